Context: an optimization exercise on an open-source flow, tuned for small area, a short achievable clock period and few clock cycles. The choices shown serve that exercise and are no tape-out recipe.
RTL that was checked went through simulation tests only; none was proved equivalent to the original.
Order is by start time. A run may have started before the one above it ended, and the first run may already hold edits.
Some runs may be left out. An edit can pass the tests and still lose a function that they never use.
Only the layout flow was run in runs 2 to 5 and 9; the RTL was not checked for function there.

--- design/flow/run.sh ---
#!/bin/bash
# synth_recipe.tcl (not shown) runs the flow's synth.tcl, then flattens the netlist and writes it again
# the make line also repeats each setting of config.mk as NAME=value (left out here)
make -C /OpenROAD-flow-scripts/flow DESIGN_CONFIG=/design/flow/config.mk WORK_HOME=/design/flow/orfs CLKGATE_MAP_FILE= SYNTH_SCRIPT=/design/flow/synth_recipe.tcl finish
--- design/flow/config.mk ---
export PLATFORM = sky130hd
export DESIGN_NAME = ascii_line_rx
export DESIGN_NICKNAME = ascii_line_rx
export VERILOG_FILES = /design/flow/design.v
export SDC_FILE = /design/flow/constraint.sdc
export NUM_CORES = 4
export LEC_CHECK = 0
export CAP_MARGIN = 20
export CORE_MARGIN = 2
export CORE_UTILIZATION = 40
export GPL_ROUTABILITY_DRIVEN = 1
export PLACE_DENSITY = 0.5
export SLEW_MARGIN = 20
--- design/flow/constraint.sdc ---
create_clock -name core_clock -period 7.0 [get_ports {clk}]
set_input_delay 1.4000 -clock core_clock [delete_from_list [all_inputs] [get_ports {clk}]]
set_output_delay 1.4000 -clock core_clock [all_outputs]
set_load 0.01 [all_outputs]
--- design/flow/design.v ---
module ascii_line_rx (
    input  wire        clk,
    input  wire        rst,
    input  wire        in_valid,
    input  wire [7:0]  in_data,
    output wire        in_ready,
    output wire        out_valid,
    input  wire        out_ready,
    output wire        out_head,
    output wire        out_last,
    output wire [2:0]  out_status,
    output wire [7:0]  out_src,
    output wire [7:0]  out_dst,
    output wire [3:0]  out_prio,
    output wire [23:0] out_pgn,
    output wire [7:0]  out_plen,
    output wire [7:0]  out_data
);
    localparam integer LINE_CAP    = 300;
    localparam integer MAX_PAYLOAD = 223;
    localparam integer HDR_LEN     = 24;
    localparam [7:0]   MARKER      = 8'h41;   
    localparam [7:0]   TERM        = 8'h0A;   
    localparam [2:0] ST_OK             = 3'd0;
    localparam [2:0] ST_INVALID_START  = 3'd1;
    localparam [2:0] ST_TOO_SHORT      = 3'd2;
    localparam [2:0] ST_PAYLOAD_TOOLONG = 3'd3;
    localparam [1:0] S_ACC  = 2'd0;   
    localparam [1:0] S_HEAD = 2'd1;   
    localparam [1:0] S_PAY  = 2'd2;   
    function [3:0] hexval(input [7:0] c);
        begin
            if (c >= 8'h30 && c <= 8'h39)
                hexval = c[3:0];
            else if ((c >= 8'h41 && c <= 8'h46) || (c >= 8'h61 && c <= 8'h66))
                hexval = c[3:0] + 4'd9;
            else
                hexval = 4'd0;
        end
    endfunction
    reg [1:0] state;
    reg [8:0] lb_len;
    reg [7:0] lb [0:LINE_CAP-1];
    reg [7:0] pay_idx;
    assign in_ready = (state == S_ACC);
    wire in_fire  = in_valid && in_ready;
    wire is_term  = (in_data == TERM);
    always @(posedge clk) begin
        if (in_fire && !is_term && lb_len < LINE_CAP)
            lb[lb_len] <= in_data;
    end
    wire [8:0] npairs_full = (lb_len >= HDR_LEN) ? ((lb_len - HDR_LEN) >> 1) : 9'd0;
    wire [7:0] npairs      = npairs_full[7:0];
    reg [2:0] status;
    always @(*) begin
        if (lb[0] != MARKER)
            status = ST_INVALID_START;
        else if (lb_len < HDR_LEN)
            status = ST_TOO_SHORT;
        else if (npairs_full > MAX_PAYLOAD)
            status = ST_PAYLOAD_TOOLONG;
        else
            status = ST_OK;
    end
    wire [7:0]  f_src  = {hexval(lb[12]), hexval(lb[13])};
    wire [7:0]  f_dst  = {hexval(lb[14]), hexval(lb[15])};
    wire [3:0]  f_prio = hexval(lb[16]);
    wire [23:0] f_pgn  = {4'd0, hexval(lb[18]), hexval(lb[19]), hexval(lb[20]),
                          hexval(lb[21]), hexval(lb[22])};
    wire [8:0] pay_pos = HDR_LEN + {pay_idx, 1'b0};
    wire [7:0] f_byte  = {hexval(lb[pay_pos]), hexval(lb[pay_pos + 9'd1])};
    wire head_last = (status != ST_OK) || (npairs == 8'd0);
    wire pay_last  = (pay_idx == npairs - 8'd1);
    assign out_valid  = (state == S_HEAD) || (state == S_PAY);
    assign out_head   = (state == S_HEAD);
    assign out_last   = (state == S_HEAD) ? head_last : pay_last;
    assign out_status = status;
    assign out_src    = f_src;
    assign out_dst    = f_dst;
    assign out_prio   = f_prio;
    assign out_pgn    = f_pgn;
    assign out_plen   = npairs;
    assign out_data   = f_byte;
    wire out_fire = out_valid && out_ready;
    always @(posedge clk) begin
        if (rst) begin
            state   <= S_ACC;
            lb_len  <= 9'd0;
            pay_idx <= 8'd0;
        end else begin
            case (state)
                S_ACC: begin
                    if (in_fire) begin
                        if (is_term) begin
                            if (lb_len != 9'd0)
                                state <= S_HEAD;
                        end else if (lb_len < LINE_CAP) begin
                            lb_len <= lb_len + 9'd1;
                        end
                    end
                end
                S_HEAD: begin
                    if (out_fire) begin
                        pay_idx <= 8'd0;
                        if (head_last) begin
                            state  <= S_ACC;
                            lb_len <= 9'd0;
                        end else begin
                            state <= S_PAY;
                        end
                    end
                end
                S_PAY: begin
                    if (out_fire) begin
                        pay_idx <= pay_idx + 8'd1;
                        if (pay_last) begin
                            state  <= S_ACC;
                            lb_len <= 9'd0;
                        end
                    end
                end
                default: state <= S_ACC;
            endcase
        end
    end
endmodule
==> results of run 1 <==
-- flip-flops by register name, summed over array words and instances, names as in the netlist --
register,flops
lb,2432
lb_len,9
pay_idx,8
state,2
-- cell type report --
type                    instances  area (um^2)  area share (%)
diodes                          5         12.5          0.0110
clock buffers                 355         7440            6.56
clock inverters               109          997           0.880
inverters                      65          259           0.229
multi-input cells            2116        23700            20.9
flip-flops and latches       2451        73400            64.8
well taps                    3220         4030            3.56
repair buffers                357         3510            3.09
-- layer usage --
metal	vias to the layer above	wire, um	track usage (%)
met3	455	16200	3.51
li1	21000	-	-
met4	6	8660	6.62
met2	1717	138000	36.6
met5	-	26	0
met1	27500	125000	32.1
-- worst min-delay path by stage --
stage | startpoint | end | slack, ps | depth (start not counted)
floorplan | lb_len[0]$_SDFFE_PP0P_ | lb_len[0]$_SDFFE_PP0P_ | 480 | 1
global placement | lb_len[0]$_SDFFE_PP0P_ | lb_len[0]$_SDFFE_PP0P_ | 520 | 1
detailed placement | lb_len[0]$_SDFFE_PP0P_ | lb_len[0]$_SDFFE_PP0P_ | 540 | 1
CTS | lb_len[0]$_SDFFE_PP0P_ | lb_len[0]$_SDFFE_PP0P_ | 540 | 1
global route | lb_len[0]$_SDFFE_PP0P_ | lb_len[0]$_SDFFE_PP0P_ | 570 | 1
finish | lb_len[0]$_SDFFE_PP0P_ | lb_len[0]$_SDFFE_PP0P_ | 550 | 1
-- synthesized netlist by cell type (all sizes together) (9+ instances only) --
library cell	number	area (um^2)
ha	51	638
mux2i	114	1140
nor2	419	1580
nor4b	12	111
nand3	72	360
o311ai	11	104
and2	14	87.6
and3	15	93.8
xnor2	15	131
mux2	26	293
mux4	635	14400
a32oi	9	78.8
nand2	188	706
o21a	11	82.6
clkbuf	102	383
a31oi	20	125
a2111oi	13	123
buf	186	1310
o32ai	12	105
dfxtp	19	380
o211ai	9	67.6
edfxtp	2432	73000
a22oi	36	270
inv	63	236
nor3	30	155
a211oi	15	118
or3	11	68.8
o21ai	62	314
nor2b	17	106
nand4	37	231
a21oi	58	294
nor4	10	62.6
o22ai	48	307
nand2b	24	150
-- stage by stage --
step           utilization [%]  worst slack [ps]  instances  instance area (um^2)
3_5_place_dp              42.5               374       8183                104000
5_1_grt                   46.2             -26.8       8674                113000
2_1_floorplan                -               338       4920                 98700
4_1_cts                   46.0              6.33       8659                113000
6_report                  46.2              93.4       8678                113000
3_3_place_gp              42.5               130       8182                104000
-- cells by family (layout without fill, tap and decap cells) --
logic type	count (synthesis)	count (layout)	synth area share [%]
AOI/OAI and AO/OA	385	385	2.74
adders and majority gates	51	51	0.647
DFF	2451	2451	74.4
xor gates and xnor gates	22	22	0.195
and+or+nand+nor	878	878	4.01
muxes	775	775	16.0
buffers and inverters	353	886	1.96
other	1	10	0.00380
-- repair_timing --
action / in CTS / in global routing
endpoints found under the setup margin: 8 / 8
pin swaps: 1 / 4
resized for setup: 29 / 35
gates cloned: 1 / 2
hold buffers: 0 / 0
setup buffers: 11 / 9
-- critical path, delay by kind of cell (launching register included) --
kind,cells,cell delay (ps)
buf+inv,5,1220
compound gates,4,1200
mux,2,1160
flops,1,410
simple gates,3,280
fa+ha+maj,1,190
==> results by group, run 1 <==
Route
  • Violation count after the first detailed-route iteration: between 5,000 and 6,000
  • Via total after detailed routing: 50,700
  • DR vias/cell: 5.85
  • Drt first pass iters: 5
  • Per-cell routed wire length: 33.1 um
  • DRC Markers: 0
  • ANT nets after route: 0
  • Final wirelength: approximately 290 mm

Clock network
  • Sink Count: around 2,500
  • CTS tree: done
  • Root buffer cell: clkbuf_16
  • Worst-Skew Late Latency: 920 ps
  • CTS buffer count: 279
  • Bufs on Longest Clock Path: 4
  • Clock-pin slew on the worst setup and hold paths: 60 ps
  • H-tree levels: 5

Logic synthesis
  • Distinct cells, synth: 92
  • Seq cells post-synth: between 2,000 and 2,500
  • EDFF count, synth: 2,432
  • Cell Area, Synth: 98,600 um^2
  • Syn Area/Cell: 20.1 um^2
  • Cells after synthesis: a little under 5,000
  • Main synth FF type: edfxtp_1
  • Async SR Flop Fraction: 0%
  • Synth warn: 1
  • Sequential area share after synthesis: 74.4%

Floorplanning
  • Ports: 79
  • Overall die area: 251,000 um^2
  • Die width: 501 um
  • Core footprint: 245,000 um^2
  • Initial Utilization: between 40 and 50%
  • Row cnt: 182
  • Die height: 501 um

Finish
  • Most common cell after layout, fill and taps aside: edfxtp_1
  • Most frequent cells in the layout: edfxtp_1 (2,432), mux4_2 (616), nor2_1 (413), clkbuf_16 (289), buf_4 (231)
  • Nets: 5,333
  • Share of layout cells above drive strength 1: 24.9%
  • Synth-to-Final Area Change: 14.9%
  • Fillers: 20,700

Global route
  • GRT Util Overall: a little under a quarter
  • Initial antenna violation count: 9
  • First-pass GRT wire length: approximately 400 mm
  • Largest net degree at the start of global routing: 184
  • Overflow after GRT: 0
  • Vias in the first global route: about 51,000

Flow run
  • Max_cap viols: 0

Placement
  • # port buffers: 73
  • GP Congestion: 0.849
  • HPWL Detailed: 180 mm

Timing
  • Final period util: 98.7%
  • Hold Slack: 549 ps
  • Post-route setup TNS: 0 ps
  • Final Critical Period: 6910 ps
  • Endpoints failing hold: 0
  • Clk_skew: 45.4 ps
  • Fin. max-slew vios: 0
  • Setup violators final: 0
  • Worst Tran Pin Value: 1170 ps
  • Fmax: approximately 0.14 GHz
  • RSZ-0062 raised after global routing: true
  • Relative slew slack: between 20 and 25%

Worst setup path
  • Setup crit end: out_data[6]
  • Flop-to-flop setup slack: 2280 ps
  • Critical Path Start: pay_idx[0]$_SDFFE_PP0P_
  • Critical Path AT: 5510 ps
  • CP peak stage delay: 620 ps
  • R2r endpoint: lb_len[8]$_SDFFE_PP0P_
  • Req. time, crit path: approximately 5600 ps
  • Critical path, cell by cell: buf_12 -> buf_12 -> mux4_1 -> mux4_2 -> o32ai_2 -> nor4_1 -> a311oi_2 -> buf_4 -> inv_1 -> ha_1 -> nor2_1 -> nor2_1 -> o21a_1 -> a211o_1 -> clkdlybuf4s50_1
  • CP Class: reg -> out
  • Critical Path Source Type: flop
  • Critical Path Fanout Max: 22
  • FF-to-FF path depth: 13
  • Crit path max-delay cell type: mux4_1
  • Reg2reg start: lb_len[8]$_SDFFE_PP0P_
  • Critical Path Sink Type: output pin

Hold path
  • Hold WC Path Type: reg -> reg

Outcome
  • Outcome: complete, no violations
Testbench counts, summed over its fixed seeds: cycles 38,245.
Power of run 1 is not shown: the default activity estimate is doubtful for this run.
==> run 2, diff against run 1 <==
==> design/flow/design.v (replaced) <==
module ascii_line_rx (
    input  wire        clk,
    input  wire        rst,
    input  wire        in_valid,
    input  wire [7:0]  in_data,
    output wire        in_ready,
    output wire        out_valid,
    input  wire        out_ready,
    output wire        out_head,
    output wire        out_last,
    output wire [2:0]  out_status,
    output wire [7:0]  out_src,
    output wire [7:0]  out_dst,
    output wire [3:0]  out_prio,
    output wire [23:0] out_pgn,
    output wire [7:0]  out_plen,
    output wire [7:0]  out_data
);
    localparam integer LINE_CAP = 300;
    localparam integer HDR_LEN  = 24;
    localparam integer FIFO_CAP = 139;    
    localparam [7:0]   MARKER   = 8'h41;  
    localparam [7:0]   TERM     = 8'h0A;  
    function [3:0] hexval(input [7:0] c);
        begin
            if (c >= 8'h30 && c <= 8'h39)
                hexval = c[3:0];
            else if ((c >= 8'h41 && c <= 8'h46) || (c >= 8'h61 && c <= 8'h66))
                hexval = c[3:0] + 4'd9;
            else
                hexval = 4'd0;
        end
    endfunction
    reg       rdy;
    reg       iv;
    reg [7:0] id;
    assign in_ready = rdy;
    always @(posedge clk) begin
        id <= in_data;
        iv <= in_valid && rdy && !rst;
    end
    reg  [8:0]  n;         
    reg         mk;        
    reg  [39:0] hdr;       
    reg  [3:0]  hi;        
    reg  [7:0]  wp;        
    reg  [7:0]  occ;       
    reg         rd_r;      
    reg         pend;      
    reg  [1:0]  pst;       
    reg  [7:0]  pplen;     
    reg  [7:0]  mem [0:FIFO_CAP-1];
    wire [3:0] hx      = hexval(id);
    wire       is_term = (id == TERM);
    wire       take    = iv && !is_term && (n < LINE_CAP);
    wire       lineend = iv && is_term && (n != 9'd0);
    wire       hdr_pos = (n >= 9'd12 && n <= 9'd16) || (n >= 9'd18 && n <= 9'd22);
    wire       in_pay  = (n >= HDR_LEN);
    wire       wr      = take && mk && in_pay && n[0];
    wire [8:0] plen_full = (n - HDR_LEN) >> 1;
    wire [1:0] st_end    = !mk ? 2'd1 : (!in_pay ? 2'd2 : 2'd0);
    reg         hv;
    reg  [1:0]  h_st;
    reg  [39:0] h_hdr;
    reg  [7:0]  h_plen;
    wire hload = pend && !hv;
    always @(posedge clk) begin
        if (take && hdr_pos)
            hdr <= {hdr[35:0], hx};
        if (take && in_pay && !n[0])
            hi <= hx;
        if (wr)
            mem[wp] <= {hi, hx};
        if (lineend) begin
            pst   <= st_end;
            pplen <= (st_end == 2'd0) ? plen_full[7:0] : 8'd0;
        end
        if (take && n == 9'd0)
            mk <= (id == MARKER);
        if (hload) begin
            h_st   <= pst;
            h_hdr  <= hdr;
            h_plen <= pplen;
        end
    end
    always @(posedge clk) begin
        if (rst) begin
            n    <= 9'd0;
            wp   <= 8'd0;
            occ  <= 8'd0;
            pend <= 1'b0;
        end else begin
            if (iv && is_term)
                n <= 9'd0;
            else if (take)
                n <= n + 9'd1;
            if (wr)
                wp <= (wp == FIFO_CAP - 1) ? 8'd0 : wp + 8'd1;
            case ({wr, rd_r})
                2'b10:   occ <= occ + 8'd1;
                2'b01:   occ <= occ - 8'd1;
                default: occ <= occ;
            endcase
            if (lineend)
                pend <= 1'b1;
            else if (hload)
                pend <= 1'b0;
        end
    end
    wire stall = (occ >= FIFO_CAP - 2) ||
                 (pend && hv) || (lineend && (hv || pend));
    always @(posedge clk) begin
        if (rst)
            rdy <= 1'b1;
        else
            rdy <= !stall;
    end
    reg        ov, oh, ol;
    reg  [7:0] rp;
    reg  [7:0] rem;        
    reg  [7:0] dout;
    wire adv     = !ov || out_ready;        
    wire more    = ov && !ol;               
    wire ld_pay  = adv && more;
    wire ld_head = adv && !more && hv && !oh;
    always @(posedge clk) begin
        if (ld_pay)
            dout <= mem[rp];
    end
    always @(posedge clk) begin
        if (rst) begin
            ov   <= 1'b0;
            oh   <= 1'b0;
            ol   <= 1'b0;
            hv   <= 1'b0;
            rp   <= 8'd0;
            rem  <= 8'd0;
            rd_r <= 1'b0;
        end else begin
            rd_r <= ld_pay;
            if (ld_pay) begin
                ov  <= 1'b1;
                oh  <= 1'b0;
                ol  <= (rem == 8'd1);
                rem <= rem - 8'd1;
                rp  <= (rp == FIFO_CAP - 1) ? 8'd0 : rp + 8'd1;
            end else if (ld_head) begin
                ov  <= 1'b1;
                oh  <= 1'b1;
                ol  <= (h_plen == 8'd0);
                rem <= h_plen;
            end else if (adv) begin
                ov  <= 1'b0;
                oh  <= 1'b0;
            end
            if (hload)
                hv <= 1'b1;
            else if (ov && oh && out_ready)
                hv <= 1'b0;
        end
    end
    assign out_valid  = ov;
    assign out_head   = oh;
    assign out_last   = ol;
    assign out_status = {1'b0, h_st};
    assign out_src    = h_hdr[39:32];
    assign out_dst    = h_hdr[31:24];
    assign out_prio   = h_hdr[23:20];
    assign out_pgn    = {4'd0, h_hdr[19:0]};
    assign out_plen   = h_plen;
    assign out_data   = dout;
endmodule
==> run 2 against run 1 <==
Worst setup slack improved by 2300 ps. Non-clock buffer count decreased by 235. Critical path depth is 2 lower. Final cell count down 48%. Synthesized cell count down 46%. Critical endpoint is now occ[4]$_SDFFE_PP0P_. Highest routed layer is now met4.
==> results by group, run 2 <==
Logic synthesis
  • Distinct cells, synth: 69
  • Main synth FF type: edfxtp_1
  • EDFF count, synth: 1,225
  • Commonest cells in the netlist: edfxtp_1 (1,225), mux4_2 (231), nor2_1 (224)
  • Syn Area/Cell: roughly 19 um^2
  • Top-area cell type share of the netlist area: 73.6%
  • Synth area leaders: edfxtp_1 (74%), mux4_2 (10%), mux2i_1 (2.9%)
  • Sequential area share after synthesis: between 70% and 80%
  • Most common cell in the netlist: edfxtp_1
  • Synth warn: 1
  • Dominant cell type by area after synthesis: edfxtp_1
  • Cells after synthesis: 2,637
  • Cell Area, Synth: 50,000 um^2
  • Async SR Flop Fraction: 0%
  • Seq cells post-synth: 1,282

Placement
  • HPWL Detailed: about 82 mm
  • # port buffers: 73
  • GP Congestion: 0.864
  • Pre-CTS setup slack: 2430 ps
  • Area after DPL: around 53,000 um^2

Route
  • Per-cell routed wire length: 29.0 um
  • ANT nets after route: 0
  • Violation count after the first detailed-route iteration: 2,707
  • Drt first pass iters: 5
  • DRC Markers: 0
  • Final wirelength: 131 mm
  • DR vias/cell: 5.64
  • Via total after detailed routing: ~25,000

Clock network
  • Bufs on Longest Clock Path: 3
  • H-tree levels: 4
  • Post-CTS sizing: 0
  • Root buffer cell: clkbuf_16
  • Clock-pin slew on the worst setup and hold paths: 60 ps
  • CTS tree: done
  • Sink Count: 1,282
  • CTS buffer count: 139
  • Post CTS Setup Buffer Count: 0
  • Worst-Skew Late Latency: 740 ps
  • Hold buffer count at CTS: 0

Flow run
  • Max_cap viols: 0

Finish
  • Multi-input logic area: 11,400 um^2
  • Most frequent cells in the layout: edfxtp_1 (1,225), mux4_2 (231), nor2_1 (223), clkbuf_16 (144), mux2i_1 (143)
  • Register area: 37,900 um^2
  • Nets: 2,799
  • Cell area after layout: 57,100 um^2
  • Top Registers: mem (1112), h_hdr (40), hdr (40)
  • Synth-to-Final Area Change: 14.3%
  • Share of layout cells above drive strength 1: ~18%
  • Fillers: roughly 10,000
  • Largest register FFs: 1,112
  • Most common cell after layout, fill and taps aside: edfxtp_1
  • Biggest register: mem

Worst setup path
  • FF-to-FF path depth: 13
  • Critical Path Fanout Max: 20
  • Critical path, cell by cell: or3_1 -> o41ai_1 -> a2111oi_4 -> inv_2 -> ha_1 -> xor2_1 -> ha_1 -> a21oi_1 -> o21ai_0 -> a221oi_1 -> xor2_1 -> or3_1 -> a21oi_1
  • Reg2reg start: id[2]$_DFF_P_
  • Crit path max-delay cell type: o41ai_1
  • Critical Path Start: id[2]$_DFF_P_
  • Critical Path AT: 5270 ps
  • CP delay by family, top: compound AO/OA/AOI/OAI gates
  • Flop-to-flop setup slack: 2380 ps
  • Critical Path Source Type: flop
  • R2r endpoint: occ[4]$_SDFFE_PP0P_
  • Bufs and invs on worst path: 1
  • CP peak stage delay: 960 ps
  • Critical Path Sink Type: flop
  • Req. time, crit path: 7640 ps
  • Setup crit end: occ[4]$_SDFFE_PP0P_
  • Levels on crit path: 13
  • CP Class: reg -> reg

Floorplanning
  • Row cnt: approximately 130
  • Core footprint: around 120,000 um^2
  • Overall die area: 128,000 um^2
  • Die height: 358 um
  • Ports: 79
  • Die width: 358 um
  • Initial Utilization: between 40% and 50%

Hold path
  • Hold WC Path Type: reg -> reg

Global route
  • First-pass GRT wire length: 189 mm
  • GRT Util Overall: around a fifth
  • Initial antenna violation count: 4
  • Largest net degree at the start of global routing: 142
  • Vias in the first global route: 25,900
  • Overflow after GRT: 0

Timing
  • Clk_skew: 23.9 ps
  • Fin. max-slew vios: 0
  • Worst Tran Pin Value: 1140 ps
  • Fmax: 0.216 GHz
  • Final Critical Period: approximately 4600 ps
  • Post-route setup TNS: 0 ps
  • Final period util: 66.0%
  • Relative slew slack: between 20% and 30%
  • Setup violators final: 0
  • RSZ-0062 raised after global routing: false
  • Final Worst Setup Slack: 2380 ps
  • Endpoints failing hold: 0

Outcome
  • Outcome: complete, no violations
run 2: cell types whose count changed after synthesis, sizes merged, moves of 31 or more:
cell / previous run / this run
buf: 186 / 82
clkbuf: 102 / 56
dfxtp: 19 / 57
edfxtp: 2432 / 1225
inv: 63 / 25
mux4: 635 / 231
nand2: 188 / 135
nand3: 72 / 27
nor2: 419 / 224
o21ai: 62 / 31
run 2: final cells by class:
class	instances	area share [%]
flip-flops and latches	1282	66.4
multi-input cells	1194	20.0
clock buffers	181	6.58
well taps	1637	3.58
repair buffers	122	2.09
clock inverters	65	1.22
inverters	27	0.177
diodes	1	0.00438
run 2: worst reg2reg max path: cells and delay by family, from the launching register on:
family	cells	cell delay, ps
buffers and inverters	1	280
AND/OR/NAND/NOR	2	710
XOR/XNOR	2	280
adder cells (fa/ha/maj)	2	860
AO/OA/AOI/OAI	6	2020
flip-flops	1	370
run 2: per-stage QoR:
stage	hold WS, ps	utilization, %	std cells
2_1_floorplan	400	-	2641
3_3_place_gp	403	42.5	4259
3_5_place_dp	405	42.5	4260
4_1_cts	417	46.1	4506
5_1_grt	423	46.2	4508
6_report	413	46.2	4509
run 2: layer usage:
layer,share of wire (%),vias up,global-route usage (%)
li1,-,10900,-
met1,42,13400,28.6
met2,49,929,33.5
met3,6.4,176,3.64
met4,2.6,0,6.22
met5,0,-,0
run 2: cells by family (layout without fill, tap and decap cells):
kind of cell,Yosys count,after routing,synth area share (%)
simple gates,490,490,4.34
fa+ha+maj,22,22,0.546
xor+xnor,29,29,0.508
mux,392,392,13.7
buf+inv,165,395,1.48
other cells,1,6,0.00750
compound gates,256,256,3.57
flops,1282,1282,75.9
run 2: worst min path at each step:
stage	start	to	slack, ps	depth (start not counted)
detailed placement	pplen[5]$_SDFFCE_PP0P_	h_plen[5]$_DFFE_PP_	410	0
finish	pplen[0]$_SDFFCE_PP0P_	h_plen[0]$_DFFE_PP_	410	0
global route	pplen[0]$_SDFFCE_PP0P_	h_plen[0]$_DFFE_PP_	420	0
floorplan	hdr[36]$_DFFE_PP_	h_hdr[36]$_DFFE_PP_	400	0
CTS	pplen[0]$_SDFFCE_PP0P_	h_plen[0]$_DFFE_PP_	420	0
global placement	pst[1]$_DFFE_PP_	h_st[1]$_DFFE_PP_	400	0
Power of run 2 is not shown: the default activity estimate is doubtful for this run.
==> run 3, diff against run 2 <==
==> design/flow/design.v (replaced) <==
module ascii_line_rx (
    input  wire        clk,
    input  wire        rst,
    input  wire        in_valid,
    input  wire [7:0]  in_data,
    output wire        in_ready,
    output wire        out_valid,
    input  wire        out_ready,
    output wire        out_head,
    output wire        out_last,
    output wire [2:0]  out_status,
    output wire [7:0]  out_src,
    output wire [7:0]  out_dst,
    output wire [3:0]  out_prio,
    output wire [23:0] out_pgn,
    output wire [7:0]  out_plen,
    output wire [7:0]  out_data
);
    localparam integer LINE_CAP = 300;
    localparam integer HDR_LEN  = 24;
    localparam integer FIFO_CAP = 138;    
    localparam [7:0]   MARKER   = 8'h41;  
    localparam [7:0]   TERM     = 8'h0A;  
    function [3:0] hexval(input [7:0] c);
        begin
            if (c >= 8'h30 && c <= 8'h39)
                hexval = c[3:0];
            else if ((c >= 8'h41 && c <= 8'h46) || (c >= 8'h61 && c <= 8'h66))
                hexval = c[3:0] + 4'd9;
            else
                hexval = 4'd0;
        end
    endfunction
    reg       rdy;
    reg       av, bv;
    reg [7:0] ad, bd;
    assign in_ready = rdy;
    wire in_fire = in_valid && rdy;
    reg  [8:0]  n;         
    reg         mk;        
    reg  [39:0] hdr;       
    reg  [3:0]  hi;        
    reg  [7:0]  wp;        
    reg  [7:0]  occ;       
    reg         rd_r;      
    reg         pend;      
    reg  [1:0]  pst;       
    reg  [7:0]  pplen;     
    reg         hv;
    reg  [1:0]  h_st;
    reg  [39:0] h_hdr;
    reg  [7:0]  h_plen;
    reg  [7:0]  mem [0:FIFO_CAP-1];
    wire [3:0] hx      = hexval(ad);
    wire       is_term = (ad == TERM);
    wire       stor    = !is_term && (n < LINE_CAP);
    wire       hdr_pos = (n >= 9'd12 && n <= 9'd16) || (n >= 9'd18 && n <= 9'd22);
    wire       in_pay  = (n >= HDR_LEN);
    wire       wr_pos  = stor && mk && in_pay && n[0];
    wire block = (pend && is_term && n != 9'd0) ||
                 (pend && stor && hdr_pos) ||
                 (wr_pos && occ == FIFO_CAP);
    wire proc    = av && !block;
    wire take    = proc && stor;
    wire lineend = proc && is_term && n != 9'd0;
    wire wr      = proc && wr_pos;
    wire a_free  = !av || !block;
    wire       hload   = pend && !hv;
    wire [8:0] plen_full = (n - HDR_LEN) >> 1;
    wire [1:0] st_end    = !mk ? 2'd1 : (!in_pay ? 2'd2 : 2'd0);
    always @(posedge clk) begin
        if (a_free)
            ad <= bv ? bd : in_data;
        if (in_fire)
            bd <= in_data;
    end
    always @(posedge clk) begin
        if (rst) begin
            av  <= 1'b0;
            bv  <= 1'b0;
            rdy <= 1'b1;
        end else begin
            if (a_free) begin
                av <= bv || in_fire;
                bv <= 1'b0;
                rdy <= 1'b1;
            end else begin
                bv <= bv || in_fire;
                rdy <= !(bv || in_fire);
            end
        end
    end
    always @(posedge clk) begin
        if (take && hdr_pos)
            hdr <= {hdr[35:0], hx};
        if (take && in_pay && !n[0])
            hi <= hx;
        if (wr)
            mem[wp] <= {hi, hx};
        if (lineend) begin
            pst   <= st_end;
            pplen <= (st_end == 2'd0) ? plen_full[7:0] : 8'd0;
        end
        if (hload) begin
            h_st   <= pst;
            h_hdr  <= hdr;
            h_plen <= pplen;
        end
        if (take && n == 9'd0)
            mk <= (ad == MARKER);
    end
    reg        ov, oh, ol;
    reg  [7:0] rp;
    reg  [7:0] rem;        
    reg  [7:0] dout;
    wire adv     = !ov || out_ready;        
    wire more    = ov && !ol;               
    wire ld_pay  = adv && more;
    wire ld_head = adv && !more && hv && !oh;
    always @(posedge clk) begin
        if (ld_pay)
            dout <= mem[rp];
    end
    always @(posedge clk) begin
        if (rst) begin
            n    <= 9'd0;
            wp   <= 8'd0;
            occ  <= 8'd0;
            rd_r <= 1'b0;
            pend <= 1'b0;
            hv   <= 1'b0;
            ov   <= 1'b0;
            oh   <= 1'b0;
            ol   <= 1'b0;
            rp   <= 8'd0;
            rem  <= 8'd0;
        end else begin
            if (proc && is_term)
                n <= 9'd0;
            else if (take)
                n <= n + 9'd1;
            if (wr)
                wp <= (wp == FIFO_CAP - 1) ? 8'd0 : wp + 8'd1;
            case ({wr, rd_r})
                2'b10:   occ <= occ + 8'd1;
                2'b01:   occ <= occ - 8'd1;
                default: occ <= occ;
            endcase
            rd_r <= ld_pay;
            if (lineend)
                pend <= 1'b1;
            else if (hload)
                pend <= 1'b0;
            if (hload)
                hv <= 1'b1;
            else if (ov && oh && out_ready)
                hv <= 1'b0;
            if (ld_pay) begin
                ov  <= 1'b1;
                oh  <= 1'b0;
                ol  <= (rem == 8'd1);
                rem <= rem - 8'd1;
                rp  <= (rp == FIFO_CAP - 1) ? 8'd0 : rp + 8'd1;
            end else if (ld_head) begin
                ov  <= 1'b1;
                oh  <= 1'b1;
                ol  <= (h_plen == 8'd0);
                rem <= h_plen;
            end else if (adv) begin
                ov  <= 1'b0;
                oh  <= 1'b0;
            end
        end
    end
    assign out_valid  = ov;
    assign out_head   = oh;
    assign out_last   = ol;
    assign out_status = {1'b0, h_st};
    assign out_src    = h_hdr[39:32];
    assign out_dst    = h_hdr[31:24];
    assign out_prio   = h_hdr[23:20];
    assign out_pgn    = {4'd0, h_hdr[19:0]};
    assign out_plen   = h_plen;
    assign out_data   = dout;
endmodule
--- a/design/flow/config.mk
+++ b/design/flow/config.mk
@@ -10,4 +10,5 @@
 export CORE_UTILIZATION = 40
 export GPL_ROUTABILITY_DRIVEN = 1
 export PLACE_DENSITY = 0.5
+export SETUP_SLACK_MARGIN = 4.2
 export SLEW_MARGIN = 20
==> run 3 against run 2 <==
Still clean. Final cell count grew 6.5%. Via count grew 6.5%. Sequential share of layout area shrank 7.4 points. Die area grew 0.54%. Flip-flop and latch count grew 1. Hold slack lost 6.4 ps. Worst setup slack gained 900 ps. Count of clock-buffer cells in the layout shrank 7. Register-to-register slack gained 900 ps. Fmax grew 24%. Critical endpoint is now occ[6]$_SDFFE_PP0P_.
==> results by group, run 3 <==
Timing
  • Fmax: 0.269 GHz
  • Relative slew slack: 27.7%
  • Clk_skew: roughly 26 ps
  • Setup violators final: 0
  • Final period util: 53.2%
  • Fin. max-slew vios: 0
  • Post-route setup TNS: 0 ps
  • RSZ-0062 raised after global routing: true
  • Final Critical Period: 3720 ps
  • Endpoints failing hold: 0
  • Worst Tran Pin Value: 1080 ps

Global route
  • Overflow after GRT: 0
  • Largest net degree at the start of global routing: 91
  • Initial antenna violation count: 1
  • GRT Util Overall: 22.6%
  • Vias in the first global route: 27,700
  • First-pass GRT wire length: ~210 mm

Worst setup path
  • Most used cell, CP: ha_4
  • Critical Path Fanout Max: 4
  • CP Class: reg -> reg
  • Critical Path Source Type: flop
  • Critical Path AT: 4330 ps
  • FF-to-FF path depth: 18
  • Bufs and invs on worst path: 2
  • Critical Path Sink Type: flop
  • Reg2reg start: n[4]$_SDFFE_PP0P_
  • Critical path, cell by cell: inv_4 -> ha_4 -> a21oi_2 -> o21ai_1 -> a211o_2 -> or4_4 -> nor2_4 -> inv_2 -> ha_4 -> xor2_2 -> ha_2 -> a21oi_4 -> o22ai_2 -> a221oi_2 -> mux2_4 -> a31oi_4 -> xnor2_2 -> nor2_1
  • CP peak stage delay: between 400 and 500 ps
  • Req. time, crit path: around 7600 ps
  • R2r endpoint: occ[6]$_SDFFE_PP0P_
  • Crit path max-delay cell type: or4_4
  • Flop-to-flop setup slack: between 3000 and 4000 ps
  • CP delay by family, top: compound AO/OA/AOI/OAI gates

Finish
  • Most frequent cells in the layout: edfxtp_1 (1,233), mux4_2 (272), buf_4 (163), clkbuf_16 (147), nor2_4 (134)
  • Biggest register: mem
  • Synth-to-Final Area Change: 28.5%
  • Share of layout cells above drive strength 1: 40.6%
  • Antenna diodes: 0
  • Most common cell after layout, fill and taps aside: edfxtp_1
  • Nets: 3,072
  • Largest register FFs: between 1,000 and 1,500
  • Top Registers: mem (1104), h_hdr (40), hdr (40)

Logic synthesis
  • Top-area cell type share of the netlist area: 73.7%
  • Distinct cells, synth: between 70 and 80
  • Async SR Flop Fraction: 0%
  • Most common cell in the netlist: edfxtp_1
  • Synth area leaders: edfxtp_1 (74%), mux4_2 (12%), dfxtp_1 (2.0%)
  • Main synth FF type: edfxtp_1
  • Commonest cells in the netlist: edfxtp_1 (1,233), mux4_2 (272), nor2_1 (206)
  • EDFF count, synth: 1,233
  • Synth warn: 1
  • Cell Area, Synth: 50,300 um^2
  • Dominant cell type by area after synthesis: edfxtp_1
  • Sequential area share after synthesis: around 76%
  • Cells after synthesis: 2,543
  • Seq cells post-synth: 1,283
  • Syn Area/Cell: 19.8 um^2

Route
  • DR top layer: met4
  • Violation count after the first detailed-route iteration: 2,754
  • DRC Markers: 0
  • Final wirelength: 144 mm
  • Via total after detailed routing: between 20,000 and 30,000
  • Drt first pass iters: 5
  • ANT nets after route: 0
  • Routed length on met2: 71.7 mm
  • Per-cell routed wire length: 30.1 um
  • DR vias/cell: 5.64
  • M1 WL: 60.9 mm
  • Met3 WL: 8.66 mm

Floorplanning
  • Row cnt: 130
  • Initial Utilization: 40.2%
  • Die height: 358 um
  • Overall die area: around 130,000 um^2
  • Ports: 79
  • Core footprint: approximately 130,000 um^2
  • Die width: about 360 um

Clock network
  • Clock-pin slew on the worst setup and hold paths: 60 ps
  • CTS buffer count: approximately 140
  • Worst-Skew Late Latency: 750 ps
  • H-tree levels: 4
  • Bufs on Longest Clock Path: 3
  • Sink Count: about 1,300
  • Root buffer cell: clkbuf_16
  • CTS tree: done

Flow run
  • Max_cap viols: 0

Placement
  • GP Congestion: between 0.8 and 0.9
  • # port buffers: 73
  • HPWL Detailed: 77.2 mm

Hold path
  • Hold path depth: 0
  • Hold WC Path Type: reg -> reg
  • Worst Hold End: h_hdr[36]$_DFFE_PP_
  • Worst min-delay path startpoint: hdr[36]$_DFFE_PP_

Outcome
  • Outcome: complete, no violations
[run 3: cells by family (layout without fill, tap and decap cells)]
group	count (synthesis)	after routing	share of synthesized area, %
DFF	1283	1283	75.7
and+or+nand+nor	461	464	4.45
muxes	386	386	14.5
AOI/OAI and AO/OA	193	196	2.67
buffers and inverters	166	764	1.61
xor gates and xnor gates	32	32	0.558
adders and majority gates	21	21	0.523
other	1	5	0.00746
[run 3: final cells by class]
cell class	instances	area [um^2]
clock inverters	78	888
fillers	9748	60500
flip-flops and latches	1283	38100
inverters	25	133
multi-input cells	1104	13600
repair buffers	487	6030
clock buffers	174	3770
well taps	1650	2060
[run 3: worst max-delay path by stage]
| stage | start | end | slack (ps) | cells after the start |
|---|---|---|---|---|
| finish | n[4]$_SDFFE_PP0P_ | occ[6]$_SDFFE_PP0P_ | 3280 | 18 |
| global route | n[4]$_SDFFE_PP0P_ | occ[6]$_SDFFE_PP0P_ | 3140 | 18 |
| CTS | n[4]$_SDFFE_PP0P_ | occ[6]$_SDFFE_PP0P_ | 3200 | 18 |
| detailed placement | ad[0]$_DFFE_PP_ | occ[6]$_SDFFE_PP0P_ | 2400 | 18 |
| global placement | ad[0]$_DFFE_PP_ | occ[6]$_SDFFE_PP0P_ | 2390 | 18 |
| floorplan | ad[0]$_DFFE_PP_ | occ[6]$_SDFFE_PP0P_ | 3070 | 20 |
[run 3: what timing repair did]
action                     4_1_cts  5_1_grt
setup endpoints to repair     1790     1503
hold buffers                     0        0
pin swaps                      142       68
gates resized for setup        735      155
setup buffers                  287       64
gates cloned                    21        2
[run 3: per-stage QoR]
| step | utilization, % | hold WS [ps] | std cells | cell area [um^2] | setup slack, ps |
|---|---|---|---|---|---|
| 2_1_floorplan | - | 400 | 2547 | 50300 | 3070 |
| 3_3_place_gp | 42.3 | 402 | 4173 | 52900 | 2390 |
| 3_5_place_dp | 42.3 | 405 | 4173 | 52900 | 2400 |
| 4_1_cts | 50.6 | 410 | 4733 | 63300 | 3200 |
| 5_1_grt | 51.6 | 419 | 4801 | 64600 | 3140 |
| 6_report | 51.6 | 407 | 4801 | 64600 | 3280 |
[run 3: per-layer routing]
metal	GRT usage (%)	up-vias
li1	-	11400
met1	31.1	14500
met2	37.5	946
met3	3.88	175
met4	5.67	0
met5	0	-
Power of run 3 is not shown: the default activity estimate is doubtful for this run.
==> run 4, diff against run 3 <==
==> design/flow/design.v (replaced) <==
module ascii_line_rx (
    input  wire        clk,
    input  wire        rst,
    input  wire        in_valid,
    input  wire [7:0]  in_data,
    output wire        in_ready,
    output wire        out_valid,
    input  wire        out_ready,
    output wire        out_head,
    output wire        out_last,
    output wire [2:0]  out_status,
    output wire [7:0]  out_src,
    output wire [7:0]  out_dst,
    output wire [3:0]  out_prio,
    output wire [23:0] out_pgn,
    output wire [7:0]  out_plen,
    output wire [7:0]  out_data
);
    localparam integer LINE_CAP = 300;
    localparam integer HDR_LEN  = 24;
    localparam integer FIFO_CAP = 138;    
    localparam [7:0]   MARKER   = 8'h41;  
    localparam [7:0]   TERM     = 8'h0A;  
    function [3:0] hexval(input [7:0] c);
        begin
            if (c >= 8'h30 && c <= 8'h39)
                hexval = c[3:0];
            else if ((c >= 8'h41 && c <= 8'h46) || (c >= 8'h61 && c <= 8'h66))
                hexval = c[3:0] + 4'd9;
            else
                hexval = 4'd0;
        end
    endfunction
    reg       rdy;
    reg       av, bv;
    reg [5:0] ad, bd;
    assign in_ready = rdy;
    wire       in_fire = in_valid && rdy;
    wire [5:0] in_code = {in_data == TERM, in_data == MARKER, hexval(in_data)};
    wire       a_term = ad[5];
    wire       a_mark = ad[4];
    wire [3:0] a_hex  = ad[3:0];
    reg  [8:0]  n;         
    reg         f_nz;      
    reg         f_cap;     
    reg         f_hdr;     
    reg         f_pay;     
    reg         f_pe;      
    reg         f_po;      
    reg         mk;        
    reg  [39:0] hdr;       
    reg  [3:0]  hi;        
    reg         wv;        
    reg  [7:0]  wb;
    reg         pend;      
    reg  [1:0]  pst;       
    reg  [7:0]  pplen;     
    reg         hv;
    reg  [1:0]  h_st;
    reg  [39:0] h_hdr;
    reg  [7:0]  h_plen;
    reg  [7:0]  mem [0:FIFO_CAP-1];
    reg  [7:0]  ri;        
    reg         full;      
    wire wr_pos = !a_term && f_po && mk;
    wire wdr    = wv && !full;           
    wire block = (pend && a_term && f_nz) ||
                 (pend && !a_term && f_hdr) ||
                 (wr_pos && wv && full);
    wire proc    = av && !block;
    wire take    = proc && !a_term && f_cap;
    wire lineend = proc && a_term && f_nz;
    wire a_free  = !av || !block;
    wire hload   = pend && !hv;
    wire [7:0] plen_n = n[8:1] - 8'd12;
    wire [1:0] st_end = !mk ? 2'd1 : (!f_pay ? 2'd2 : 2'd0);
    always @(posedge clk) begin
        if (a_free)
            ad <= bv ? bd : in_code;
        if (in_fire)
            bd <= in_code;
    end
    always @(posedge clk) begin
        if (rst) begin
            av  <= 1'b0;
            bv  <= 1'b0;
            rdy <= 1'b1;
        end else begin
            if (a_free) begin
                av  <= bv || in_fire;
                bv  <= 1'b0;
                rdy <= 1'b1;
            end else begin
                bv  <= bv || in_fire;
                rdy <= !(bv || in_fire);
            end
        end
    end
    always @(posedge clk) begin
        if (take && f_hdr)
            hdr <= {hdr[35:0], a_hex};
        if (take && f_pe)
            hi <= a_hex;
        if (proc && wr_pos)
            wb <= {hi, a_hex};
        if (wdr) begin : shift
            integer i;
            for (i = FIFO_CAP - 1; i > 0; i = i - 1)
                mem[i] <= mem[i - 1];
            mem[0] <= wb;
        end
        if (lineend) begin
            pst   <= st_end;
            pplen <= (st_end == 2'd0) ? plen_n : 8'd0;
        end
        if (take && !f_nz)
            mk <= a_mark;
        if (hload) begin
            h_st   <= pst;
            h_hdr  <= hdr;
            h_plen <= pplen;
        end
    end
    reg        ov, oh, ol;
    reg  [7:0] rem;        
    reg  [7:0] dout;
    wire adv     = !ov || out_ready;        
    wire more    = ov && !ol;               
    wire ld_pay  = adv && more;
    wire ld_head = adv && !more && hv && !oh;
    always @(posedge clk) begin
        if (ld_pay)
            dout <= mem[ri];
    end
    always @(posedge clk) begin
        if (rst) begin
            n     <= 9'd0;
            f_nz  <= 1'b0;
            f_cap <= 1'b1;
            f_hdr <= 1'b0;
            f_pay <= 1'b0;
            f_pe  <= 1'b0;
            f_po  <= 1'b0;
            wv    <= 1'b0;
            ri    <= 8'hff;
            full  <= 1'b0;
            pend  <= 1'b0;
            hv    <= 1'b0;
            ov    <= 1'b0;
            oh    <= 1'b0;
            ol    <= 1'b0;
            rem   <= 8'd0;
        end else begin
            if (proc && a_term) begin
                n     <= 9'd0;
                f_nz  <= 1'b0;
                f_cap <= 1'b1;
                f_hdr <= 1'b0;
                f_pay <= 1'b0;
                f_pe  <= 1'b0;
                f_po  <= 1'b0;
            end else if (take) begin
                n     <= n + 9'd1;
                f_nz  <= 1'b1;
                f_cap <= (n < LINE_CAP - 1);
                f_hdr <= (n >= 9'd11 && n <= 9'd15) || (n >= 9'd17 && n <= 9'd21);
                f_pay <= (n >= HDR_LEN - 1);
                f_pe  <= (n >= HDR_LEN - 1) && (n < LINE_CAP - 1) && n[0];
                f_po  <= (n >= HDR_LEN - 1) && (n < LINE_CAP - 1) && !n[0];
            end
            if (proc && wr_pos)
                wv <= 1'b1;
            else if (wdr)
                wv <= 1'b0;
            case ({wdr, ld_pay})
                2'b10: begin
                    ri   <= ri + 8'd1;
                    full <= (ri == FIFO_CAP - 2);
                end
                2'b01: begin
                    ri   <= ri - 8'd1;
                    full <= 1'b0;
                end
                default: ;
            endcase
            if (lineend)
                pend <= 1'b1;
            else if (hload)
                pend <= 1'b0;
            if (hload)
                hv <= 1'b1;
            else if (ov && oh && out_ready)
                hv <= 1'b0;
            if (ld_pay) begin
                ov  <= 1'b1;
                oh  <= 1'b0;
                ol  <= (rem == 8'd1);
                rem <= rem - 8'd1;
            end else if (ld_head) begin
                ov  <= 1'b1;
                oh  <= 1'b1;
                ol  <= (h_plen == 8'd0);
                rem <= h_plen;
            end else if (adv) begin
                ov  <= 1'b0;
                oh  <= 1'b0;
            end
        end
    end
    assign out_valid  = ov;
    assign out_head   = oh;
    assign out_last   = ol;
    assign out_status = {1'b0, h_st};
    assign out_src    = h_hdr[39:32];
    assign out_dst    = h_hdr[31:24];
    assign out_prio   = h_hdr[23:20];
    assign out_pgn    = {4'd0, h_hdr[19:0]};
    assign out_plen   = h_plen;
    assign out_data   = dout;
endmodule
--- a/design/flow/config.mk
+++ b/design/flow/config.mk
@@ -10,5 +10,5 @@
 export CORE_UTILIZATION = 40
 export GPL_ROUTABILITY_DRIVEN = 1
 export PLACE_DENSITY = 0.5
-export SETUP_SLACK_MARGIN = 4.2
+export SETUP_SLACK_MARGIN = 4.3
 export SLEW_MARGIN = 20
==> run 4 against run 3 <==
Synthesized cell count grew 8.9%. Register-to-register slack improved by 560 ps. Via count is 29% higher. Still clean on timing, DRC and antenna. Critical path type unchanged. Highest routed layer is now met5. Die area down 4.9%. Fmax grew 18%. Routed wire length rose by 61%. Flip-flop and latch count is 5 lower. Area after synthesis is 4.9% lower. Design area is 7.2% lower. Utilization down 0.96 points.
==> results by group, run 4 <==
Logic synthesis
  • Commonest cells in the netlist: edfxtp_1 (1,237), a22oi_1 (276), nor2_1 (179)
  • Distinct cells, synth: 76
  • Cell Area, Synth: 47,800 um^2
  • Seq cells post-synth: 1,278
  • EDFF count, synth: 1,237
  • Syn Area/Cell: 17.3 um^2
  • Sequential area share after synthesis: between 70% and 80%
  • Most common cell in the netlist: edfxtp_1
  • Main synth FF type: edfxtp_1
  • Dominant cell type by area after synthesis: edfxtp_1
  • Async SR Flop Fraction: 0%
  • Top-area cell type share of the netlist area: 77.7%
  • Cells after synthesis: 2,770
  • Synth area leaders: edfxtp_1 (78%), a22oi_1 (4.3%), dfxtp_1 (1.7%)
  • Synth warn: 2

Timing
  • Clk_skew: 45.5 ps
  • Endpoints failing hold: 0
  • Final period util: 45.2%
  • Fin. max-slew vios: 0
  • Post-route setup TNS: 0 ps
  • Worst Tran Pin Value: ~1200 ps
  • Relative slew slack: 16.9%
  • RSZ-0062 raised after global routing: true
  • Final Critical Period: ~3200 ps
  • Fmax: 0.316 GHz
  • Setup violators final: 0

Floorplanning
  • Row cnt: 126
  • Initial Utilization: 40.4%
  • Die width: approximately 350 um
  • Ports: 79
  • Core footprint: 118,000 um^2
  • Overall die area: 122,000 um^2
  • Die height: 350 um

Route
  • DR vias/cell: 7.12
  • Per-cell routed wire length: between 40 and 50 um
  • ANT nets after route: 0
  • Final wirelength: 232 mm
  • Via total after detailed routing: between 30,000 and 40,000
  • DRC Markers: 0
  • Drt first pass iters: 8
  • Violation count after the first detailed-route iteration: 7,548

Clock network
  • CTS buffer count: 139
  • Root buffer cell: clkbuf_16
  • Clock-pin slew on the worst setup and hold paths: ~60 ps
  • CTS tree: done
  • Worst-Skew Late Latency: 820 ps
  • H-tree levels: 4
  • Bufs on Longest Clock Path: 3
  • Sink Count: 1,278
  • Hold buffer count at CTS: 0

Worst setup path
  • CP delay by family, top: simple AND/OR/NAND/NOR gates
  • Bufs and invs on worst path: 3
  • Critical Path Sink Type: flop
  • Req. time, crit path: 7510 ps
  • Critical Path AT: 3670 ps
  • Critical path, cell by cell: buf_4 -> nor4bb_4 -> buf_4 -> buf_4 -> a22oi_2 -> nor2_1 -> a221oi_1 -> nand3_1 -> nor4_4 -> o2111ai_1
  • Critical Path Source Type: flop
  • CP Class: reg -> reg
  • Crit path max-delay cell type: dfxtp_4
  • CP peak stage delay: slightly below 400 ps
  • Most used cell, CP: buf_4
  • Critical Path Fanout Max: 17

Placement
  • HPWL Detailed: 150 mm
  • GP Congestion: 1.06
  • Placed Cells: 4,420
  • # port buffers: 73

Finish
  • Finished Layout Cells: 4,923
  • Largest register FFs: 1,104
  • Share of layout cells above drive strength 1: between 20% and 30%
  • Nets: 3,286
  • Top Registers: mem (1104), h_hdr (40), hdr (40)
  • Fillers: 9,790
  • Synth-to-Final Area Change: 25.4%
  • Biggest register: mem
  • Most frequent cells in the layout: edfxtp_1 (1,237), buf_4 (254), a22oi_1 (249), clkbuf_16 (144), nor2_1 (102)
  • Most common cell after layout, fill and taps aside: edfxtp_1

Global route
  • Overflow after GRT: 0
  • Initial antenna violation count: 28
  • Vias in the first global route: roughly 32,000
  • First-pass GRT wire length: 299 mm
  • GRT Util Overall: 37.4%
  • Largest net degree at the start of global routing: 208

Flow run
  • Max_cap viols: 0

Outcome
  • Outcome: complete, no violations

Hold path
  • Hold WC Path Type: reg -> reg
-- run 4: changes by cell type after synthesis, sizes merged, moves of 22 or more --
cell / delta
a21oi: +22
a221oi: +26
a22o: +61
a22oi: +265
a32oi: +72
and3: +24
mux2i: -66
mux4: -272
nand2: -24
nand3: +45
nand4: +68
nor2: -29
nor4: +35
-- run 4: logic make-up after synthesis --
logic type,Yosys count,synth area share [%]
AO/OA/AOI/OAI,662,10.7
XOR/XNOR,17,0.312
adder cells (fa/ha/maj),18,0.471
buffers and inverters,144,1.40
flip-flops,1278,79.5
multiplexers,29,0.639
other,1,0.00785
AND/OR/NAND/NOR,621,7.05
-- run 4: per-stage QoR --
step | setup slack, ps | hold slack (ps) | cell area [um^2] | utilization (%)
final | 3830 | 416 | 59900 | 50.7
after global routing | 3890 | 428 | 59900 | 50.6
after CTS | 3970 | 418 | 58500 | 49.5
after floorplan | -10510 | 400 | 47900 | -
after detailed placement | 2400 | 405 | 51500 | 43.5
after global placement | 2400 | 404 | 51400 | 43.5
-- run 4: area by class of cell --
type,instances,area (um^2),share of cell area [%]
Antenna cell,29,72.6,0.121
Clock buffer,163,3590,5.99
Clock inverter,80,957,1.60
Inverter,24,109,0.182
Multi-Input combinational cell,1353,10700,17.8
Sequential cell,1278,38000,63.4
Tap cell,1536,1920,3.21
Timing Repair Buffer,459,4590,7.67
Timing Repair inverter,1,5.00,0.00835
-- run 4: worst register-to-register path, cell delays in order (launching register included) --
cell       delay (ps)
dfxtp_4           390
buf_4             170
nor4bb_4          170
buf_4             270
buf_4             320
a22oi_2           360
nor2_1            160
a221oi_1          250
nand3_1           250
nor4_4            350
o2111ai_1         170
-- run 4: final timing paths --
path                                             start                   to  slack (ps)  cells past startpoint
worst max-delay path                ri[5]$_SDFFE_PP1P_    dout[1]$_DFFE_PP_        3830                     10
worst min-delay path            pplen[7]$_SDFFCE_PP0P_  h_plen[7]$_DFFE_PP_         420                      0
worst max register to register      ri[5]$_SDFFE_PP1P_    dout[1]$_DFFE_PP_        3830                     10
worst min register to register  pplen[7]$_SDFFCE_PP0P_  h_plen[7]$_DFFE_PP_         420                      0
-- run 4: repair_timing --
item | 4_1_cts | 5_1_grt
gates cloned | 9 | 3
setup endpoints to repair | 993 | 170
hold endpoints to repair | 0 | 0
gates resized for setup | 520 | 127
pin swaps | 51 | 60
setup buffers | 151 | 67
-- run 4: routing by layer --
metal / track usage, % / up-vias / part of all wire, %
li1: - / 12600 / -
met1: 45.6 / 17800 / 35
met2: 51.9 / 3634 / 41
met3: 18.0 / 1004 / 15
met4: 26.1 / 30 / 8.4
met5: 0.785 / - / 0.19
Power of run 4 is not shown: the default activity estimate is doubtful for this run.
==> run 5, diff against run 4 <==
--- a/design/flow/design.v
+++ b/design/flow/design.v
@@ -60,7 +60,10 @@
     reg  [39:0] h_hdr;
     reg  [7:0]  h_plen;
     reg  [7:0]  mem [0:FIFO_CAP-1];
-    reg  [7:0]  ri;        
+    localparam integer LANES  = 12;
+    localparam integer GROUPS = (FIFO_CAP + LANES) / LANES;
+    reg  [LANES-1:0]  occ_l;
+    reg  [GROUPS-1:0] occ_g;
     reg         full;      
     wire wr_pos = !a_term && f_po && mk;
     wire wdr    = wv && !full;           
@@ -128,9 +131,18 @@
     wire more    = ov && !ol;               
     wire ld_pay  = adv && more;
     wire ld_head = adv && !more && hv && !oh;
+    reg [7:0] oldest;
+    always @(*) begin : rdmux
+        integer g, l;
+        oldest = 8'd0;
+        for (g = 0; g < GROUPS; g = g + 1)
+            for (l = 0; l < LANES; l = l + 1)
+                if (g * LANES + l >= 1 && g * LANES + l <= FIFO_CAP)
+                    oldest = oldest | ({8{occ_g[g] & occ_l[l]}} & mem[g * LANES + l - 1]);
+    end
     always @(posedge clk) begin
         if (ld_pay)
-            dout <= mem[ri];
+            dout <= oldest;
     end
     always @(posedge clk) begin
         if (rst) begin
@@ -142,7 +154,8 @@
             f_pe  <= 1'b0;
             f_po  <= 1'b0;
             wv    <= 1'b0;
-            ri    <= 8'hff;
+            occ_l <= {{(LANES-1){1'b0}}, 1'b1};
+            occ_g <= {{(GROUPS-1){1'b0}}, 1'b1};
             full  <= 1'b0;
             pend  <= 1'b0;
             hv    <= 1'b0;
@@ -174,11 +187,15 @@
                 wv <= 1'b0;
             case ({wdr, ld_pay})
                 2'b10: begin
-                    ri   <= ri + 8'd1;
-                    full <= (ri == FIFO_CAP - 2);
+                    occ_l <= {occ_l[LANES-2:0], occ_l[LANES-1]};
+                    if (occ_l[LANES-1])
+                        occ_g <= {occ_g[GROUPS-2:0], 1'b0};
+                    full <= occ_g[(FIFO_CAP - 1) / LANES] & occ_l[(FIFO_CAP - 1) % LANES];
                 end
                 2'b01: begin
-                    ri   <= ri - 8'd1;
+                    occ_l <= {occ_l[0], occ_l[LANES-1:1]};
+                    if (occ_l[0])
+                        occ_g <= {1'b0, occ_g[GROUPS-1:1]};
                     full <= 1'b0;
                 end
                 default: ;
--- a/design/flow/config.mk
+++ b/design/flow/config.mk
@@ -7,8 +7,10 @@
 export LEC_CHECK = 0
 export CAP_MARGIN = 20
 export CORE_MARGIN = 2
-export CORE_UTILIZATION = 40
+export CORE_UTILIZATION = 50
+export CTS_BUF_LIST = sky130_fd_sc_hd__clkbuf_8
+export CTS_CLUSTER_SIZE = 30
 export GPL_ROUTABILITY_DRIVEN = 1
-export PLACE_DENSITY = 0.5
-export SETUP_SLACK_MARGIN = 4.3
+export PLACE_DENSITY = 0.6
+export SETUP_SLACK_MARGIN = 3.9
 export SLEW_MARGIN = 20
==> run 5 against run 4 <==
Synthesized cell count is 3.4% higher. Area after synthesis is 0.69% higher. Non-clock buffer count is 329 lower. Via count is 17% lower. Critical endpoint unchanged. Utilization is 5.8 points higher. Highest routed layer unchanged. Critical path depth is 3 lower. Worst setup slack better by 55 ps. First-iteration DRC count is 45% lower. Register-to-register slack better by 60 ps.
==> results by group, run 5 <==
Worst setup path
  • Critical Path AT: around 3700 ps
  • Critical Path Fanout Max: 41
  • CP Class: reg -> reg
  • FF-to-FF path depth: 7
  • R2r endpoint: dout[1]$_DFFE_PP_
  • Flop-to-flop setup slack: between 3000 and 4000 ps
  • Critical Path Sink Type: flop
  • Setup crit end: dout[1]$_DFFE_PP_
  • Critical Path Start: occ_g[1]$_SDFFE_PP0P_
  • Reg2reg start: occ_g[1]$_SDFFE_PP0P_
  • Req. time, crit path: 7610 ps
  • Critical Path Source Type: flop

Finish
  • Share of layout cells above drive strength 1: between 10 and 15%
  • Register area: 38,300 um^2
  • Largest register FFs: 1,104
  • Most frequent cells in the layout: edfxtp_1 (1,237), nand3_1 (245), a22oi_1 (237), clkbuf_8 (203), a22o_1 (195)
  • Most common cell after layout, fill and taps aside: edfxtp_1
  • Top Registers: mem (1104), h_hdr (40), hdr (40)
  • Fillers: 7,408
  • Biggest register: mem
  • Cell area after layout: 53,800 um^2
  • Nets: 3,014
  • Synth-to-Final Area Change: 11.8%
  • Multi-input logic area: 8910 um^2

Logic synthesis
  • Commonest cells in the netlist: edfxtp_1 (1,237), nand3_1 (245), a22oi_1 (237)
  • Sequential area share after synthesis: 79.6%
  • Synth warn: 2
  • Dominant cell type by area after synthesis: edfxtp_1
  • Main synth FF type: edfxtp_1
  • Cells after synthesis: approximately 2,900
  • EDFF count, synth: 1,237
  • Top-area cell type share of the netlist area: 77.2%
  • Cell Area, Synth: 48,100 um^2
  • Seq cells post-synth: between 1,000 and 1,500
  • Synth area leaders: edfxtp_1 (77%), a22oi_1 (3.7%), a22o_1 (3.5%)
  • Async SR Flop Fraction: 0%
  • Most common cell in the netlist: edfxtp_1
  • Distinct cells, synth: 65
  • Syn Area/Cell: 16.8 um^2

Timing
  • Final Worst Setup Slack: slightly below 4000 ps
  • Endpoints failing hold: 0
  • Fin. max-slew vios: 0
  • Setup violators final: 0
  • RSZ-0062 raised after global routing: false
  • Post-route setup TNS: 0 ps
  • Final Critical Period: 3110 ps
  • Worst Tran Pin Value: around 1100 ps
  • Hold Slack: about 410 ps
  • Relative slew slack: about a quarter
  • Final period util: 44.4%
  • Fmax: 0.321 GHz
  • Clk_skew: 51.3 ps

Outcome
  • Outcome: complete, no violations

Route
  • Per-cell routed wire length: 29.5 um
  • Violation count after the first detailed-route iteration: a little over 4,000
  • DR top layer: met5
  • Met3 WL: around 14 mm
  • DRC Markers: 0
  • Via total after detailed routing: 29,000
  • Routed length on met2: 59.7 mm
  • M1 WL: 52.1 mm
  • ANT nets after route: 0
  • DR vias/cell: 6.57
  • Drt first pass iters: 9
  • Final wirelength: 130 mm

Clock network
  • CTS tree: done
  • Sink Count: 1,294
  • Worst-Skew Late Latency: 890 ps
  • Clock-pin slew on the worst setup and hold paths: 60 ps
  • Root buffer cell: clkbuf_8
  • Bufs on Longest Clock Path: 3
  • Hold buffer count at CTS: 0
  • H-tree levels: 4
  • CTS buffer count: 202

Floorplanning
  • Overall die area: 98,700 um^2
  • Ports: 79
  • Initial Utilization: between 50 and 60%
  • Core footprint: 95,200 um^2
  • Die height: around 310 um
  • Die width: 314 um
  • Row cnt: 113

Placement
  • # port buffers: 73
  • Pre-CTS setup slack: 2510 ps
  • HPWL Detailed: between 70 and 80 mm
  • Area after DPL: 50,100 um^2
  • GP Congestion: 0.877

Global route
  • GRT Util Overall: a little over a quarter
  • Initial antenna violation count: 4
  • Largest net degree at the start of global routing: 210
  • First-pass GRT wire length: 191 mm
  • Vias in the first global route: 29,300
  • Overflow after GRT: 0

Flow run
  • Max_cap viols: 0

Hold path
  • Hold WC Path Type: reg -> reg
==> run 5: cell types whose count changed after synthesis, sizes merged, moves of 22 or more <==
cell	change
clkbuf	+70
nand2	+33
buf	+24
nor3	-22
a32oi	-57
nor2	-92
nand3	+160
nor4	-30
a22oi	-39
a22o	+131
==> run 5: cells by family after synthesis <==
kind of cell,Yosys count,synth area share (%)
adder cells (fa/ha/maj),13,0.338
buffers and inverters,242,2.00
multiplexers,27,0.580
AO/OA/AOI/OAI,693,11.2
XOR/XNOR,13,0.237
flip-flops,1294,79.6
other,1,0.00779
AND/OR/NAND/NOR,582,6.03
==> run 5: through the flow <==
stage / utilization [%] / cells
2_1_floorplan: - / 2869
3_3_place_gp: 52.6 / 4043
5_1_grt: 56.5 / 4415
6_report: 56.5 / 4415
3_5_place_dp: 52.6 / 4043
4_1_cts: 56.4 / 4411
==> run 5: worst max-delay path, cell delays in order (launching register included) <==
cell,delay (ps)
dfxtp_2,590
buf_4,470
a22o_1,300
a222oi_1,510
o2111ai_1,180
a211oi_1,280
nand4_1,120
or3_1,390
==> run 5: final cells by class <==
class                   count  area share, %
multi-input cells        1333           16.6
well taps                1265           2.94
clock buffers             203           5.20
flip-flops and latches   1294           71.3
clock inverters           160           1.59
repair buffers            130           2.13
diodes                      2        0.00931
inverters                  28          0.251
==> run 5: worst min path at each step <==
stage	from	slack [ps]	depth (start not counted)	end
floorplan	hdr[36]$_DFFE_PP_	400	0	h_hdr[36]$_DFFE_PP_
global placement	wb[4]$_DFFE_PP_	400	0	mem[0][4]$_DFFE_PP_
detailed placement	hdr[37]$_DFFE_PP_	400	0	h_hdr[37]$_DFFE_PP_
CTS	mem[12][1]$_DFFE_PP_	410	0	mem[13][1]$_DFFE_PP_
global route	wb[1]$_DFFE_PP_	420	0	mem[0][1]$_DFFE_PP_
finish	hdr[39]$_DFFE_PP_	410	0	h_hdr[39]$_DFFE_PP_
==> run 5: what timing repair did <==
action | 4_1_cts | 5_1_grt
setup buffers | 5 | 1
pin swaps | 0 | 0
endpoints found under the hold margin | 0 | 0
setup endpoints to repair | 89 | 232
gates cloned | 0 | 0
gates resized for setup | 79 | 10
==> run 5: metal layers <==
layer / vias up / track usage [%]
met5: - / 0
met4: 2 / 9.63
met3: 311 / 6.37
met2: 1991 / 39.9
met1: 14700 / 37.0
li1: 12000 / -
Power of run 5 is not shown: the default activity estimate is doubtful for this run.
==> run 6, diff against run 5 <==
--- a/design/flow/design.v
+++ b/design/flow/design.v
@@ -18,7 +18,7 @@
 );
     localparam integer LINE_CAP = 300;
     localparam integer HDR_LEN  = 24;
-    localparam integer FIFO_CAP = 138;    
+    localparam integer FIFO_CAP = 137;    
     localparam [7:0]   MARKER   = 8'h41;  
     localparam [7:0]   TERM     = 8'h0A;  
     function [3:0] hexval(input [7:0] c);
==> run 6 against run 5 <==
Worst setup slack lost 18 ps. Clock skew shrank 19 ps. Still clean on timing, DRC and antenna. Global-route usage grew 1.7 points. Largest cell class unchanged. Register-to-register slack lost 20 ps.
==> results by group, run 6 <==
Clock network
  • Clock-pin slew on the worst setup and hold paths: around 60 ps
  • Bufs on Longest Clock Path: 3
  • Root buffer cell: clkbuf_8
  • Sink Count: 1,286
  • H-tree levels: 4
  • Hold buffer count at CTS: 0
  • CTS tree: done
  • Worst-Skew Late Latency: between 800 and 900 ps
  • CTS buffer count: 197

Worst setup path
  • Bufs and invs on worst path: 2
  • Critical Path Sink Type: flop
  • Critical path, cell by cell: buf_4 -> buf_4 -> a22oi_1 -> a21oi_1 -> a2111oi_0 -> nand3_1 -> or4_1
  • Critical Path Source Type: flop
  • Most used cell, CP: buf_4
  • Critical Path Start: occ_l[5]$_SDFFE_PP0P_
  • Req. time, crit path: 7570 ps
  • CP delay by family, top: compound AO/OA/AOI/OAI gates
  • CP Class: reg -> reg
  • Critical Path AT: around 3700 ps
  • R2r endpoint: dout[1]$_DFFE_PP_
  • Flop-to-flop setup slack: 3870 ps
  • Crit path max-delay cell type: a2111oi_0
  • Reg2reg start: occ_l[5]$_SDFFE_PP0P_
  • CP peak stage delay: 600 ps
  • Critical Path Fanout Max: 32
  • FF-to-FF path depth: 7

Global route
  • Largest net degree at the start of global routing: 209
  • First-pass GRT wire length: 198 mm
  • Overflow after GRT: 0
  • Initial antenna violation count: 3
  • Vias in the first global route: 28,900
  • GRT Util Overall: 28.0%

Logic synthesis
  • Post-synthesis mux area share: 0.444%
  • Commonest cells in the netlist: edfxtp_1 (1,229), a22oi_1 (381), nand3_1 (228)
  • Async SR Flop Fraction: 0%
  • Cell Area, Synth: between 40,000 and 50,000 um^2
  • Main combinational cell family by area after synthesis: compound AO/OA/AOI/OAI gates
  • Dominant cell type by area after synthesis: edfxtp_1
  • Top-area cell type share of the netlist area: 77.9%
  • Main synth FF type: edfxtp_1
  • Seq cells post-synth: 1,286
  • Synth warn: 2
  • Synth area leaders: edfxtp_1 (78%), a22oi_1 (6.0%), dfxtp_1 (2.4%)
  • Simple-gate share of the synthesized area: between 5 and 6%
  • EDFF count, synth: 1,229
  • Syn Area/Cell: 16.9 um^2
  • Complex-gate fraction of the synthesized area: between 10 and 15%
  • Distinct cells, synth: 61
  • Cells after synthesis: 2,810
  • Adder-cell area share of the yosys netlist: 0.343%
  • Sequential area share after synthesis: between 80 and 90%
  • Xor/xnor share of the synthesized area: less than 1%
  • Most common cell in the netlist: edfxtp_1

Timing
  • Final Critical Period: approximately 3100 ps
  • Fmax: between 0.3 and 0.4 GHz
  • Endpoints failing hold: 0
  • Hold Slack: 412 ps
  • Relative slew slack: ~17%
  • Post-route setup TNS: 0 ps
  • RSZ-0062 raised after global routing: false
  • Worst Tran Pin Value: 1240 ps
  • Final Worst Setup Slack: 3870 ps
  • Clk_skew: roughly 32 ps
  • Setup violators final: 0
  • Final period util: 44.7%
  • Fin. max-slew vios: 0

Floorplanning
  • Core footprint: approximately 94,000 um^2
  • Overall die area: 97,200 um^2
  • Die height: 312 um
  • Die width: 312 um
  • Row cnt: 112
  • Ports: 79
  • Initial Utilization: 50.6%

Finish
  • Finished Layout Cells: 4,387
  • Most common cell after layout, fill and taps aside: edfxtp_1
  • Top Registers: mem (1096), h_hdr (40), hdr (40)
  • Largest register FFs: 1,096
  • Most frequent cells in the layout: edfxtp_1 (1,229), a22oi_1 (381), nand3_1 (228), clkbuf_8 (206), o22ai_1 (100)
  • Synth-to-Final Area Change: 12.4%
  • Share of layout cells above drive strength 1: around an eighth
  • Nets: 2,980
  • Biggest register: mem

Hold path
  • Hold WC Path Type: reg -> reg
  • Hold path depth: 0
  • Worst Hold End: wb[4]$_DFFE_PP_
  • Worst min-delay path startpoint: hi[0]$_DFFE_PP_

Placement
  • Placed Cells: 4,005
  • # port buffers: 73
  • GP Congestion: 0.876
  • HPWL Detailed: 78.0 mm
  • Pre-CTS setup slack: 2350 ps

Route
  • DRC Markers: 0
  • Violation count after the first detailed-route iteration: 4,465
  • ANT nets after route: 0
  • Final wirelength: 139 mm
  • Via total after detailed routing: about 29,000
  • Per-cell routed wire length: ~32 um
  • DR vias/cell: 6.71
  • Drt first pass iters: 6

Flow run
  • Max_cap viols: 0

Outcome
  • Outcome: complete, no violations
-- run 6: cell type report --
| cell class | count | area (um^2) |
|---|---|---|
| clock inverters | 163 | 888 |
| clock buffers | 206 | 2840 |
| multi-input cells | 1289 | 8420 |
| diodes | 8 | 20.0 |
| well taps | 1254 | 1570 |
| inverters | 40 | 166 |
| fillers | 7417 | 40400 |
| repair buffers | 141 | 1240 |
| flip-flops and latches | 1286 | 38100 |
-- run 6: through the flow --
stage                     util (%)  area, um^2
final                         56.9       53200
after CTS                     56.8       53200
after global placement        52.9       49500
after detailed placement      52.9       49500
after global routing          56.9       53200
after floorplan                  -       47400
-- run 6: worst max path at each step --
stage	end	slack (ps)	depth (start not counted)
after floorplan	occ_g[7]$_SDFFE_PP0P_	-11240	7
after global placement	occ_g[1]$_SDFFE_PP0P_	2460	8
after detailed placement	occ_g[1]$_SDFFE_PP0P_	2350	8
after CTS	out_data[6]	3910	1
after global routing	dout[0]$_DFFE_PP_	3900	6
final	dout[1]$_DFFE_PP_	3870	7
-- run 6: per-layer routing --
layer | vias to the layer above | routed length [um] | global-route usage [%]
li1 | 11900 | - | -
met1 | 14900 | 53300 | 39.5
met2 | 2304 | 62200 | 41.4
met3 | 342 | 17800 | 7.53
met4 | 2 | 5280 | 11.4
met5 | - | 12 | 0
-- run 6: repair_timing --
action,CTS,global route
setup buffers,4,0
setup endpoints to repair,92,4
gates resized for setup,70,2
-- run 6: cells by family (layout without fill, tap and decap cells) --
logic type	count (synthesis)	after routing
multiplexers	20	20
other	1	13
flip-flops	1286	1286
adder cells (fa/ha/maj)	13	13
AND/OR/NAND/NOR	509	509
buffers and inverters	239	550
XOR/XNOR	12	12
AO/OA/AOI/OAI	730	730
Testbench counts for the RTL of run 6, summed over its fixed seeds: cycles 29,874.
Power of run 6 is not shown: the default activity estimate is doubtful for this run.
==> run 7, diff against run 6 <==
--- a/design/flow/config.mk
+++ b/design/flow/config.mk
@@ -8,9 +8,11 @@
 export CAP_MARGIN = 20
 export CORE_MARGIN = 2
 export CORE_UTILIZATION = 50
-export CTS_BUF_LIST = sky130_fd_sc_hd__clkbuf_8
+export CTS_BUF_LIST = sky130_fd_sc_hd__clkbuf_16
+export CTS_CLUSTER_DIAMETER = 80
 export CTS_CLUSTER_SIZE = 30
 export GPL_ROUTABILITY_DRIVEN = 1
 export PLACE_DENSITY = 0.6
-export SETUP_SLACK_MARGIN = 3.9
+export SETUP_SLACK_MARGIN = 4.4
 export SLEW_MARGIN = 20
+export TNS_END_PERCENT = 0
==> run 7 against run 6 <==
Clock skew down 6.4 ps. Fmax up 9.0%. Critical endpoint is now dout[0]$_DFFE_PP_. Die area unchanged. Synthesized cell count unchanged. Global-route usage down 0.63 points. Sequential share of layout area up 2.2 points. Register-to-register slack better by 260 ps. Via count down 2.8%. Routed wire length down 0.87%.
==> results by group, run 7 <==
Outcome
  • Outcome: complete, no violations

Floorplanning
  • Initial Utilization: 50.6%
  • Core footprint: 93,600 um^2
  • Die width: 312 um
  • Row cnt: 112
  • Overall die area: 97,200 um^2
  • Die height: 312 um
  • Ports: 79

Worst setup path
  • Reg2reg start: occ_l[10]$_SDFFE_PP0P_
  • FF-to-FF path depth: 6
  • Critical Path Source Type: flop
  • Req. time, crit path: 7440 ps
  • CP Class: reg -> reg
  • Critical Path Sink Type: flop
  • R2r endpoint: dout[0]$_DFFE_PP_
  • Critical Path Fanout Max: 48
  • Critical Path AT: 3310 ps
  • Flop-to-flop setup slack: slightly above 4000 ps

Hold path
  • Hold path depth: 0
  • Worst min-delay path startpoint: hi[3]$_DFFE_PP_
  • Worst Hold End: wb[7]$_DFFE_PP_
  • Hold WC Path Type: reg -> reg

Timing
  • RSZ-0062 raised after global routing: true
  • Relative slew slack: 26.7%
  • Setup violators final: 0
  • Clk_skew: roughly 26 ps
  • Final period util: 41.0%
  • Fin. max-slew vios: 0
  • Worst Tran Pin Value: about 1100 ps
  • Post-route setup TNS: 0 ps
  • Fmax: 0.348 GHz
  • Final Critical Period: 2870 ps
  • Endpoints failing hold: 0
  • Final Worst Setup Slack: between 4000 and 5000 ps

Route
  • Per-cell routed wire length: 33.4 um
  • Via total after detailed routing: 28,600
  • ANT nets after route: 0
  • Final wirelength: 137 mm
  • Drt first pass iters: 10
  • Violation count after the first detailed-route iteration: roughly 4,800
  • DR vias/cell: 6.96
  • DRC Markers: 0

Finish
  • Top Registers: mem (1096), h_hdr (40), hdr (40)
  • Cell area after layout: 51,600 um^2
  • Nets: 2,856
  • Biggest register: mem
  • Most common cell after layout, fill and taps aside: edfxtp_1
  • Share of layout cells above drive strength 1: 8.02%
  • Fillers: 7,406
  • Largest register FFs: about 1,100
  • Final core utilization: 55.2%
  • Synth-to-Final Area Change: 9.01%
  • Most frequent cells in the layout: edfxtp_1 (1,229), a22oi_1 (381), nand3_1 (228), o22ai_1 (100), a21oi_1 (88)

Logic synthesis
  • Syn Area/Cell: ~17 um^2
  • Cell Area, Synth: 47,400 um^2
  • EDFF count, synth: 1,229
  • Most common cell in the netlist: edfxtp_1
  • Distinct cells, synth: 61
  • Synth area leaders: edfxtp_1 (78%), a22oi_1 (6.0%), dfxtp_1 (2.4%)
  • Dominant cell type by area after synthesis: edfxtp_1
  • Synth warn: 2
  • Cells after synthesis: ~2,800
  • Async SR Flop Fraction: 0%
  • Sequential area share after synthesis: roughly 80%
  • Commonest cells in the netlist: edfxtp_1 (1,229), a22oi_1 (381), nand3_1 (228)
  • Top-area cell type share of the netlist area: 77.9%
  • Main synth FF type: edfxtp_1
  • Seq cells post-synth: around 1,300

Clock network
  • Clock-pin slew on the worst setup and hold paths: 120 ps
  • CTS buffer count: 53
  • Sink Count: 1,286
  • Hold buffer count at CTS: 0
  • Bufs on Longest Clock Path: 3
  • Worst-Skew Late Latency: 690 ps
  • CTS tree: done
  • H-tree levels: 2
  • Root buffer cell: clkbuf_16

Placement
  • # port buffers: 73
  • Area after DPL: 49,500 um^2
  • GP Congestion: 0.894
  • HPWL Detailed: 77.9 mm
  • Pre-CTS setup slack: a little over 3000 ps

Global route
  • Initial antenna violation count: 1
  • GRT Util Overall: between 20% and 30%
  • Largest net degree at the start of global routing: 159
  • Vias in the first global route: between 20,000 and 30,000
  • First-pass GRT wire length: 194 mm
  • Overflow after GRT: 0

Flow run
  • Max_cap viols: 0
run 7: cell counts after synthesis:
No cell type changed its count.
run 7: critical path, cell delays in order (launching register included):
cell and delay [ps]:
dfxtp_4 480, buf_12 260, clkinv_4 270, o22ai_1 130, or4_1 470, or4_1 430
or4b_1 480
run 7: routing by layer:
metal	share of wire, %	routed length [um]	vias up	GRT usage, %
li1	-	-	11500	-
met1	39	53100	14600	39.8
met2	45	61400	2151	40.9
met3	13	17200	339	6.39
met4	4.1	5600	2	9.10
met5	0.042	58	-	0
run 7: layout make-up:
class                      instances  area [um^2]  share of cell area, %
clock inverter                    28          300                  0.582
timing repair buffer             160         1660                   3.22
inverter                          40          195                  0.378
tap                             1254         1570                   3.04
timing repair inverter             1         5.00                0.00969
clock buffer                      53         1330                   2.57
sequential                      1286        38100                   73.8
multi-input combinational       1289         8470                   16.4
antenna                            1         2.50                0.00485
run 7: cell families after synthesis:
logic type               after synthesis  synth area share (%)
AO/OA/AOI/OAI                        730                  11.1
XOR/XNOR                              12                 0.222
adder cells (fa/ha/maj)               13                 0.343
buffers and inverters                239                  1.99
flip-flops                          1286                  80.3
multiplexers                          20                 0.444
other                                  1               0.00792
AND/OR/NAND/NOR                      509                  5.57
run 7: what timing repair did:
| item | CTS | global route |
|---|---|---|
| resized for setup | 125 | 60 |
| setup endpoints to repair | 822 | 827 |
| setup buffers | 13 | 9 |
| pin swaps | 0 | 1 |
| gates cloned | 1 | 4 |
run 7: worst max path at each step:
| stage | startpoint | to | slack [ps] | cells after the start |
|---|---|---|---|---|
| 2_1_floorplan | full$_SDFFE_PP0P_ | occ_g[7]$_SDFFE_PP0P_ | -11240 | 7 |
| 3_3_place_gp | out_ready | occ_g[2]$_SDFFE_PP0P_ | 3070 | 8 |
| 3_5_place_dp | out_ready | occ_g[3]$_SDFFE_PP0P_ | 3030 | 8 |
| 4_1_cts | dout[0]$_DFFE_PP_ | out_data[0] | 4140 | 1 |
| 5_1_grt | out_ready | occ_g[8]$_SDFFE_PP0P_ | 4120 | 9 |
| 6_report | occ_l[10]$_SDFFE_PP0P_ | dout[0]$_DFFE_PP_ | 4130 | 6 |
run 7: through the flow:
stage | hold WS, ps | std cells
floorplan | 400 | 2814
global placement | 403 | 4003
detailed placement | 405 | 4003
CTS | 429 | 4098
global route | 436 | 4111
finish | 428 | 4112
Power of run 7 is not shown: the default activity estimate is doubtful for this run.
==> run 8, diff against run 7 <==
--- a/design/flow/design.v
+++ b/design/flow/design.v
@@ -18,7 +18,7 @@
 );
     localparam integer LINE_CAP = 300;
     localparam integer HDR_LEN  = 24;
-    localparam integer FIFO_CAP = 137;    
+    localparam integer FIFO_CAP = 136;    
     localparam [7:0]   MARKER   = 8'h41;  
     localparam [7:0]   TERM     = 8'h0A;  
     function [3:0] hexval(input [7:0] c);
@@ -65,8 +65,8 @@
     reg  [LANES-1:0]  occ_l;
     reg  [GROUPS-1:0] occ_g;
     reg         full;      
+    reg         wdr;       
     wire wr_pos = !a_term && f_po && mk;
-    wire wdr    = wv && !full;           
     wire block = (pend && a_term && f_nz) ||
                  (pend && !a_term && f_hdr) ||
                  (wr_pos && wv && full);
@@ -124,13 +124,6 @@
             h_plen <= pplen;
         end
     end
-    reg        ov, oh, ol;
-    reg  [7:0] rem;        
-    reg  [7:0] dout;
-    wire adv     = !ov || out_ready;        
-    wire more    = ov && !ol;               
-    wire ld_pay  = adv && more;
-    wire ld_head = adv && !more && hv && !oh;
     reg [7:0] oldest;
     always @(*) begin : rdmux
         integer g, l;
@@ -140,9 +133,40 @@
                 if (g * LANES + l >= 1 && g * LANES + l <= FIFO_CAP)
                     oldest = oldest | ({8{occ_g[g] & occ_l[l]}} & mem[g * LANES + l - 1]);
     end
-    always @(posedge clk) begin
-        if (ld_pay)
-            dout <= oldest;
+    wire empty = occ_g[0] & occ_l[0];
+    reg        fv;         
+    reg  [7:0] fd;
+    reg  [7:0] rem;        
+    reg        hsent;      
+    reg        ov, oh, ol;
+    reg  [7:0] od;
+    reg        sv, sh, sl;
+    reg  [7:0] sd;
+    wire g_pay  = (rem != 8'd0) && fv;
+    wire g_head = (rem == 8'd0) && hv && !hsent;
+    wire uv     = !sv && (g_pay || g_head);     
+    wire uh     = !g_pay;
+    wire ul     = g_pay ? (rem == 8'd1) : (h_plen == 8'd0);
+    wire f_pop  = !sv && g_pay;
+    wire f_ld   = (!fv || f_pop) && !empty;     
+    wire rd     = f_ld;
+    wire o_take = !ov || out_ready;
+    wire wv_nx   = (proc && wr_pos) || (wv && !wdr);
+    wire full_nx = (wdr && !rd) ? (occ_g[(FIFO_CAP - 1) / LANES] & occ_l[(FIFO_CAP - 1) % LANES]) :
+                   (!wdr && rd) ? 1'b0 : full;
+    always @(posedge clk) begin
+        if (f_ld)
+            fd <= oldest;
+        if (o_take) begin
+            oh <= sv ? sh : uh;
+            ol <= sv ? sl : ul;
+            od <= sv ? sd : fd;
+        end
+        if (!o_take && uv) begin
+            sh <= uh;
+            sl <= ul;
+            sd <= fd;
+        end
     end
     always @(posedge clk) begin
         if (rst) begin
@@ -154,15 +178,17 @@
             f_pe  <= 1'b0;
             f_po  <= 1'b0;
             wv    <= 1'b0;
+            wdr   <= 1'b0;
             occ_l <= {{(LANES-1){1'b0}}, 1'b1};
             occ_g <= {{(GROUPS-1){1'b0}}, 1'b1};
             full  <= 1'b0;
             pend  <= 1'b0;
             hv    <= 1'b0;
+            hsent <= 1'b0;
+            fv    <= 1'b0;
+            rem   <= 8'd0;
             ov    <= 1'b0;
-            oh    <= 1'b0;
-            ol    <= 1'b0;
-            rem   <= 8'd0;
+            sv    <= 1'b0;
         end else begin
             if (proc && a_term) begin
                 n     <= 9'd0;
@@ -181,22 +207,19 @@
                 f_pe  <= (n >= HDR_LEN - 1) && (n < LINE_CAP - 1) && n[0];
                 f_po  <= (n >= HDR_LEN - 1) && (n < LINE_CAP - 1) && !n[0];
             end
-            if (proc && wr_pos)
-                wv <= 1'b1;
-            else if (wdr)
-                wv <= 1'b0;
-            case ({wdr, ld_pay})
+            wv   <= wv_nx;
+            full <= full_nx;
+            wdr  <= wv_nx && !full_nx;
+            case ({wdr, rd})
                 2'b10: begin
                     occ_l <= {occ_l[LANES-2:0], occ_l[LANES-1]};
                     if (occ_l[LANES-1])
                         occ_g <= {occ_g[GROUPS-2:0], 1'b0};
-                    full <= occ_g[(FIFO_CAP - 1) / LANES] & occ_l[(FIFO_CAP - 1) % LANES];
                 end
                 2'b01: begin
                     occ_l <= {occ_l[0], occ_l[LANES-1:1]};
                     if (occ_l[0])
                         occ_g <= {1'b0, occ_g[GROUPS-1:1]};
-                    full <= 1'b0;
                 end
                 default: ;
             endcase
@@ -208,19 +231,25 @@
                 hv <= 1'b1;
             else if (ov && oh && out_ready)
                 hv <= 1'b0;
-            if (ld_pay) begin
-                ov  <= 1'b1;
-                oh  <= 1'b0;
-                ol  <= (rem == 8'd1);
-                rem <= rem - 8'd1;
-            end else if (ld_head) begin
-                ov  <= 1'b1;
-                oh  <= 1'b1;
-                ol  <= (h_plen == 8'd0);
-                rem <= h_plen;
-            end else if (adv) begin
-                ov  <= 1'b0;
-                oh  <= 1'b0;
+            if (f_ld)
+                fv <= 1'b1;
+            else if (f_pop)
+                fv <= 1'b0;
+            if (uv) begin
+                if (g_pay)
+                    rem <= rem - 8'd1;
+                else
+                    rem <= h_plen;
+            end
+            if (uv && g_head)
+                hsent <= 1'b1;
+            else if (ov && oh && out_ready)
+                hsent <= 1'b0;
+            if (o_take) begin
+                ov <= sv || uv;
+                sv <= 1'b0;
+            end else if (uv) begin
+                sv <= 1'b1;
             end
         end
     end
@@ -233,5 +262,5 @@
     assign out_prio   = h_hdr[23:20];
     assign out_pgn    = {4'd0, h_hdr[19:0]};
     assign out_plen   = h_plen;
-    assign out_data   = dout;
+    assign out_data   = od;
 endmodule
--- a/design/flow/config.mk
+++ b/design/flow/config.mk
@@ -10,7 +10,7 @@
 export CORE_UTILIZATION = 50
 export CTS_BUF_LIST = sky130_fd_sc_hd__clkbuf_16
 export CTS_CLUSTER_DIAMETER = 80
-export CTS_CLUSTER_SIZE = 30
+export CTS_CLUSTER_SIZE = 24
 export GPL_ROUTABILITY_DRIVEN = 1
 export PLACE_DENSITY = 0.6
 export SETUP_SLACK_MARGIN = 4.4
==> run 8 against run 7 <==
Still clean on timing, DRC and antenna. Hold slack got worse by 12 ps. Via count up 1.7%. Flip-flop and latch count increased by 14. Routed wire length is 1.8% higher. Register-to-register slack better by 70 ps. Worst setup slack better by 69 ps. Area after synthesis grew 1.4%. Sequential share of layout area down 0.57 points. First-iteration DRC count grew 7.9%. Global-route usage is 0.66 points higher. Die area is 1.4% higher. Critical path type unchanged. Critical endpoint is now fd[1]$_DFFE_PP_. Largest cell class unchanged.
==> results by group, run 8 <==
Outcome
  • Outcome: complete, no violations

Logic synthesis
  • Cells after synthesis: 2,856
  • Commonest cells in the netlist: edfxtp_1 (1,241), a22oi_1 (376), nand3_1 (228)
  • Most common cell in the netlist: edfxtp_1
  • Cell Area, Synth: 48,000 um^2
  • Sequential area share after synthesis: 80.1%
  • Synth warn: 2
  • Top-area cell type share of the netlist area: 77.6%
  • EDFF count, synth: 1,241
  • Dominant cell type by area after synthesis: edfxtp_1
  • Synth area leaders: edfxtp_1 (78%), a22oi_1 (5.9%), dfxtp_1 (2.5%)
  • Async SR Flop Fraction: 0%
  • Distinct cells, synth: 64
  • Main synth FF type: edfxtp_1
  • Seq cells post-synth: 1,300
  • Syn Area/Cell: 16.8 um^2

Finish
  • Most frequent cells in the layout: edfxtp_1 (1,241), a22oi_1 (375), nand3_1 (228), o22ai_1 (109), a21oi_1 (83)
  • Fillers: 7,347
  • Share of layout cells above drive strength 1: under 10%
  • Nets: roughly 2,900
  • Antenna diodes: 0
  • Most common cell after layout, fill and taps aside: edfxtp_1
  • Biggest register: mem
  • Largest register FFs: between 1,000 and 1,500
  • Final core utilization: 55.3%
  • Finished Layout Cells: between 4,000 and 5,000
  • Synth-to-Final Area Change: 9.53%
  • Top Registers: mem (1088), h_hdr (40), hdr (40)

Clock network
  • Bufs on Longest Clock Path: 3
  • Clock-pin slew on the worst setup and hold paths: 100 ps
  • Worst-Skew Late Latency: 650 ps
  • H-tree levels: 3
  • Sink Count: 1,300
  • CTS buffer count: 66
  • Hold buffer count at CTS: 0
  • Root buffer cell: clkbuf_16
  • CTS tree: done

Global route
  • Largest net degree at the start of global routing: 195
  • Busiest grt layer: met2
  • GRT Util Overall: 28.0%
  • Initial antenna violation count: 2
  • First-pass GRT wire length: 200 mm
  • GR Layer Usage met2: 42.5%
  • Routing usage on met3: under 10%
  • Vias in the first global route: between 20,000 and 30,000
  • Overflow after GRT: 0
  • Grt met1 use: 39.8%

Route
  • Violation count after the first detailed-route iteration: 5,164
  • Per-cell routed wire length: 33.5 um
  • Drt first pass iters: 10
  • Final wirelength: 140 mm
  • DRC Markers: 0
  • ANT nets after route: 0
  • Via total after detailed routing: 29,100
  • DR vias/cell: 6.97

Worst setup path
  • Req. time, crit path: ~7400 ps
  • CP peak stage delay: 690 ps
  • Critical Path Fanout Max: 45
  • Critical path, cell by cell: buf_12 -> a222oi_1 -> o21ai_0 -> nor3_1 -> o2111ai_1 -> or4_1
  • CP Class: reg -> reg
  • Critical Path Source Type: flop
  • Crit path max-delay cell type: or4_1
  • FF-to-FF path depth: 6
  • Critical Path AT: 3160 ps
  • Critical Path Sink Type: flop

Timing
  • Clk_skew: about 28 ps
  • Setup violators final: 0
  • Final period util: 40.0%
  • RSZ-0062 raised after global routing: true
  • Worst Tran Pin Value: ~1200 ps
  • Endpoints failing hold: 0
  • Final Critical Period: between 2000 and 3000 ps
  • Fin. max-slew vios: 0
  • Relative slew slack: 20.7%
  • Hold Slack: 416 ps
  • Fmax: approximately 0.36 GHz

Placement
  • HPWL Detailed: between 80 and 90 mm
  • GP Congestion: approximately 0.93
  • Placed Cells: around 4,000
  • # port buffers: 73

Floorplanning
  • Core footprint: 95,200 um^2
  • Die height: 314 um
  • Initial Utilization: between 50% and 60%
  • Ports: 79
  • Row cnt: about 110
  • Die width: 314 um
  • Overall die area: ~99,000 um^2

Hold path
  • Hold path depth: 0
  • Hold WC Path Type: reg -> reg

Flow run
  • Max_cap viols: 0
==> run 8: changes by cell type in the layout (fill, tap and decap cells not counted), moves of 9 or more <==
cell	before	now
clkbuf_16	54	71
edfxtp_1	1229	1241
inv_1	26	41
mux2_2	8	19
nor2_1	86	77
nor4_1	39	50
o22ai_1	100	109
or4_1	12	3
==> run 8: per-layer routing <==
metal	routed length, um	vias up
li1	-	11700
met1	53300	14800
met2	62900	2238
met3	17600	381
met4	6040	2
met5	12	-
==> run 8: layout make-up <==
class                   count  area, um^2  share of cell area, %
flip-flops and latches   1300       38500                   73.2
repair buffers            156        1620                   3.08
clock inverters            28         186                  0.354
clock buffers              71        1780                   3.38
inverters                  41         205                  0.390
well taps                1265        1580                   3.01
multi-input cells        1314        8710                   16.6
==> run 8: path summary, 6_finish.rpt <==
kind	start	to	slack [ps]
setup / recovery	occ_l[0]$_SDFFE_PP1P_	fd[1]$_DFFE_PP_	4200
hold / removal	pst[1]$_DFFE_PP_	h_st[1]$_DFFE_PP_	420
setup reg to reg	occ_l[0]$_SDFFE_PP1P_	fd[1]$_DFFE_PP_	4200
hold reg to reg	pst[1]$_DFFE_PP_	h_st[1]$_DFFE_PP_	420
==> run 8: metrics by stage <==
step / setup WS [ps] / cell area (um^2) / TNS, ps
5_1_grt: 4190 / 52600 / 0
6_report: 4200 / 52600 / 0
2_1_floorplan: -2430 / 48100 / -1355610
3_3_place_gp: 3200 / 50000 / 0
4_1_cts: 4230 / 52400 / 0
3_5_place_dp: 3140 / 50000 / 0
==> run 8: kinds of logic (layout without fill, tap and decap cells) <==
kind of cell / Yosys count / after routing / share of synthesized area (%)
other: 1 / 5 / 0.00781
and+or+nand+nor: 520 / 520 / 5.62
xor gates and xnor gates: 13 / 13 / 0.237
adders and majority gates: 14 / 14 / 0.365
muxes: 32 / 32 / 0.717
AOI/OAI and AO/OA: 728 / 730 / 10.9
DFF: 1300 / 1300 / 80.1
buffers and inverters: 248 / 296 / 2.11
==> run 8: timing repair <==
action	in CTS	in global routing
setup buffers	19	6
pin swaps	1	0
endpoints found under the hold margin	0	0
setup endpoints to repair	703	543
resized for setup	144	19
cloned	3	0
==> run 8: critical path, delay by kind of cell, from the launching register on <==
kind / cells / cell delay, ps
AO/OA/AOI/OAI: 3 / 760
buffers and inverters: 1 / 310
AND/OR/NAND/NOR: 2 / 840
flip-flops: 1 / 530
Testbench counts for the RTL of run 8, summed over its fixed seeds: cycles 29,874.
Power of run 8 is not shown: the default activity estimate is doubtful for this run.
==> run 9, diff against run 8 <==
--- a/design/flow/design.v
+++ b/design/flow/design.v
@@ -33,13 +33,12 @@
     endfunction
     reg       rdy;
     reg       av, bv;
-    reg [5:0] ad, bd;
+    reg [7:0] ad, bd;
     assign in_ready = rdy;
     wire       in_fire = in_valid && rdy;
-    wire [5:0] in_code = {in_data == TERM, in_data == MARKER, hexval(in_data)};
-    wire       a_term = ad[5];
-    wire       a_mark = ad[4];
-    wire [3:0] a_hex  = ad[3:0];
+    wire       a_term = (ad == TERM);
+    wire       a_mark = (ad == MARKER);
+    wire [3:0] a_hex  = hexval(ad);
     reg  [8:0]  n;         
     reg         f_nz;      
     reg         f_cap;     
@@ -64,6 +63,8 @@
     localparam integer GROUPS = (FIFO_CAP + LANES) / LANES;
     reg  [LANES-1:0]  occ_l;
     reg  [GROUPS-1:0] occ_g;
+    reg  [LANES-1:0]  occ_ln;
+    reg  [GROUPS-1:0] occ_gn;
     reg         full;      
     reg         wdr;       
     wire wr_pos = !a_term && f_po && mk;
@@ -79,9 +80,9 @@
     wire [1:0] st_end = !mk ? 2'd1 : (!f_pay ? 2'd2 : 2'd0);
     always @(posedge clk) begin
         if (a_free)
-            ad <= bv ? bd : in_code;
+            ad <= bv ? bd : in_data;
         if (in_fire)
-            bd <= in_code;
+            bd <= in_data;
     end
     always @(posedge clk) begin
         if (rst) begin
@@ -131,7 +132,8 @@
         for (g = 0; g < GROUPS; g = g + 1)
             for (l = 0; l < LANES; l = l + 1)
                 if (g * LANES + l >= 1 && g * LANES + l <= FIFO_CAP)
-                    oldest = oldest | ({8{occ_g[g] & occ_l[l]}} & mem[g * LANES + l - 1]);
+                    oldest = oldest | {{4{~(occ_gn[g] | occ_ln[l])}} & mem[g * LANES + l - 1][7:4],
+                                       {4{occ_g[g] & occ_l[l]}} & mem[g * LANES + l - 1][3:0]};
     end
     wire empty = occ_g[0] & occ_l[0];
     reg        fv;         
@@ -181,6 +183,8 @@
             wdr   <= 1'b0;
             occ_l <= {{(LANES-1){1'b0}}, 1'b1};
             occ_g <= {{(GROUPS-1){1'b0}}, 1'b1};
+            occ_ln <= ~{{(LANES-1){1'b0}}, 1'b1};
+            occ_gn <= ~{{(GROUPS-1){1'b0}}, 1'b1};
             full  <= 1'b0;
             pend  <= 1'b0;
             hv    <= 1'b0;
@@ -213,13 +217,19 @@
             case ({wdr, rd})
                 2'b10: begin
                     occ_l <= {occ_l[LANES-2:0], occ_l[LANES-1]};
+                    occ_ln <= {occ_ln[LANES-2:0], occ_ln[LANES-1]};
                     if (occ_l[LANES-1])
                         occ_g <= {occ_g[GROUPS-2:0], 1'b0};
+                    if (!occ_ln[LANES-1])
+                        occ_gn <= {occ_gn[GROUPS-2:0], 1'b1};
                 end
                 2'b01: begin
                     occ_l <= {occ_l[0], occ_l[LANES-1:1]};
+                    occ_ln <= {occ_ln[0], occ_ln[LANES-1:1]};
                     if (occ_l[0])
                         occ_g <= {1'b0, occ_g[GROUPS-1:1]};
+                    if (!occ_ln[0])
+                        occ_gn <= {1'b1, occ_gn[GROUPS-1:1]};
                 end
                 default: ;
             endcase
==> run 9 against run 8 <==
Worst setup slack worse by 230 ps. Area after synthesis is 3.2% higher. Hold slack worse by 5.3 ps. Flip-flop and latch count is 28 higher. Count of clock-buffer cells in the layout is 10 lower. Clock skew is 11 ps higher. Die area is 3.2% higher. Routed wire length is 1.2% lower. Sequential share of layout area is 0.71 points lower. Fmax is 7.6% lower. Critical path depth is 1 higher.
==> results by group, run 9 <==
Outcome
  • Outcome: complete, no violations

Global route
  • First-pass GRT wire length: 199 mm
  • Overflow after GRT: 0
  • Largest net degree at the start of global routing: 199
  • GRT Util Overall: 26.6%
  • Initial antenna violation count: 3
  • Vias in the first global route: 28,800

Route
  • ANT nets after route: 0
  • DR vias/cell: 6.71
  • Violation count after the first detailed-route iteration: 4,492
  • Per-cell routed wire length: 31.6 um
  • Drt first pass iters: 6
  • DRC Markers: 0
  • Final wirelength: between 100 and 150 mm
  • Via total after detailed routing: 29,400

Clock network
  • Sink Count: 1,328
  • CTS tree: done
  • H-tree levels: 2
  • Worst-Skew Late Latency: 700 ps
  • Bufs on Longest Clock Path: 3
  • Hold buffer count at CTS: 0
  • Root buffer cell: clkbuf_16
  • Clock-pin slew on the worst setup and hold paths: about 100 ps
  • CTS buffer count: 61

Timing
  • Relative slew slack: 23.2%
  • Fmax: 0.330 GHz
  • Setup violators final: 0
  • Fin. max-slew vios: 0
  • Final Critical Period: 3030 ps
  • Clk_skew: 39.4 ps
  • Final period util: a little over two fifths
  • RSZ-0062 raised after global routing: true
  • Endpoints failing hold: 0
  • Worst Tran Pin Value: 1150 ps

Finish
  • Share of layout cells above drive strength 1: between 7 and 8%
  • Nets: between 3,000 and 4,000
  • Top Registers: mem (1088), h_hdr (40), hdr (40)
  • Register area: 39,100 um^2
  • Biggest register: mem
  • Multi-input logic area: 9670 um^2
  • Synth-to-Final Area Change: 8.74%
  • Final core utilization: 54.8%
  • Largest register FFs: 1,088
  • Finished Layout Cells: 4,374
  • Most frequent cells in the layout: edfxtp_1 (1,245), a22oi_1 (319), nor2_1 (161), nand3_1 (104), a22o_1 (87)
  • Fillers: 7,800
  • Most common cell after layout, fill and taps aside: edfxtp_1

Logic synthesis
  • Main synth FF type: edfxtp_1
  • Synth area leaders: edfxtp_1 (75%), a22oi_1 (4.8%), dfxtp_1 (3.4%)
  • Synth warn: 2
  • Cells after synthesis: 2,991
  • Distinct cells, synth: 76
  • Most common cell in the netlist: edfxtp_1
  • Commonest cells in the netlist: edfxtp_1 (1,245), a22oi_1 (319), nor2_1 (162)
  • Async SR Flop Fraction: 0%
  • Syn Area/Cell: about 17 um^2
  • EDFF count, synth: 1,245
  • Cell Area, Synth: 49,600 um^2
  • Sequential area share after synthesis: 78.8%
  • Top-area cell type share of the netlist area: 75.4%
  • Seq cells post-synth: between 1,000 and 1,500
  • Dominant cell type by area after synthesis: edfxtp_1

Worst setup path
  • Flop-to-flop setup slack: ~4000 ps
  • Critical Path Sink Type: flop
  • Reg2reg start: occ_ln[0]$_SDFFE_PP0P_
  • FF-to-FF path depth: 7
  • Critical Path AT: 3340 ps
  • Req. time, crit path: around 7300 ps
  • Critical Path Source Type: flop
  • Critical Path Fanout Max: 12
  • CP Class: reg -> reg
  • R2r endpoint: fd[6]$_DFFE_PP_

Floorplanning
  • Core footprint: 98,300 um^2
  • Ports: 79
  • Initial Utilization: 50.4%
  • Overall die area: 102,000 um^2
  • Die height: 319 um
  • Die width: 319 um
  • Row cnt: 115

Hold path
  • Worst Hold End: wb[6]$_DFFE_PP_
  • Hold path depth: 0
  • Hold WC Path Type: reg -> reg
  • Worst min-delay path startpoint: hi[2]$_DFFE_PP_

Placement
  • GP Congestion: just over 0.9
  • HPWL Detailed: ~84 mm
  • Placed Cells: around 4,200
  • # port buffers: 73

Flow run
  • Max_cap viols: 0
run 9: stage by stage:
step	hold slack, ps	worst slack [ps]	setup TNS (ps)	area (um^2)
floorplan	400	-2480	-1416040	49600
global placement	403	3090	0	51800
detailed placement	405	3000	0	51800
CTS	403	4140	0	53800
global route	412	4030	0	53900
finish	411	3970	0	53900
run 9: critical path, cell delays in order, from the launching register on:
cell	delay, ps
dfxtp_1	350
inv_1	400
buf_4	410
a22oi_1	200
o22ai_1	100
or4_1	500
nor4_1	300
nand4_1	360
run 9: layout make-up:
cell class	count	area share, %
sequential	1328	72.5
multi-input combinational	1423	17.9
tap	1287	2.99
timing repair buffer	167	2.88
clock buffer	61	2.83
clock inverter	54	0.430
inverter	52	0.399
antenna	2	0.00929
run 9: logic make-up after synthesis:
kind of cell	share of synthesized area, %
AO/OA/AOI/OAI	11.9
flip-flops	78.8
XOR/XNOR	0.212
multiplexers	1.10
other	0.00757
buffers and inverters	1.96
adder cells (fa/ha/maj)	0.353
AND/OR/NAND/NOR	5.72
run 9: timing repair:
| action | 4_1_cts | 5_1_grt |
|---|---|---|
| setup endpoints to repair | 810 | 754 |
| resized for setup | 124 | 3 |
| pin swaps | 3 | 1 |
| setup buffers | 10 | 0 |
| gates cloned | 3 | 1 |
run 9: per-layer routing:
layer / wire [um] / vias up / track usage (%)
met5: 13 / - / 0
met4: 6220 / 2 / 10.2
met3: 13000 / 364 / 4.13
met2: 65600 / 1783 / 42.7
met1: 53300 / 15100 / 36.8
li1: - / 12200 / -
run 9: how the worst max path moves through the flow:
stage / from / endpoint / slack (ps) / depth (start not counted)
detailed placement: rem[3]$_SDFFE_PP0P_ / occ_gn[11]$_SDFFE_PP1P_ / 3000 / 10
CTS: occ_l[8]$_SDFFE_PP0P_ / fd[2]$_DFFE_PP_ / 4140 / 7
global placement: rem[3]$_SDFFE_PP0P_ / occ_gn[11]$_SDFFE_PP1P_ / 3090 / 10
floorplan: wdr$_SDFF_PP0_ / occ_g[6]$_SDFFE_PP0P_ / -2480 / 7
global route: rem[3]$_SDFFE_PP0P_ / occ_g[9]$_SDFFE_PP0P_ / 4030 / 11
finish: occ_ln[0]$_SDFFE_PP0P_ / fd[6]$_DFFE_PP_ / 3970 / 7
Power of run 9 is not shown: the default activity estimate is doubtful for this run.
==> run 10, diff against run 9 <==
==> design/flow/design.v: back to that of run 8 <==
--- a/design/flow/config.mk
+++ b/design/flow/config.mk
@@ -7,12 +7,12 @@
 export LEC_CHECK = 0
 export CAP_MARGIN = 20
 export CORE_MARGIN = 2
-export CORE_UTILIZATION = 50
+export CORE_UTILIZATION = 65
 export CTS_BUF_LIST = sky130_fd_sc_hd__clkbuf_16
 export CTS_CLUSTER_DIAMETER = 80
 export CTS_CLUSTER_SIZE = 24
 export GPL_ROUTABILITY_DRIVEN = 1
-export PLACE_DENSITY = 0.6
+export PLACE_DENSITY = 0.75
 export SETUP_SLACK_MARGIN = 4.4
 export SLEW_MARGIN = 20
 export TNS_END_PERCENT = 0
==> run 10 against run 9 <==
Still clean on timing, DRC and antenna. Utilization increased by 16 points. Non-clock buffer count decreased by 11. Sequential share of layout area increased by 1.9 points. Critical path depth decreased by 1. Global-route usage increased by 7.2 points. Area after synthesis decreased by 3.1%. First-iteration DRC count increased by 29%. Largest cell class unchanged.
==> results by group, run 10 <==
Clock network
  • Clock-pin slew on the worst setup and hold paths: 100 ps
  • Sink Count: 1,300
  • CTS tree: done
  • Root buffer cell: clkbuf_16
  • CTS buffer count: 60
  • Bufs on Longest Clock Path: 3
  • H-tree levels: 2
  • Worst-Skew Late Latency: 680 ps

Logic synthesis
  • Cell Area, Synth: 48,000 um^2
  • Synth warn: 2
  • Cells after synthesis: roughly 2,900
  • Top-area cell type share of the netlist area: 77.6%
  • Syn Area/Cell: 16.8 um^2
  • EDFF count, synth: 1,241
  • Commonest cells in the netlist: edfxtp_1 (1,241), a22oi_1 (376), nand3_1 (228)
  • Synth area leaders: edfxtp_1 (78%), a22oi_1 (5.9%), dfxtp_1 (2.5%)
  • Main synth FF type: edfxtp_1
  • Seq cells post-synth: 1,300
  • Most common cell in the netlist: edfxtp_1
  • Distinct cells, synth: 64
  • Async SR Flop Fraction: 0%
  • Sequential area share after synthesis: between 80% and 90%
  • Dominant cell type by area after synthesis: edfxtp_1

Floorplanning
  • Die width: 276 um
  • Initial Utilization: about two thirds
  • Ports: 79
  • Die height: 276 um
  • Overall die area: 76,100 um^2
  • Core footprint: 73,100 um^2
  • Row cnt: 99

Flow run
  • Max_cap viols: 0

Worst setup path
  • CP delay by family, top: simple AND/OR/NAND/NOR gates
  • Critical path, cell by cell: buf_6 -> a22oi_1 -> o22ai_1 -> nor4_1 -> nand3_1 -> or3_1
  • Req. time, crit path: about 7400 ps
  • Critical Path AT: ~3200 ps
  • CP Class: reg -> reg
  • Critical Path Sink Type: flop
  • Bufs and invs on worst path: 1
  • Crit path max-delay cell type: dfxtp_4
  • Critical Path Source Type: flop
  • Critical Path Fanout Max: 39
  • CP peak stage delay: 560 ps

Route
  • Final wirelength: 130 mm
  • Per-cell routed wire length: 33.6 um
  • Violation count after the first detailed-route iteration: 5,804
  • Via total after detailed routing: approximately 29,000
  • ANT nets after route: 0
  • Drt first pass iters: 10
  • DR vias/cell: 7.54
  • DRC Markers: 0

Finish
  • Cell area after layout: 51,800 um^2
  • Synth-to-Final Area Change: 7.80%
  • Nets: 2,898
  • Top Registers: mem (1088), h_hdr (40), hdr (40)
  • Share of layout cells above drive strength 1: 8.11%
  • Most frequent cells in the layout: edfxtp_1 (1,241), a22oi_1 (374), nand3_1 (228), o22ai_1 (109), a21oi_1 (84)
  • Finished Layout Cells: 3,858
  • Most common cell after layout, fill and taps aside: edfxtp_1
  • Largest register FFs: 1,088
  • Biggest register: mem
  • Antenna diodes: 0
  • Fillers: 4,555

Timing
  • Final Critical Period: approximately 2800 ps
  • Worst Tran Pin Value: 983 ps
  • Clk_skew: 27.4 ps
  • Endpoints failing hold: 0
  • Hold Slack: around 420 ps
  • RSZ-0062 raised after global routing: true
  • Final period util: approximately 40%
  • Fmax: 0.356 GHz
  • Relative slew slack: 34.4%
  • Fin. max-slew vios: 0
  • Final Worst Setup Slack: 4190 ps
  • Setup violators final: 0

Global route
  • Vias in the first global route: about 28,000
  • GRT Util Overall: between 30% and 40%
  • Initial antenna violation count: 0
  • First-pass GRT wire length: roughly 190 mm
  • Largest net degree at the start of global routing: 103
  • Overflow after GRT: 0

Placement
  • GP Congestion: 0.930
  • Pre-CTS setup slack: 3200 ps
  • Area after DPL: 49,600 um^2
  • # port buffers: 73
  • Placed Cells: roughly 3,700
  • HPWL Detailed: about 75 mm

Hold path
  • Hold WC Path Type: reg -> reg

Outcome
  • Outcome: complete, no violations
[run 10: worst reg2reg max path: stages, from the launching register on]
cell and delay, ps:
dfxtp_4 560, buf_6 420, a22oi_1 340, o22ai_1 160, nor4_1 430, nand3_1 120
or3_1 500
[run 10: per-stage QoR]
step                      util (%)  setup TNS [ps]
after floorplan                  -        -1355610
after global placement        67.8               0
after detailed placement      67.8               0
after CTS                     70.4               0
after global routing          70.8               0
final                         70.8               0
[run 10: cell families after synthesis]
family                     count (synthesis)  share of synthesized area [%]
muxes                                     32                          0.717
DFF                                     1300                           80.1
xor gates and xnor gates                  13                          0.237
buffers and inverters                    248                           2.11
other                                      1                        0.00781
adders and majority gates                 14                          0.365
AOI/OAI and AO/OA                        728                           10.9
and+or+nand+nor                          520                           5.62
[run 10: final timing paths]
| check | from | to | slack, ps | cells past startpoint |
|---|---|---|---|---|
| worst max-delay path | occ_l[2]$_SDFFE_PP0P_ | fd[7]$_DFFE_PP_ | 4190 | 6 |
| worst min-delay path | hdr[36]$_DFFE_PP_ | h_hdr[36]$_DFFE_PP_ | 420 | 0 |
| worst max register to register | occ_l[2]$_SDFFE_PP0P_ | fd[7]$_DFFE_PP_ | 4190 | 6 |
| worst min register to register | hdr[36]$_DFFE_PP_ | h_hdr[36]$_DFFE_PP_ | 420 | 0 |
[run 10: metal layers]
metal  vias to the layer above  track usage, %  share of wire [%]
met5                         -               0                  0
met4                         0            14.6                5.2
met3                       484            10.3                 16
met2                      2700            50.1                 45
met1                     14200            47.1                 34
li1                      11700               -                  -
[run 10: layout make-up]
class,count,area (um^2),area share (%)
Inverter,41,195,0.377
Sequential cell,1300,38500,74.4
Tap cell,959,1200,2.32
Clock inverter,28,123,0.237
Clock buffer,61,1530,2.95
Timing Repair Buffer,156,1510,2.92
Multi-Input combinational cell,1313,8700,16.8
[run 10: what timing repair did]
item,4_1_cts,5_1_grt
endpoints found under the hold margin,0,0
gates cloned,2,1
resized for setup,106,59
hold buffers,0,0
setup buffers,6,22
setup endpoints to repair,686,727
pin swaps,1,0
Testbench counts for the RTL of run 10, summed over its fixed seeds: cycles 29,874.
Power of run 10 is not shown: the default activity estimate is doubtful for this run.

-- separate check: timing with driven ports --
In the flow no input, the clock included, has a driving cell. The finished layouts below were timed again as built, in two steps.
Step 1 sets driving cells, clkbuf_16 on the clock port and buf_2 on the other inputs (assumed; they add their load-dependent delay and slew).
Step 2 also shifts input and output timing later by t, the mid clock arrival at the registers, as if the neighbouring blocks saw the same clock.
a / b / c = no drivers / after step 1 / after step 2; a / b = the first two.
| run | t (ns) | slack for setup (ns) | worst setup path at the end | latest minus earliest clock arrival (ns) | worst slew at a driven data input, ns |
|---|---|---|---|---|---|
| run 1 | 0.997 | 0.093 / -0.002 / 0.996 | register to output | 0.063 / 0.063 | 0.20 |
| run 2 | 0.792 | 2.379 / 2.379 / 2.379 | register to register | 0.029 / 0.029 | 0.04 |
| run 3 | 0.810 | 3.277 / 3.277 / 3.277 | register to register | 0.032 / 0.032 | 0.05 |
| run 4 | 0.869 | 3.834 / 3.834 / 3.543 | input to register | 0.056 / 0.055 | 0.03 |
| run 5 | 0.944 | 3.890 / 3.890 / 3.094 | input to register | 0.064 / 0.065 | 0.03 |
| run 6 | 0.907 | 3.871 / 3.871 / 3.189 | input to register | 0.043 / 0.043 | 0.04 |
| run 7 | 0.748 | 4.129 / 4.129 / 3.491 | input to register | 0.033 / 0.033 | 0.04 |
| run 8 | 0.715 | 4.198 / 4.194 / 3.552 | input to register | 0.034 / 0.034 | 0.04 |
| run 9 | 0.752 | 3.967 / 3.967 / 3.615 | input to register | 0.040 / 0.040 | 0.07 |
| run 10 | 0.739 | 4.188 / 4.155 / 3.527 | input to register | 0.034 / 0.034 | 0.04 |
After both steps setup and hold are still met in every run listed. The setup slack of run 5, which loses most, moves by 0.000 ns with the drivers and by -0.796 ns with both steps.
